Source: an optimization exercise on an open RTL-to-GDS flow (aim: small area, a short achievable clock period and few clock cycles per item). Production flows keep margins and buffers that such runs may drop.
Function was checked by simulation only, so behaviour that the tests miss may differ from the original.
Order is by start time. A run may have started before the one above it ended, and the first run may already hold edits.
The series may have gaps, and a smaller design here may also do less where the tests do not look.

==> design.v <==
module fp_mul (
    input  wire [31:0] a,
    input  wire [31:0] b,
    output reg  [31:0] y
);
    wire        sa = a[31];
    wire        sb = b[31];
    wire [7:0]  ea = a[30:23];
    wire [7:0]  eb = b[30:23];
    wire [22:0] fa = a[22:0];
    wire [22:0] fb = b[22:0];
    wire a_nan  = (ea == 8'hFF) && (fa != 0);
    wire b_nan  = (eb == 8'hFF) && (fb != 0);
    wire a_inf  = (ea == 8'hFF) && (fa == 0);
    wire b_inf  = (eb == 8'hFF) && (fb == 0);
    wire a_zero = (ea == 8'h00) && (fa == 0);
    wire b_zero = (eb == 8'h00) && (fb == 0);
    wire        sy = sa ^ sb;
    wire [23:0] ma = {(ea != 0), fa};
    wire [23:0] mb = {(eb != 0), fb};
    wire [9:0]  xa = (ea == 0) ? 10'd1 : {2'b00, ea};
    wire [9:0]  xb = (eb == 0) ? 10'd1 : {2'b00, eb};
    wire [47:0] prod = ma * mb;
    reg [5:0] lz;
    integer i;
    always @* begin
        lz = 6'd48;
        for (i = 0; i < 48; i = i + 1)
            if (prod[i]) lz = 6'd47 - i[5:0];
    end
    wire [47:0] pn = prod << lz;
    wire signed [11:0] e = $signed({2'b00, xa}) + $signed({2'b00, xb})
                           - 12'sd126 - $signed({6'b0, lz});
    reg [7:0]  efield;
    reg [22:0] frac;
    reg        g, s;
    reg [95:0] sh;
    reg [11:0] samt;
    reg [30:0] mag;
    always @* begin
        efield = 8'd0;
        frac   = 23'd0;
        g      = 1'b0;
        s      = 1'b0;
        sh     = 96'd0;
        samt   = 12'd0;
        mag    = 31'd0;
        if (a_nan || b_nan || (a_inf && b_zero) || (b_inf && a_zero)) begin
            y = 32'h7FC00000;
        end else if (a_inf || b_inf) begin
            y = {sy, 8'hFF, 23'd0};
        end else if (a_zero || b_zero) begin
            y = {sy, 31'd0};
        end else if (e >= 12'sd255) begin
            y = {sy, 8'hFF, 23'd0};
        end else begin
            if (e >= 12'sd1) begin
                efield = e[7:0];
                frac   = pn[46:24];
                g      = pn[23];
                s      = |pn[22:0];
            end else begin
                samt = 12'sd1 - e;
                if (samt > 12'd60) samt = 12'd60;
                sh     = {pn, 48'd0} >> samt;
                efield = 8'd0;
                frac   = sh[94:72];
                g      = sh[71];
                s      = |sh[70:0];
            end
            mag = {efield, frac} + {30'd0, (g & (s | frac[0]))};
            y   = {sy, mag};
        end
    end
endmodule
module fp_add (
    input  wire [31:0] a,
    input  wire [31:0] b,
    input  wire        sub,
    output reg  [31:0] y
);
    wire [31:0] bb = {b[31] ^ sub, b[30:0]};
    wire a_nan = (a[30:23] == 8'hFF) && (a[22:0] != 0);
    wire b_nan = (bb[30:23] == 8'hFF) && (bb[22:0] != 0);
    wire a_inf = (a[30:23] == 8'hFF) && (a[22:0] == 0);
    wire b_inf = (bb[30:23] == 8'hFF) && (bb[22:0] == 0);
    wire        swap = (bb[30:0] > a[30:0]);
    wire [31:0] p = swap ? bb : a;
    wire [31:0] q = swap ? a  : bb;
    wire [7:0]  ep = (p[30:23] == 0) ? 8'd1 : p[30:23];
    wire [7:0]  eq = (q[30:23] == 0) ? 8'd1 : q[30:23];
    wire [26:0] mp = {(p[30:23] != 0), p[22:0], 3'b000};
    wire [26:0] mq = {(q[30:23] != 0), q[22:0], 3'b000};
    wire [7:0]  d = ep - eq;
    reg [26:0] mq_al;
    reg [53:0] tmp;
    always @* begin
        if (d > 8'd27) begin
            mq_al = {26'd0, (mq != 0)};
            tmp   = 54'd0;
        end else begin
            tmp   = {mq, 27'd0} >> d;
            mq_al = {tmp[53:28], tmp[27] | (|tmp[26:0])};
        end
    end
    wire        eff_sub = p[31] ^ q[31];
    wire [27:0] sum = eff_sub ? ({1'b0, mp} - {1'b0, mq_al})
                              : ({1'b0, mp} + {1'b0, mq_al});
    reg [4:0] lz;
    integer i;
    always @* begin
        lz = 5'd27;
        for (i = 0; i < 27; i = i + 1)
            if (sum[i]) lz = 5'd26 - i[4:0];
    end
    reg [8:0]  e;
    reg [26:0] n;
    reg [4:0]  shl;
    reg [7:0]  efield;
    reg [22:0] frac;
    reg        g, s;
    reg [30:0] mag;
    always @* begin
        e      = 9'd0;
        n      = 27'd0;
        shl    = 5'd0;
        efield = 8'd0;
        frac   = 23'd0;
        g      = 1'b0;
        s      = 1'b0;
        mag    = 31'd0;
        if (a_nan || b_nan || (a_inf && b_inf && (a[31] != bb[31]))) begin
            y = 32'h7FC00000;
        end else if (a_inf) begin
            y = a;
        end else if (b_inf) begin
            y = bb;
        end else if (sum == 28'd0) begin
            y = {(a[31] & bb[31]), 31'd0};
        end else begin
            if (sum[27]) begin
                n = {sum[27:2], sum[1] | sum[0]};
                e = {1'b0, ep} + 9'd1;
            end else begin
                shl = ({3'b0, lz} < ep) ? lz : (ep[4:0] - 5'd1);
                n = sum[26:0] << shl;
                e = {1'b0, ep} - {4'd0, shl};
            end
            efield = n[26] ? e[7:0] : 8'd0;
            frac   = n[25:3];
            g      = n[2];
            s      = n[1] | n[0];
            if (e >= 9'd255) begin
                y = {p[31], 8'hFF, 23'd0};
            end else begin
                mag = {efield, frac} + {30'd0, (g & (s | frac[0]))};
                y   = {p[31], mag};
            end
        end
    end
endmodule
module ladder_core (
    input  wire        clk,
    input  wire        rst,        
    input  wire        in_valid,
    output wire        in_ready,
    input  wire [31:0] x,          
    input  wire [31:0] ec,         
    input  wire [31:0] rr,         
    output reg         out_valid,
    output wire [31:0] y           
);
    localparam [31:0] C_4_0  = 32'h40800000;
    localparam [31:0] C_1_16 = 32'h3F947AE1;
    localparam [31:0] C_0_15 = 32'h3E19999A;
    localparam [31:0] C_1_0  = 32'h3F800000;
    localparam [4:0] LAST_STEP = 5'd20;
    reg [31:0] s1, s2, s3, s4;
    reg [31:0] xr, ecr, rrr;
    reg [31:0] f, g, fb, t, t2;
    reg        busy;
    reg [4:0]  step;
    assign in_ready = ~busy;
    assign y        = s4;
    reg  [31:0] op_a, op_b;
    reg         use_add;    
    reg         sub;
    wire [31:0] mul_y, add_y;
    wire [31:0] res = use_add ? add_y : mul_y;
    fp_mul u_mul (.a(op_a), .b(op_b), .y(mul_y));
    fp_add u_add (.a(op_a), .b(op_b), .sub(sub), .y(add_y));
    always @* begin
        op_a    = 32'd0;
        op_b    = 32'd0;
        use_add = 1'b0;
        sub     = 1'b0;
        case (step)
            5'd0:  begin op_a = rrr;    op_b = C_4_0;  end                
            5'd1:  begin op_a = ecr;    op_b = C_1_16; end                
            5'd2:  begin op_a = C_0_15; op_b = f;      end                
            5'd3:  begin op_a = t;      op_b = f;      end                
            5'd4:  begin op_a = C_1_0;  op_b = t;  use_add = 1'b1; sub = 1'b1; end  
            5'd5:  begin op_a = t2;     op_b = t;      end                
            5'd6:  begin op_a = C_1_0;  op_b = f;  use_add = 1'b1; sub = 1'b1; end  
            5'd7:  begin op_a = fb;     op_b = s4;     end                
            5'd8:  begin op_a = xr;     op_b = t;  use_add = 1'b1; sub = 1'b1; end  
            5'd9:  begin op_a = t2;     op_b = f;      end                
            5'd10: begin op_a = s1;     op_b = g;      end                
            5'd11: begin op_a = t;      op_b = t2; use_add = 1'b1; end    
            5'd12: begin op_a = s1;     op_b = f;      end
            5'd13: begin op_a = s2;     op_b = g;      end
            5'd14: begin op_a = t;      op_b = t2; use_add = 1'b1; end    
            5'd15: begin op_a = s2;     op_b = f;      end
            5'd16: begin op_a = s3;     op_b = g;      end
            5'd17: begin op_a = t;      op_b = t2; use_add = 1'b1; end    
            5'd18: begin op_a = s3;     op_b = f;      end
            5'd19: begin op_a = s4;     op_b = g;      end
            5'd20: begin op_a = t;      op_b = t2; use_add = 1'b1; end    
            default: ;
        endcase
    end
    always @(posedge clk) begin
        if (rst) begin
            busy      <= 1'b0;
            step      <= 5'd0;
            out_valid <= 1'b0;
            s1        <= 32'd0;
            s2        <= 32'd0;
            s3        <= 32'd0;
            s4        <= 32'd0;
        end else begin
            out_valid <= 1'b0;
            if (!busy) begin
                if (in_valid) begin
                    xr   <= x;
                    ecr  <= ec;
                    rrr  <= rr;
                    busy <= 1'b1;
                    step <= 5'd0;
                end
            end else begin
                case (step)
                    5'd0:  t2 <= res;
                    5'd1:  f  <= res;
                    5'd2:  t  <= res;
                    5'd3:  t  <= res;
                    5'd4:  t  <= res;
                    5'd5:  fb <= res;
                    5'd6:  g  <= res;
                    5'd7:  t  <= res;
                    5'd8:  t2 <= res;
                    5'd9:  t  <= res;
                    5'd10: t2 <= res;
                    5'd11: s1 <= res;
                    5'd12: t  <= res;
                    5'd13: t2 <= res;
                    5'd14: s2 <= res;
                    5'd15: t  <= res;
                    5'd16: t2 <= res;
                    5'd17: s3 <= res;
                    5'd18: t  <= res;
                    5'd19: t2 <= res;
                    5'd20: s4 <= res;
                    default: ;
                endcase
                if (step == LAST_STEP) begin
                    busy      <= 1'b0;
                    out_valid <= 1'b1;
                end else begin
                    step <= step + 5'd1;
                end
            end
        end
    end
endmodule
==> run.sh <==
#!/bin/bash
# synth_recipe.tcl (not shown) runs the flow's synth.tcl, then flattens the netlist and writes it again
# the make line also repeats each setting of config.mk as NAME=value (left out here)
make -C /OpenROAD-flow-scripts/flow DESIGN_CONFIG=/design/flow/config.mk WORK_HOME=/design/flow/orfs CLKGATE_MAP_FILE= SYNTH_SCRIPT=/design/flow/synth_recipe.tcl finish
==> config.mk <==
export PLATFORM = sky130hd
export DESIGN_NAME = ladder_core
export DESIGN_NICKNAME = ladder_core
export VERILOG_FILES = /design/flow/design.v
export SDC_FILE = /design/flow/constraint.sdc
export NUM_CORES = 4
export LEC_CHECK = 0
export CAP_MARGIN = 20
export CORE_MARGIN = 2
export CORE_UTILIZATION = 40
export SLEW_MARGIN = 20
==> constraint.sdc <==
create_clock -name core_clock -period 22.0 [get_ports {clk}]
set_input_delay 4.4000 -clock core_clock [delete_from_list [all_inputs] [get_ports {clk}]]
set_output_delay 4.4000 -clock core_clock [all_outputs]
set_load 0.01 [all_outputs]
==> key figures, run 1 <==
Outcome
  – Status: no timing/DRC/antenna violations

Synthesis
  – Syn Inst Count: 6996
  – Synth Warn #: 3
  – Synth async-reset ratio: 0%
  – Ys flop type: edfxtp_1
  – Library cells used by synthesis: 127
  – Sequential share of the synthesized area: 18.3%
  – Cell area after synthesis: 56800 um2
  – Mapped Nets: 7911
  – Syn Area/Cell: 8.12 um2
  – Synthesized flop and latch total: 391
  – Post-synth EDFFs: 256

STA
  – Hold Vio Cnt, Final: 0
  – Period utilization: 96.2%
  – Relative slew slack: 16.9%
  – Post-layout min period: 21.17 ns
  – Achievable Freq: 0.0472 GHz
  – Setup Total Neg Slack: 0 ns
  – Worst-Margin Slew: 1.24 ns
  – Clock skew: 0.0173 ns
  – RSZ-0062 raised after global routing: false
  – Max-slew violations: 0
  – Setup violators final: 0

Setup path
  – Worst reg2reg path depth: 65
  – CP max FO: 30
  – WP data required: 22.25 ns
  – WP data arrival: 21.42 ns
  – Buf/Inv on CP: 12
  – CP max stage cell: and2_1
  – Crit path capture type: register
  – Critical Path Stages: 65
  – Worst path max stage delay: 0.83 ns
  – CP startpoint kind: register
  – CP Class: register to register
  – Most Frequent Cell on Critical Path: fa_1
  – CP top delay family: simple AND/OR/NAND/NOR gates

Global route
  – First-pass GRT wire length: 369000 um
  – Vias in the first global route: 55900
  – Largest net degree at the start of global routing: 90
  – Gr ovfl total: 0
  – GRT Total Usage: 33.2%
  – Initial antenna violation count: 6

Routing
  – Antenna Violating Nets Remaining: 0
  – DR vias: 57700
  – Routed vias/inst: 6.51
  – Post-Route WL: 249000 um
  – First drt pass iteration count: 9
  – WL/cell: 28.1 um
  – Drt drc: 0
  – DRT iter0 DRCs: 7846

Clock tree
  – Total CTS buffers: 37
  – Post-CTS Setup Bufs: 0
  – Clock Latency Late Sink: 0.55 ns
  – Sink Count: 391
  – H-tree levels: 2
  – TritonCTS clock tree: built
  – Clock tree buffer depth: 3
  – Root Driver: clkbuf_16
  – Clock transition at path regs: 0.06 ns

Floorplan
  – Initial Util: 40.2%
  – Row count: 138
  – I/O Pins: 133
  – Die Width: 381 um
  – Die height: 381 um
  – Die area: 145000 um2
  – Core area: 141000 um2

Final layout
  – Final std cells w/o fill: 8859
  – # fillers: 14200
  – Diodes inserted: 0
  – Share of cells above drive strength 1: 7.78%
  – P&R area growth vs syn: 9.22%
  – Final net count: 7855

Placed design
  – DP Cell Count: 8790
  – Final RePlAce weighted congestion: 1.00
  – HPWL after DPL: 191000 um
  – I/O Buffers: 132

Min path
  – Hold path cells: 2
  – HP Class: register to register

Run
  – Max-cap viol count: 0
tightest hold or removal path: cells and delay by family (launching register included):
family,cells,cell delay [ns]
AND/OR/NAND/NOR,1,0.05
AO/OA/AOI/OAI,1,0.05
flip-flops,1,0.31
per-layer routing:
layer	GRT usage [%]	vias to the layer above	routed length, um
met2	50.3	3652	107000
met3	7.33	600	27900
li1	-	25000	-
met4	13.9	10	12300
met1	45.6	28400	101000
met5	0	-	71
final cells by class:
class | count | area [um2] | area share, %
inverter | 559 | 2100 | 3.39
tap | 1890 | 2360 | 3.81
multi-input combinational | 5562 | 42600 | 68.7
clock buffer | 51 | 1070 | 1.73
clock inverter | 17 | 183 | 0.294
timing repair buffer | 389 | 3300 | 5.31
sequential | 391 | 10400 | 16.8
registers in the layout, summed over array words and instances, names as in the netlist:
name and flops:
s3 32, s2 32, t 32, xr 32, s4 32, step 5
busy 1, out_valid 1, f 32, s1 32, t2 32, fb 32
g 32, rrr 32, ecr 32
logic make-up (layout without fill, tap and decap cells):
kind of cell / Yosys count / in the layout / share of synthesized area, %
AOI/OAI and AO/OA: 1899 / 1899 / 23.4
muxes: 168 / 168 / 3.48
adders and majority gates: 816 / 816 / 24.4
buffers and inverters: 1043 / 1016 / 7.14
DFF: 391 / 391 / 18.3
xor gates and xnor gates: 150 / 150 / 2.38
and+or+nand+nor: 2529 / 2529 / 20.9
stage by stage:
step	setup slack, ns	cell area [um2]	hold slack, ns	utilization [%]
2_1_floorplan	2.69	56800	0.431	-
3_3_place_gp	0.463	60700	0.441	43.0
3_5_place_dp	0.671	60700	0.448	43.0
4_1_cts	0.555	62000	0.456	43.9
5_1_grt	0.0434	62100	0.478	43.9
6_report	0.831	62100	0.458	43.9
worst paths after layout:
path	startpoint	slack [ns]	end
worst max register to register	step[0]	0.83	f[28]
worst min register to register	s3[14]	0.46	s3[14]
worst max-delay path	step[0]	0.83	f[28]
worst min-delay path	s3[14]	0.46	s3[14]
cell usage in the layout, fill, tap and decap left out, drive strengths merged, types with 57 or more instances in the layout:
cell,count
a211oi,138
a21o,66
a21oi,442
a221oi,57
a22oi,89
and2,116
and3,57
buf,258
clkdlybuf4s50,131
dfxtp,135
edfxtp,256
fa,487
ha,329
inv,556
mux2i,112
nand2,961
nand3,172
nand4,77
nor2,603
nor3,182
nor4,64
o211ai,84
o21ai,312
xnor2,102
Yosys cell counts, types with 129 or more instances:
cell type,number,area share [%]
nor2_1,600,4.0
fa_1,487,17
edfxtp_1,256,14
a21oi_1,440,3.9
ha_1,329,7.2
o21ai_0,298,2.6
nand2_1,960,6.3
nand3_1,171,1.5
nor3_1,179,1.6
dfxtp_1,135,4.8
a211oi_1,129,1.7
clkbuf_1,383,2.5
inv_1,549,3.6
what timing repair did:
action,in CTS,in global routing
endpoints found under the setup margin,0,179
hold buffers,0,0
gates resized for setup,0,7
Testbench counts, summed over its fixed seeds: cycles 70,400, items 3,200.
Power of run 1 is not shown: the default activity estimate is doubtful for this run.
==> inputs of run 2 (changes only) <==
--- a/design.v
+++ b/design.v
@@ -172,3 +172,2 @@
 );
-    localparam [31:0] C_4_0  = 32'h40800000;
     localparam [31:0] C_1_16 = 32'h3F947AE1;
@@ -176,44 +175,47 @@
     localparam [31:0] C_1_0  = 32'h3F800000;
-    localparam [4:0] LAST_STEP = 5'd20;
     reg [31:0] s1, s2, s3, s4;
-    reg [31:0] xr, ecr, rrr;
-    reg [31:0] f, g, fb, t, t2;
-    reg        busy;
-    reg [4:0]  step;
-    assign in_ready = ~busy;
+    reg [31:0] f, g;
+    reg [31:0] m, a, sa, sb;
+    reg [3:0]  cyc;
+    reg        cur;      
+    reg        nxt;      
+    assign in_ready = cur & (cyc == 4'd0);
     assign y        = s4;
-    reg  [31:0] op_a, op_b;
-    reg         use_add;    
-    reg         sub;
-    wire [31:0] mul_y, add_y;
-    wire [31:0] res = use_add ? add_y : mul_y;
-    fp_mul u_mul (.a(op_a), .b(op_b), .y(mul_y));
-    fp_add u_add (.a(op_a), .b(op_b), .sub(sub), .y(add_y));
-    always @* begin
-        op_a    = 32'd0;
-        op_b    = 32'd0;
-        use_add = 1'b0;
-        sub     = 1'b0;
-        case (step)
-            5'd0:  begin op_a = rrr;    op_b = C_4_0;  end                
-            5'd1:  begin op_a = ecr;    op_b = C_1_16; end                
-            5'd2:  begin op_a = C_0_15; op_b = f;      end                
-            5'd3:  begin op_a = t;      op_b = f;      end                
-            5'd4:  begin op_a = C_1_0;  op_b = t;  use_add = 1'b1; sub = 1'b1; end  
-            5'd5:  begin op_a = t2;     op_b = t;      end                
-            5'd6:  begin op_a = C_1_0;  op_b = f;  use_add = 1'b1; sub = 1'b1; end  
-            5'd7:  begin op_a = fb;     op_b = s4;     end                
-            5'd8:  begin op_a = xr;     op_b = t;  use_add = 1'b1; sub = 1'b1; end  
-            5'd9:  begin op_a = t2;     op_b = f;      end                
-            5'd10: begin op_a = s1;     op_b = g;      end                
-            5'd11: begin op_a = t;      op_b = t2; use_add = 1'b1; end    
-            5'd12: begin op_a = s1;     op_b = f;      end
-            5'd13: begin op_a = s2;     op_b = g;      end
-            5'd14: begin op_a = t;      op_b = t2; use_add = 1'b1; end    
-            5'd15: begin op_a = s2;     op_b = f;      end
-            5'd16: begin op_a = s3;     op_b = g;      end
-            5'd17: begin op_a = t;      op_b = t2; use_add = 1'b1; end    
-            5'd18: begin op_a = s3;     op_b = f;      end
-            5'd19: begin op_a = s4;     op_b = g;      end
-            5'd20: begin op_a = t;      op_b = t2; use_add = 1'b1; end    
+    function [31:0] times2(input [31:0] v);
+        if (v[30:23] == 8'd0)        times2 = {v[31], v[29:0], 1'b0};
+        else if (v[30:23] >= 8'd254) times2 = {v[31], 8'hFF, (v[30:23] == 8'hFF) ? v[22:0] : 23'd0};
+        else                         times2 = {v[31], v[30:23] + 8'd1, v[22:0]};
+    endfunction
+    wire [31:0] res_in = times2(times2(rr));
+    reg  [31:0] mx, my;
+    always @* begin
+        case (cyc)
+            4'd0:    begin mx = s4; my = m;      end
+            4'd1:    begin mx = s2; my = g;      end
+            4'd2:    begin mx = a;  my = f;      end
+            4'd3:    begin mx = s3; my = g;      end
+            4'd4:    begin mx = s1; my = f;      end
+            4'd5:    begin mx = s4; my = g;      end
+            4'd6:    begin mx = s2; my = f;      end
+            4'd7:    begin mx = a;  my = C_1_16; end
+            4'd8:    begin mx = s3; my = f;      end
+            4'd9:    begin mx = sb; my = C_0_15; end
+            4'd10:   begin mx = m;  my = f;      end
+            4'd11:   begin mx = s1; my = g;      end
+            default: begin mx = sa; my = a;      end
+        endcase
+    end
+    reg         aneg;
+    reg  [31:0] aq;
+    always @* begin
+        aneg = 1'b0;
+        aq   = sa;
+        case (cyc)
+            4'd1:  begin aneg = 1'b1; aq = sa;    end
+            4'd3:  begin              aq = sb;    end
+            4'd5:  begin              aq = sa;    end
+            4'd7:  begin              aq = sb;    end
+            4'd8:  begin aneg = 1'b1; aq = C_1_0; end
+            4'd9:  begin              aq = sa;    end
+            4'd11: begin aneg = 1'b1; aq = C_1_0; end
             default: ;
@@ -221,7 +223,22 @@
     end
+    wire [31:0] mul_y, add_y;
+    fp_mul u_mul (.a(mx), .b(my), .y(mul_y));
+    fp_add u_add (.a({m[31] ^ aneg, m[30:0]}), .b(aq), .sub(1'b0), .y(add_y));
+    always @(posedge clk) begin
+        m <= mul_y;
+        case (cyc)
+            4'd0:  sa <= x;
+            4'd1:  a  <= add_y;
+            4'd2:  sa <= m;
+            4'd4:  sb <= m;
+            4'd6:  begin sa <= m; a <= ec; end
+            4'd8:  begin sb <= m; g <= add_y; end
+            4'd9:  f  <= sb;
+            4'd11: begin a <= add_y; sa <= res_in; end
+            4'd12: sb <= m;
+            default: ;
+        endcase
+    end
     always @(posedge clk) begin
         if (rst) begin
-            busy      <= 1'b0;
-            step      <= 5'd0;
-            out_valid <= 1'b0;
             s1        <= 32'd0;
@@ -230,43 +247,24 @@
             s4        <= 32'd0;
-        end else begin
+            cyc       <= 4'd6;
+            cur       <= 1'b0;
+            nxt       <= 1'b0;
             out_valid <= 1'b0;
-            if (!busy) begin
-                if (in_valid) begin
-                    xr   <= x;
-                    ecr  <= ec;
-                    rrr  <= rr;
-                    busy <= 1'b1;
-                    step <= 5'd0;
-                end
-            end else begin
-                case (step)
-                    5'd0:  t2 <= res;
-                    5'd1:  f  <= res;
-                    5'd2:  t  <= res;
-                    5'd3:  t  <= res;
-                    5'd4:  t  <= res;
-                    5'd5:  fb <= res;
-                    5'd6:  g  <= res;
-                    5'd7:  t  <= res;
-                    5'd8:  t2 <= res;
-                    5'd9:  t  <= res;
-                    5'd10: t2 <= res;
-                    5'd11: s1 <= res;
-                    5'd12: t  <= res;
-                    5'd13: t2 <= res;
-                    5'd14: s2 <= res;
-                    5'd15: t  <= res;
-                    5'd16: t2 <= res;
-                    5'd17: s3 <= res;
-                    5'd18: t  <= res;
-                    5'd19: t2 <= res;
-                    5'd20: s4 <= res;
+        end else begin
+            out_valid <= 1'b0;
+            if (cur) begin
+                case (cyc)
+                    4'd3: s1 <= add_y;
+                    4'd5: s2 <= add_y;
+                    4'd7: s3 <= add_y;
+                    4'd9: begin s4 <= add_y; out_valid <= 1'b1; end
                     default: ;
                 endcase
-                if (step == LAST_STEP) begin
-                    busy      <= 1'b0;
-                    out_valid <= 1'b1;
-                end else begin
-                    step <= step + 5'd1;
-                end
+            end
+            if (cyc == 4'd6) nxt <= in_valid;
+            if (cyc == 4'd9) cur <= 1'b0;
+            if (cyc == 4'd12) begin
+                cyc <= nxt ? 4'd0 : 4'd6;
+                cur <= nxt;
+            end else begin
+                cyc <= cyc + 4'd1;
             end
==> key figures, run 2 <==
Global route
  – Gr ovfl total: 0
  – GRT Total Usage: 36.5%
  – Initial antenna violation count: 10
  – First-pass GRT wire length: 404000 um
  – Vias in the first global route: 59500
  – Largest net degree at the start of global routing: 81

Setup path
  – Critical Path Stages: 69
  – Reg2reg start: cyc[0]
  – Crit path capture type: register
  – Worst path max stage delay: 0.91 ns
  – Buf/Inv on CP: 7
  – CP top delay family: compound AO/OA/AOI/OAI gates
  – CP startpoint kind: register
  – CP Class: register to register
  – WP data arrival: 21.07 ns
  – Critical path startpoint: cyc[0]
  – CP max stage cell: nor4_1
  – Worst reg2reg path depth: 69
  – Most Frequent Cell on Critical Path: nand2_1
  – CP max FO: 44
  – WP data required: 22.48 ns

STA
  – Hold Vio Cnt, Final: 0
  – Setup Total Neg Slack: 0 ns
  – Clock skew: 0.0331 ns
  – Post-layout min period: 20.59 ns
  – Period utilization: 93.6%
  – Setup violators final: 0
  – Achievable Freq: 0.0486 GHz
  – RSZ-0062 raised after global routing: false
  – Max-slew violations: 0
  – Worst-Margin Slew: 1.23 ns
  – Relative slew slack: 17.1%

Synthesis
  – Mapped Nets: 8374
  – Synth async-reset ratio: 0%
  – Sequential share of the synthesized area: 14.2%
  – Ys flop type: dfxtp_1
  – Synth Warn #: 3
  – Post-synth EDFFs: 160
  – Cell area after synthesis: 57500 um2
  – Top cells by area, synth: fa_1 17%, edfxtp_1 8.4%, ha_1 6.8%
  – Library cells used by synthesis: 135
  – Synthesized flop and latch total: 327
  – Synth area leader: fa_1
  – Syn Inst Count: 7477
  – Yosys top cell area share: 17.0%
  – Syn Area/Cell: 7.69 um2
  – Most frequent cells after synthesis: 964 x nand2_1, 688 x nor2_1, 666 x inv_1
  – Most common cell in the netlist: nand2_1

Routing
  – Antenna Violating Nets Remaining: 0
  – Drt drc: 0
  – DR vias: 62900
  – First drt pass iteration count: 10
  – WL/cell: 29.8 um
  – DRT iter0 DRCs: 9637
  – Routed vias/inst: 6.73
  – Post-Route WL: 279000 um

Floorplan
  – Die area: 147000 um2
  – Die Width: 383 um
  – Die height: 383 um
  – I/O Pins: 133
  – Initial Util: 40.2%
  – Row count: 139
  – Core area: 143000 um2

Clock tree
  – H-tree levels: 2
  – Sink Count: 327
  – TritonCTS clock tree: built
  – # hold bufs at CTS: 0
  – Clock transition at path regs: 0.06 ns
  – Total CTS buffers: 38
  – Post-CTS Setup Bufs: 0
  – Clock tree buffer depth: 3
  – Number of cells upsized or downsized after cts: 0
  – Root Driver: clkbuf_16
  – Clock Latency Late Sink: 0.58 ns

Placed design
  – I/O Buffers: 132
  – HPWL after DPL: 218000 um
  – Final RePlAce weighted congestion: 1.03

Final layout
  – P&R area growth vs syn: 9.09%
  – Commonest non-fill, non-tap cell in the layout: nand2_1
  – Share of cells above drive strength 1: 7.65%
  – Final net count: 8320
  – Commonest cells after routing, fill and taps aside: 962 x nand2_1, 683 x nor2_1, 665 x inv_1

Min path
  – HP Class: register to register
  – Worst hold start: s1[9]
  – Hold path cells: 2

Run
  – Max-cap viol count: 0

Outcome
  – Status: no timing/DRC/antenna violations
## run 2: final timing paths
| check | endpoint | slack [ns] |
|---|---|---|
| worst max-delay path | s4[3] | 1.41 |
| worst min-delay path | s1[9] | 0.46 |
| worst max register to register | s4[3] | 1.41 |
| worst min register to register | s1[9] | 0.46 |
## run 2: worst min-delay path: stages, from the launching register on
cell and delay (ns):
dfxtp_1 0.30, nand2_1 0.05, a21oi_1 0.05
## run 2: through the flow
step	instance area [um2]	hold WS [ns]	utilization [%]	cells	worst slack, ns
finish	62700	0.455	43.8	9359	1.41
global route	62700	0.467	43.8	9355	0.424
CTS	62700	0.454	43.8	9352	2.09
detailed placement	61500	0.446	43.0	9283	2.13
global placement	61500	0.442	42.9	9283	2.32
floorplan	57500	0.406	-	7477	4.34
## run 2: cells by family (layout without fill, tap and decap cells)
logic type	count (synthesis)	count (layout)	share of synthesized area, %
adders and majority gates	798	798	23.7
xor gates and xnor gates	145	145	2.27
buffers and inverters	1163	1138	7.86
DFF	327	327	14.2
AOI/OAI and AO/OA	2132	2132	26.3
other	0	4	0
muxes	186	186	3.46
and+or+nand+nor	2726	2726	22.2
## run 2: routing by layer
layer  up-vias  GRT usage, %  routed length (um)
li1      26900             -                   -
met3       869          7.57               31500
met1     30800          47.5              107000
met2      4353          56.8              123000
met5         -             0                  68
met4        10          19.7               17600
## run 2: cell type report
cell class / count / area, um2
Clock inverter: 10 / 104
Inverter: 679 / 2550
Fill cell: 14600 / 80400
Tap cell: 1903 / 2380
Antenna cell: 4 / 10.0
Clock buffer: 59 / 1100
Timing Repair Buffer: 390 / 3290
Sequential cell: 327 / 8150
Multi-Input combinational cell: 5987 / 45100
Testbench counts for the RTL of run 2, summed over its fixed seeds: cycles 41,632, items 3,200.
Power of run 2 is left out: the tool's default activity adds up to more than one toggle a clock period on the data nets, which glitch-free logic cannot reach.
==> inputs of run 3 (changes only) <==
==> design.v (replaced) <==
module fp_mul (
    input  wire [31:0] a,
    input  wire [31:0] b,
    output reg  [31:0] y
);
    wire        sy = a[31] ^ b[31];
    wire [7:0]  ea = a[30:23];
    wire [7:0]  eb = b[30:23];
    wire        a_ez = (ea == 8'd0);
    wire        b_ez = (eb == 8'd0);
    wire        a_fz = (a[22:0] == 23'd0);
    wire        b_fz = (b[22:0] == 23'd0);
    wire        a_nan  = (&ea) & ~a_fz;
    wire        b_nan  = (&eb) & ~b_fz;
    wire        a_inf  = (&ea) & a_fz;
    wire        b_inf  = (&eb) & b_fz;
    wire        a_zero = a_ez & a_fz;
    wire        b_zero = b_ez & b_fz;
    wire [23:0] ma = {~a_ez, a[22:0]};
    wire [23:0] mb = {~b_ez, b[22:0]};
    wire [47:0] prod = ma * mb;
    function [4:0] lzc24(input [23:0] v);
        integer i;
        begin
            lzc24 = 5'd0;
            for (i = 0; i < 24; i = i + 1)
                if (v[i]) lzc24 = 5'd23 - i[4:0];
        end
    endfunction
    function [4:0] tzc24(input [23:0] v);
        integer i;
        begin
            tzc24 = 5'd0;
            for (i = 23; i >= 0; i = i - 1)
                if (v[i]) tzc24 = i[4:0];
        end
    endfunction
    wire [4:0]  lza = a_ez ? lzc24(ma) : 5'd0;
    wire [4:0]  lzb = b_ez ? lzc24(mb) : 5'd0;
    wire [5:0]  lzs = {1'b0, lza} + {1'b0, lzb};
    wire [5:0]  tzs = {1'b0, tzc24(ma)} + {1'b0, tzc24(mb)};
    wire signed [10:0] eraw = $signed({3'b000, ea | {7'd0, a_ez}})
                            + $signed({3'b000, eb | {7'd0, b_ez}}) - 11'sd127;
    wire        left = (eraw >= 11'sd1);
    wire signed [10:0] em1 = eraw - 11'sd1;
    wire [4:0]  lsh = ($signed({5'd0, lzs}) <= em1) ? lzs[4:0] : em1[4:0];
    wire signed [10:0] rneg = 11'sd1 - eraw;
    wire [4:0]  rsh = (rneg > 11'sd31) ? 5'd31 : rneg[4:0];
    wire [4:0]  lshf = left ? lsh : 5'd0;
    wire [4:0]  rshf = left ? 5'd0 : rsh;
    wire [47:0] pl = prod << lshf;
    wire [47:0] pr = prod >> rshf;
    wire [25:0] w  = left ? pl[47:22] : pr[47:22];
    wire        st22 = left ? ({1'b0, tzs} + {2'b0, lshf} < 7'd22)
                            : ({1'b0, tzs} < 7'd22 + {2'b0, rshf});
    wire signed [10:0] e0 = left ? (eraw - $signed({6'd0, lshf})) : 11'sd1;
    reg  [7:0]  efield;
    reg  [22:0] frac;
    reg         g, s, ovf;
    reg  [30:0] mag;
    always @* begin
        if (w[25]) begin
            efield = e0[7:0] + 8'd1;
            frac   = w[24:2];
            g      = w[1];
            s      = w[0] | st22;
            ovf    = (e0 >= 11'sd254);
        end else begin
            efield = w[24] ? e0[7:0] : 8'd0;
            frac   = w[23:1];
            g      = w[0];
            s      = st22;
            ovf    = (e0 >= 11'sd255);
        end
        mag = {efield, frac} + {30'd0, (g & (s | frac[0]))};
        if (a_nan || b_nan || (a_inf && b_zero) || (b_inf && a_zero))
            y = 32'h7FC00000;
        else if (a_inf || b_inf || ovf)
            y = {sy, 8'hFF, 23'd0};
        else if (a_zero || b_zero)
            y = {sy, 31'd0};
        else
            y = {sy, mag};
    end
endmodule
module fp_add (
    input  wire [31:0] a,
    input  wire [31:0] b,
    input  wire        sub,
    output reg  [31:0] y
);
    wire [31:0] bb = {b[31] ^ sub, b[30:0]};
    wire a_emax = &a[30:23];
    wire b_emax = &bb[30:23];
    wire a_fz   = (a[22:0] == 23'd0);
    wire b_fz   = (bb[22:0] == 23'd0);
    wire a_nan  = a_emax & ~a_fz;
    wire b_nan  = b_emax & ~b_fz;
    wire a_inf  = a_emax & a_fz;
    wire b_inf  = b_emax & b_fz;
    wire        a_ez = (a[30:23] == 8'd0);
    wire        b_ez = (bb[30:23] == 8'd0);
    wire [7:0]  ea = a[30:23]  | {7'd0, a_ez};
    wire [7:0]  eb = bb[30:23] | {7'd0, b_ez};
    wire [23:0] ma = {~a_ez, a[22:0]};
    wire [23:0] mb = {~b_ez, bb[22:0]};
    wire        swap = (bb[30:0] > a[30:0]);
    wire [8:0]  dab  = {1'b0, ea} - {1'b0, eb};
    wire [8:0]  dba  = {1'b0, eb} - {1'b0, ea};
    wire [7:0]  d    = swap ? dba[7:0] : dab[7:0];
    wire        sp   = swap ? bb[31] : a[31];
    wire [7:0]  ep   = swap ? eb : ea;
    wire [23:0] mp   = swap ? mb : ma;
    wire [23:0] mq   = swap ? ma : mb;
    wire        eff_sub = a[31] ^ bb[31];
    function [4:0] tzc24(input [23:0] v);
        integer i;
        begin
            tzc24 = 5'd24;
            for (i = 23; i >= 0; i = i - 1)
                if (v[i]) tzc24 = i[4:0];
        end
    endfunction
    wire [4:0]  ds  = (d > 8'd27) ? 5'd27 : d[4:0];
    wire [26:0] mqs = {mq, 3'b000} >> ds;
    wire [4:0]  tzq = tzc24(mq);
    wire        stk = ({1'b0, tzq} + 6'd3 < {1'b0, ds}) || ((d > 8'd27) && (mq != 24'd0));
    wire [26:0] mq_al = {mqs[26:1], mqs[0] | stk};
    wire [27:0] mp27 = {1'b0, mp, 3'b000};
    wire [27:0] sum  = eff_sub ? (mp27 - {1'b0, mq_al}) : (mp27 + {1'b0, mq_al});
    wire [7:0]  em1 = ep - 8'd1;
    wire [26:0] lim = (em1 < 8'd27) ? (27'h4000000 >> em1[4:0]) : 27'd0;
    wire [26:0] sv  = sum[26:0] | lim;
    function [4:0] lzc27(input [26:0] v);
        integer i;
        begin
            lzc27 = 5'd27;
            for (i = 0; i < 27; i = i + 1)
                if (v[i]) lzc27 = 5'd26 - i[4:0];
        end
    endfunction
    wire [4:0]  shl = lzc27(sv);
    wire [26:0] nl  = sum[26:0] << shl;
    wire [8:0]  el  = {1'b0, ep} - {4'd0, shl};
    reg  [26:0] n;
    reg  [8:0]  e;
    reg  [7:0]  efield;
    reg  [30:0] mag;
    reg         rnd;
    always @* begin
        if (sum[27]) begin
            n = {sum[27:2], sum[1] | sum[0]};
            e = {1'b0, ep} + 9'd1;
        end else begin
            n = nl;
            e = el;
        end
        efield = n[26] ? e[7:0] : 8'd0;
        rnd    = n[2] & (n[1] | n[0] | n[3]);
        mag    = {efield, n[25:3]} + {30'd0, rnd};
        if (a_nan || b_nan || (a_inf && b_inf && (a[31] != bb[31])))
            y = 32'h7FC00000;
        else if (a_inf)
            y = a;
        else if (b_inf)
            y = bb;
        else if (sum == 28'd0)
            y = {(a[31] & bb[31]), 31'd0};
        else if (e >= 9'd255)
            y = {sp, 8'hFF, 23'd0};
        else
            y = {sp, mag};
    end
endmodule
module ladder_core (
    input  wire        clk,
    input  wire        rst,        
    input  wire        in_valid,
    output wire        in_ready,
    input  wire [31:0] x,          
    input  wire [31:0] ec,         
    input  wire [31:0] rr,         
    output reg         out_valid,
    output wire [31:0] y           
);
    localparam [31:0] C_1_16 = 32'h3F947AE1;
    localparam [31:0] C_0_15 = 32'h3E19999A;
    localparam [31:0] C_1_0  = 32'h3F800000;
    reg [31:0] s1, s2, s3, s4;
    reg [31:0] f, g;
    reg [31:0] m, a, sa, sb;
    reg [3:0]  cyc;
    reg        cur;      
    reg        nxt;      
    assign in_ready = cur & (cyc == 4'd0);
    assign y        = s4;
    function [31:0] times2(input [31:0] v);
        if (v[30:23] == 8'd0)        times2 = {v[31], v[29:0], 1'b0};
        else if (v[30:23] >= 8'd254) times2 = {v[31], 8'hFF, (v[30:23] == 8'hFF) ? v[22:0] : 23'd0};
        else                         times2 = {v[31], v[30:23] + 8'd1, v[22:0]};
    endfunction
    wire [31:0] res_in = times2(times2(rr));
    reg  [31:0] mx, my;
    always @* begin
        case (cyc)
            4'd0:    begin mx = s4; my = m;      end
            4'd1:    begin mx = s2; my = g;      end
            4'd2:    begin mx = a;  my = f;      end
            4'd3:    begin mx = s3; my = g;      end
            4'd4:    begin mx = s1; my = f;      end
            4'd5:    begin mx = s4; my = g;      end
            4'd6:    begin mx = s2; my = f;      end
            4'd7:    begin mx = a;  my = C_1_16; end
            4'd8:    begin mx = s3; my = f;      end
            4'd9:    begin mx = sb; my = C_0_15; end
            4'd10:   begin mx = m;  my = f;      end
            4'd11:   begin mx = s1; my = g;      end
            default: begin mx = sa; my = a;      end
        endcase
    end
    reg         aneg;
    reg  [31:0] aq;
    always @* begin
        aneg = 1'b0;
        aq   = sa;
        case (cyc)
            4'd1:  begin aneg = 1'b1; aq = sa;    end
            4'd3:  begin              aq = sb;    end
            4'd5:  begin              aq = sa;    end
            4'd7:  begin              aq = sb;    end
            4'd8:  begin aneg = 1'b1; aq = C_1_0; end
            4'd9:  begin              aq = sa;    end
            4'd11: begin aneg = 1'b1; aq = C_1_0; end
            default: ;
        endcase
    end
    wire [31:0] mul_y, add_y;
    fp_mul u_mul (.a(mx), .b(my), .y(mul_y));
    fp_add u_add (.a({m[31] ^ aneg, m[30:0]}), .b(aq), .sub(1'b0), .y(add_y));
    always @(posedge clk) begin
        m <= mul_y;
        case (cyc)
            4'd0:  sa <= x;
            4'd1:  a  <= add_y;
            4'd2:  sa <= m;
            4'd4:  sb <= m;
            4'd6:  begin sa <= m; a <= ec; end
            4'd8:  begin sb <= m; g <= add_y; end
            4'd9:  f  <= sb;
            4'd11: begin a <= add_y; sa <= res_in; end
            4'd12: sb <= m;
            default: ;
        endcase
    end
    always @(posedge clk) begin
        if (rst) begin
            s1        <= 32'd0;
            s2        <= 32'd0;
            s3        <= 32'd0;
            s4        <= 32'd0;
            cyc       <= 4'd6;
            cur       <= 1'b0;
            nxt       <= 1'b0;
            out_valid <= 1'b0;
        end else begin
            out_valid <= 1'b0;
            if (cur) begin
                case (cyc)
                    4'd3: s1 <= add_y;
                    4'd5: s2 <= add_y;
                    4'd7: s3 <= add_y;
                    4'd9: begin s4 <= add_y; out_valid <= 1'b1; end
                    default: ;
                endcase
            end
            if (cyc == 4'd6) nxt <= in_valid;
            if (cyc == 4'd9) cur <= 1'b0;
            if (cyc == 4'd12) begin
                cyc <= nxt ? 4'd0 : 4'd6;
                cur <= nxt;
            end else begin
                cyc <= cyc + 4'd1;
            end
        end
    end
endmodule
--- a/config.mk
+++ b/config.mk
@@ -7,2 +7,3 @@
 export LEC_CHECK = 0
+export ABC_AREA = 1
 export CAP_MARGIN = 20
==> key figures, run 3 <==
Synthesis
  – Yosys top cell area share: 19.4%
  – Post-synth EDFFs: 160
  – Synth Warn #: 3
  – Synth async-reset ratio: 0%
  – Cell area after synthesis: 50800 um2
  – Sequential share of the synthesized area: 16.0%
  – Most common cell in the netlist: nand2_1
  – Synth area leader: fa_1
  – Ys flop type: dfxtp_1
  – Library cells used by synthesis: 73
  – Most frequent cells after synthesis: 1912 x nand2_1, 1169 x inv_1, 663 x nor2_1
  – Mapped Nets: 8412
  – Syn Inst Count: 7483
  – Syn Area/Cell: 6.79 um2
  – Top cells by area, synth: fa_1 19%, nand2_1 14%, edfxtp_1 9.5%
  – Synthesized flop and latch total: 327

Routing
  – Routed vias/inst: 5.71
  – DRT iter0 DRCs: 6006
  – Post-Route WL: 215000 um
  – Drt drc: 0
  – First drt pass iteration count: 9
  – DR vias: 52100
  – Antenna Violating Nets Remaining: 0
  – WL/cell: 23.5 um

Clock tree
  – Clock tree buffer depth: 3
  – H-tree levels: 2
  – # hold bufs at CTS: 0
  – Total CTS buffers: 39
  – Number of cells upsized or downsized after cts: 0
  – TritonCTS clock tree: built
  – Root Driver: clkbuf_16
  – Clock transition at path regs: 0.06 ns
  – Post-CTS Setup Bufs: 0
  – Clock Latency Late Sink: 0.57 ns
  – Sink Count: 327

Placed design
  – HPWL after DPL: 169000 um
  – I/O Buffers: 132
  – Final RePlAce weighted congestion: 1.02
  – DP Cell Count: 9061

STA
  – Relative slew slack: 20.7%
  – Clock skew: 0.0298 ns
  – Achievable Freq: 0.0618 GHz
  – Max-slew violations: 0
  – Worst-Margin Slew: 1.18 ns
  – Period utilization: 73.6%
  – Setup violators final: 0
  – Hold Vio Cnt, Final: 0
  – Post-layout min period: 16.18 ns
  – RSZ-0062 raised after global routing: false
  – Setup Total Neg Slack: 0 ns

Setup path
  – Crit path to: a[2]
  – CP max stage cell: a21oi_1
  – Reg2reg start: cyc[0]
  – CP Class: register to register
  – Most Frequent Cell on Critical Path: nand2_1
  – R2r endpoint: a[2]
  – WP data arrival: 16.59 ns
  – Worst path max stage delay: 0.55 ns
  – Reg2reg setup slack: 5.82 ns
  – CP startpoint kind: register
  – Crit path capture type: register
  – Critical path startpoint: cyc[0]
  – WP data required: 22.40 ns
  – CP max FO: 73
  – Worst reg2reg path depth: 80

Global route
  – Vias in the first global route: 49400
  – Initial antenna violation count: 7
  – GRT Total Usage: 32.3%
  – Largest net degree at the start of global routing: 104
  – First-pass GRT wire length: 318000 um
  – Gr ovfl total: 0

Final layout
  – Share of cells above drive strength 1: 4.28%
  – Commonest non-fill, non-tap cell in the layout: nand2_1
  – # fillers: 13300
  – P&R area growth vs syn: 8.60%
  – Final net count: 8382
  – Commonest cells after routing, fill and taps aside: 1910 x nand2_1, 1167 x inv_1, 655 x nor2_1
  – Final std cells w/o fill: 9136

Floorplan
  – Row count: 130
  – I/O Pins: 133
  – Die area: 130000 um2
  – Die height: 360 um
  – Initial Util: 40.4%
  – Die Width: 360 um
  – Core area: 126000 um2

Min path
  – HP Class: register to register

Outcome
  – Status: no timing/DRC/antenna violations

Run
  – Max-cap viol count: 0
## run 3: area by class of cell
type | count | area, um2 | area share (%)
Inverter | 1229 | 4620 | 8.37
Antenna cell | 2 | 5.00 | 0.00908
Tap cell | 1650 | 2060 | 3.74
Timing Repair Buffer | 258 | 2280 | 4.13
Clock buffer | 55 | 1090 | 1.97
Sequential cell | 327 | 8150 | 14.8
Multi-Input combinational cell | 5598 | 36800 | 66.7
Clock inverter | 17 | 154 | 0.279
## run 3: logic make-up (layout without fill, tap and decap cells)
family / Yosys count / in the layout / share of synthesized area (%)
fa+ha+maj: 830 / 830 / 27.7
xor+xnor: 112 / 112 / 1.96
mux: 12 / 12 / 0.237
buf+inv: 1558 / 1559 / 11.7
other cells: 0 / 2 / 0
compound gates: 1440 / 1440 / 16.3
flops: 327 / 327 / 16.0
simple gates: 3204 / 3204 / 26.0
## run 3: worst min path at each step
stage,depth (start not counted),startpoint,endpoint
finish,0,sb[22],f[22]
global route,0,sb[28],f[28]
CTS,0,sb[22],f[22]
detailed placement,0,sb[1],f[1]
global placement,0,sb[1],f[1]
floorplan,0,sb[15],f[15]
## run 3: critical path, delay by kind of cell (launching register included)
kind	cells	cell delay, ns
compound gates	22	4.39
simple gates	39	6.24
flops	1	0.38
buf+inv	11	2.77
xor+xnor	3	0.62
fa+ha+maj	5	1.51
## run 3: metal layers
metal  GRT usage [%]  vias up  routed length, um
met5           0.814        -                161
met4            12.5        4              10200
met3            7.30      463              23200
met2            50.0     2775              93500
met1            43.7    24900              88100
li1                -    24000                  -
## run 3: stage by stage
step           setup slack [ns]  utilization [%]  hold WS, ns  instance area [um2]
2_1_floorplan              8.11                -        0.426                50800
3_3_place_gp               5.93             42.8        0.431                53900
3_5_place_dp               5.71             42.8        0.436                53900
4_1_cts                    5.66             43.8        0.443                55100
5_1_grt                    3.98             43.9        0.461                55100
6_report                   5.82             43.9        0.446                55100
Testbench counts for the RTL of run 3, summed over its fixed seeds: cycles 41,632, items 3,200.
Power of run 3 is left out for the same reason.
==> inputs of run 4 (changes only) <==
--- a/design.v
+++ b/design.v
@@ -2,12 +2,18 @@
     input  wire [31:0] a,
-    input  wire [31:0] b,
+    input  wire [12:0] b_one,      
+    input  wire [12:0] b_two,
+    input  wire [12:0] b_neg,
+    input  wire        b_s,        
+    input  wire [7:0]  b_e,        
+    input  wire        b_ez,       
+    input  wire        b_fz,       
+    input  wire [4:0]  b_lz,       
+    input  wire [4:0]  b_tz,       
     output reg  [31:0] y
 );
-    wire        sy = a[31] ^ b[31];
+    wire        sy = a[31] ^ b_s;
     wire [7:0]  ea = a[30:23];
-    wire [7:0]  eb = b[30:23];
+    wire [7:0]  eb = b_e;
     wire        a_ez = (ea == 8'd0);
-    wire        b_ez = (eb == 8'd0);
     wire        a_fz = (a[22:0] == 23'd0);
-    wire        b_fz = (b[22:0] == 23'd0);
     wire        a_nan  = (&ea) & ~a_fz;
@@ -19,4 +25,4 @@
     wire [23:0] ma = {~a_ez, a[22:0]};
-    wire [23:0] mb = {~b_ez, b[22:0]};
-    wire [47:0] prod = ma * mb;
+    wire [47:0] prod;
+    mul24b u_mul24 (.a(ma), .one(b_one), .two(b_two), .neg(b_neg), .p(prod));
     function [4:0] lzc24(input [23:0] v);
@@ -38,5 +44,5 @@
     wire [4:0]  lza = a_ez ? lzc24(ma) : 5'd0;
-    wire [4:0]  lzb = b_ez ? lzc24(mb) : 5'd0;
+    wire [4:0]  lzb = b_lz;
     wire [5:0]  lzs = {1'b0, lza} + {1'b0, lzb};
-    wire [5:0]  tzs = {1'b0, tzc24(ma)} + {1'b0, tzc24(mb)};
+    wire [5:0]  tzs = {1'b0, tzc24(ma)} + {1'b0, b_tz};
     wire signed [10:0] eraw = $signed({3'b000, ea | {7'd0, a_ez}})
@@ -85,2 +91,694 @@
 endmodule
+module fp_mul_prep (
+    input  wire [31:0] b,
+    output wire [12:0] b_one,
+    output wire [12:0] b_two,
+    output wire [12:0] b_neg,
+    output wire        b_s,
+    output wire [7:0]  b_e,
+    output wire        b_ez,
+    output wire        b_fz,
+    output reg  [4:0]  b_lz,
+    output reg  [4:0]  b_tz
+);
+    assign b_s  = b[31];
+    assign b_e  = b[30:23];
+    assign b_ez = (b[30:23] == 8'd0);
+    assign b_fz = (b[22:0] == 23'd0);
+    wire [23:0] mb = {~b_ez, b[22:0]};
+    booth_enc u_enc (.b(mb), .one(b_one), .two(b_two), .neg(b_neg));
+    integer i;
+    always @* begin
+        b_lz = 5'd0;
+        for (i = 0; i < 23; i = i + 1)
+            if (mb[i]) b_lz = 5'd23 - i[4:0];
+        if (!b_ez) b_lz = 5'd0;
+        b_tz = 5'd0;
+        for (i = 23; i >= 0; i = i - 1)
+            if (mb[i]) b_tz = i[4:0];
+    end
+endmodule
+module booth_enc (
+    input  wire [23:0] b,
+    output wire [12:0] one,
+    output wire [12:0] two,
+    output wire [12:0] neg
+);
+    wire [26:0] bx = {2'b00, b, 1'b0};
+    genvar i;
+    generate
+        for (i = 0; i < 13; i = i + 1) begin : g_enc
+            wire [2:0] bd = bx[2*i+2:2*i];
+            assign one[i] = bd[0] ^ bd[1];
+            assign two[i] = (bd == 3'b011) | (bd == 3'b100);
+            assign neg[i] = bd[2] & ~(bd[1] & bd[0]);
+        end
+    endgenerate
+endmodule
+module mul24b (
+    input  wire [23:0] a,
+    input  wire [12:0] one,
+    input  wire [12:0] two,
+    input  wire [12:0] neg,
+    output wire [47:0] p
+);
+    wire [25:0] a1 = {2'b00, a};
+    wire [25:0] a2 = {1'b0, a, 1'b0};
+    wire [26:0] q0 = {1'b0, ({26{one[0]}} & a1) | ({26{two[0]}} & a2)} ^ {27{neg[0]}};
+    wire [26:0] q1 = {1'b0, ({26{one[1]}} & a1) | ({26{two[1]}} & a2)} ^ {27{neg[1]}};
+    wire [26:0] q2 = {1'b0, ({26{one[2]}} & a1) | ({26{two[2]}} & a2)} ^ {27{neg[2]}};
+    wire [26:0] q3 = {1'b0, ({26{one[3]}} & a1) | ({26{two[3]}} & a2)} ^ {27{neg[3]}};
+    wire [26:0] q4 = {1'b0, ({26{one[4]}} & a1) | ({26{two[4]}} & a2)} ^ {27{neg[4]}};
+    wire [26:0] q5 = {1'b0, ({26{one[5]}} & a1) | ({26{two[5]}} & a2)} ^ {27{neg[5]}};
+    wire [26:0] q6 = {1'b0, ({26{one[6]}} & a1) | ({26{two[6]}} & a2)} ^ {27{neg[6]}};
+    wire [26:0] q7 = {1'b0, ({26{one[7]}} & a1) | ({26{two[7]}} & a2)} ^ {27{neg[7]}};
+    wire [26:0] q8 = {1'b0, ({26{one[8]}} & a1) | ({26{two[8]}} & a2)} ^ {27{neg[8]}};
+    wire [26:0] q9 = {1'b0, ({26{one[9]}} & a1) | ({26{two[9]}} & a2)} ^ {27{neg[9]}};
+    wire [26:0] q10 = {1'b0, ({26{one[10]}} & a1) | ({26{two[10]}} & a2)} ^ {27{neg[10]}};
+    wire [26:0] q11 = {1'b0, ({26{one[11]}} & a1) | ({26{two[11]}} & a2)} ^ {27{neg[11]}};
+    wire [26:0] q12 = {1'b0, ({26{one[12]}} & a1) | ({26{two[12]}} & a2)} ^ {27{neg[12]}};
+    wire t1 = q0[24] ^ q1[22];
+    wire t2 = q0[24] & q1[22];
+    wire t3 = q0[25] ^ q1[23];
+    wire t4 = q0[25] & q1[23];
+    wire t5 = ~q0[26] ^ q1[24] ^ q2[22];
+    wire t6 = (~q0[26] & q1[24]) | (q2[22] & (~q0[26] ^ q1[24]));
+    wire t7 = q1[25] ^ q2[23];
+    wire t8 = q1[25] & q2[23];
+    wire t9 = q0[16] ^ q1[14];
+    wire t10 = q0[16] & q1[14];
+    wire t11 = q0[17] ^ q1[15];
+    wire t12 = q0[17] & q1[15];
+    wire t13 = q0[18] ^ q1[16] ^ q2[14];
+    wire t14 = (q0[18] & q1[16]) | (q2[14] & (q0[18] ^ q1[16]));
+    wire t15 = q3[12] ^ q4[10];
+    wire t16 = q3[12] & q4[10];
+    wire t17 = q0[19] ^ q1[17] ^ q2[15];
+    wire t18 = (q0[19] & q1[17]) | (q2[15] & (q0[19] ^ q1[17]));
+    wire t19 = q3[13] ^ q4[11];
+    wire t20 = q3[13] & q4[11];
+    wire t21 = q0[20] ^ q1[18] ^ q2[16];
+    wire t22 = (q0[20] & q1[18]) | (q2[16] & (q0[20] ^ q1[18]));
+    wire t23 = q3[14] ^ q4[12] ^ q5[10];
+    wire t24 = (q3[14] & q4[12]) | (q5[10] & (q3[14] ^ q4[12]));
+    wire t25 = q6[8] ^ q7[6];
+    wire t26 = q6[8] & q7[6];
+    wire t27 = q0[21] ^ q1[19] ^ q2[17];
+    wire t28 = (q0[21] & q1[19]) | (q2[17] & (q0[21] ^ q1[19]));
+    wire t29 = q3[15] ^ q4[13] ^ q5[11];
+    wire t30 = (q3[15] & q4[13]) | (q5[11] & (q3[15] ^ q4[13]));
+    wire t31 = q6[9] ^ q7[7];
+    wire t32 = q6[9] & q7[7];
+    wire t33 = q0[22] ^ q1[20] ^ q2[18];
+    wire t34 = (q0[22] & q1[20]) | (q2[18] & (q0[22] ^ q1[20]));
+    wire t35 = q3[16] ^ q4[14] ^ q5[12];
+    wire t36 = (q3[16] & q4[14]) | (q5[12] & (q3[16] ^ q4[14]));
+    wire t37 = q6[10] ^ q7[8] ^ q8[6];
+    wire t38 = (q6[10] & q7[8]) | (q8[6] & (q6[10] ^ q7[8]));
+    wire t39 = q9[4] ^ q10[2];
+    wire t40 = q9[4] & q10[2];
+    wire t41 = q0[23] ^ q1[21] ^ q2[19];
+    wire t42 = (q0[23] & q1[21]) | (q2[19] & (q0[23] ^ q1[21]));
+    wire t43 = q3[17] ^ q4[15] ^ q5[13];
+    wire t44 = (q3[17] & q4[15]) | (q5[13] & (q3[17] ^ q4[15]));
+    wire t45 = q6[11] ^ q7[9] ^ q8[7];
+    wire t46 = (q6[11] & q7[9]) | (q8[7] & (q6[11] ^ q7[9]));
+    wire t47 = q9[5] ^ q10[3];
+    wire t48 = q9[5] & q10[3];
+    wire t49 = t1 ^ q2[20] ^ q3[18];
+    wire t50 = (t1 & q2[20]) | (q3[18] & (t1 ^ q2[20]));
+    wire t51 = q4[16] ^ q5[14] ^ q6[12];
+    wire t52 = (q4[16] & q5[14]) | (q6[12] & (q4[16] ^ q5[14]));
+    wire t53 = q7[10] ^ q8[8] ^ q9[6];
+    wire t54 = (q7[10] & q8[8]) | (q9[6] & (q7[10] ^ q8[8]));
+    wire t55 = q10[4] ^ q11[2] ^ q12[0];
+    wire t56 = (q10[4] & q11[2]) | (q12[0] & (q10[4] ^ q11[2]));
+    wire t57 = t2 ^ t3 ^ q2[21];
+    wire t58 = (t2 & t3) | (q2[21] & (t2 ^ t3));
+    wire t59 = q3[19] ^ q4[17] ^ q5[15];
+    wire t60 = (q3[19] & q4[17]) | (q5[15] & (q3[19] ^ q4[17]));
+    wire t61 = q6[13] ^ q7[11] ^ q8[9];
+    wire t62 = (q6[13] & q7[11]) | (q8[9] & (q6[13] ^ q7[11]));
+    wire t63 = q9[7] ^ q10[5] ^ q11[3];
+    wire t64 = (q9[7] & q10[5]) | (q11[3] & (q9[7] ^ q10[5]));
+    wire t65 = t4 ^ t5 ^ q3[20];
+    wire t66 = (t4 & t5) | (q3[20] & (t4 ^ t5));
+    wire t67 = q4[18] ^ q5[16] ^ q6[14];
+    wire t68 = (q4[18] & q5[16]) | (q6[14] & (q4[18] ^ q5[16]));
+    wire t69 = q7[12] ^ q8[10] ^ q9[8];
+    wire t70 = (q7[12] & q8[10]) | (q9[8] & (q7[12] ^ q8[10]));
+    wire t71 = q10[6] ^ q11[4] ^ q12[2];
+    wire t72 = (q10[6] & q11[4]) | (q12[2] & (q10[6] ^ q11[4]));
+    wire t73 = t6 ^ t7 ^ q3[21];
+    wire t74 = (t6 & t7) | (q3[21] & (t6 ^ t7));
+    wire t75 = q4[19] ^ q5[17] ^ q6[15];
+    wire t76 = (q4[19] & q5[17]) | (q6[15] & (q4[19] ^ q5[17]));
+    wire t77 = q7[13] ^ q8[11] ^ q9[9];
+    wire t78 = (q7[13] & q8[11]) | (q9[9] & (q7[13] ^ q8[11]));
+    wire t79 = q10[7] ^ q11[5] ^ q12[3];
+    wire t80 = (q10[7] & q11[5]) | (q12[3] & (q10[7] ^ q11[5]));
+    wire t81 = t8 ^ ~q1[26] ^ q2[24];
+    wire t82 = (t8 & ~q1[26]) | (q2[24] & (t8 ^ ~q1[26]));
+    wire t83 = q3[22] ^ q4[20] ^ q5[18];
+    wire t84 = (q3[22] & q4[20]) | (q5[18] & (q3[22] ^ q4[20]));
+    wire t85 = q6[16] ^ q7[14] ^ q8[12];
+    wire t86 = (q6[16] & q7[14]) | (q8[12] & (q6[16] ^ q7[14]));
+    wire t87 = q9[10] ^ q10[8] ^ q11[6];
+    wire t88 = (q9[10] & q10[8]) | (q11[6] & (q9[10] ^ q10[8]));
+    wire t89 = q2[25] ^ q3[23] ^ q4[21];
+    wire t90 = (q2[25] & q3[23]) | (q4[21] & (q2[25] ^ q3[23]));
+    wire t91 = q5[19] ^ q6[17] ^ q7[15];
+    wire t92 = (q5[19] & q6[17]) | (q7[15] & (q5[19] ^ q6[17]));
+    wire t93 = q8[13] ^ q9[11] ^ q10[9];
+    wire t94 = (q8[13] & q9[11]) | (q10[9] & (q8[13] ^ q9[11]));
+    wire t95 = q11[7] ^ q12[5];
+    wire t96 = q11[7] & q12[5];
+    wire t97 = ~q2[26] ^ q3[24] ^ q4[22];
+    wire t98 = (~q2[26] & q3[24]) | (q4[22] & (~q2[26] ^ q3[24]));
+    wire t99 = q5[20] ^ q6[18] ^ q7[16];
+    wire t100 = (q5[20] & q6[18]) | (q7[16] & (q5[20] ^ q6[18]));
+    wire t101 = q8[14] ^ q9[12] ^ q10[10];
+    wire t102 = (q8[14] & q9[12]) | (q10[10] & (q8[14] ^ q9[12]));
+    wire t103 = q3[25] ^ q4[23] ^ q5[21];
+    wire t104 = (q3[25] & q4[23]) | (q5[21] & (q3[25] ^ q4[23]));
+    wire t105 = q6[19] ^ q7[17] ^ q8[15];
+    wire t106 = (q6[19] & q7[17]) | (q8[15] & (q6[19] ^ q7[17]));
+    wire t107 = q9[13] ^ q10[11];
+    wire t108 = q9[13] & q10[11];
+    wire t109 = ~q3[26] ^ q4[24] ^ q5[22];
+    wire t110 = (~q3[26] & q4[24]) | (q5[22] & (~q3[26] ^ q4[24]));
+    wire t111 = q6[20] ^ q7[18] ^ q8[16];
+    wire t112 = (q6[20] & q7[18]) | (q8[16] & (q6[20] ^ q7[18]));
+    wire t113 = q4[25] ^ q5[23] ^ q6[21];
+    wire t114 = (q4[25] & q5[23]) | (q6[21] & (q4[25] ^ q5[23]));
+    wire t115 = q7[19] ^ q8[17];
+    wire t116 = q7[19] & q8[17];
+    wire t117 = ~q4[26] ^ q5[24] ^ q6[22];
+    wire t118 = (~q4[26] & q5[24]) | (q6[22] & (~q4[26] ^ q5[24]));
+    wire t119 = q5[25] ^ q6[23];
+    wire t120 = q5[25] & q6[23];
+    wire t121 = q0[10] ^ q1[8];
+    wire t122 = q0[10] & q1[8];
+    wire t123 = q0[11] ^ q1[9];
+    wire t124 = q0[11] & q1[9];
+    wire t125 = q0[12] ^ q1[10] ^ q2[8];
+    wire t126 = (q0[12] & q1[10]) | (q2[8] & (q0[12] ^ q1[10]));
+    wire t127 = q3[6] ^ q4[4];
+    wire t128 = q3[6] & q4[4];
+    wire t129 = q0[13] ^ q1[11] ^ q2[9];
+    wire t130 = (q0[13] & q1[11]) | (q2[9] & (q0[13] ^ q1[11]));
+    wire t131 = q3[7] ^ q4[5];
+    wire t132 = q3[7] & q4[5];
+    wire t133 = q0[14] ^ q1[12] ^ q2[10];
+    wire t134 = (q0[14] & q1[12]) | (q2[10] & (q0[14] ^ q1[12]));
+    wire t135 = q3[8] ^ q4[6] ^ q5[4];
+    wire t136 = (q3[8] & q4[6]) | (q5[4] & (q3[8] ^ q4[6]));
+    wire t137 = q6[2] ^ q7[0];
+    wire t138 = q6[2] & q7[0];
+    wire t139 = q0[15] ^ q1[13] ^ q2[11];
+    wire t140 = (q0[15] & q1[13]) | (q2[11] & (q0[15] ^ q1[13]));
+    wire t141 = q3[9] ^ q4[7] ^ q5[5];
+    wire t142 = (q3[9] & q4[7]) | (q5[5] & (q3[9] ^ q4[7]));
+    wire t143 = q6[3] ^ q7[1];
+    wire t144 = q6[3] & q7[1];
+    wire t145 = t9 ^ q2[12] ^ q3[10];
+    wire t146 = (t9 & q2[12]) | (q3[10] & (t9 ^ q2[12]));
+    wire t147 = q4[8] ^ q5[6] ^ q6[4];
+    wire t148 = (q4[8] & q5[6]) | (q6[4] & (q4[8] ^ q5[6]));
+    wire t149 = q7[2] ^ q8[0] ^ neg[8];
+    wire t150 = (q7[2] & q8[0]) | (neg[8] & (q7[2] ^ q8[0]));
+    wire t151 = t10 ^ t11 ^ q2[13];
+    wire t152 = (t10 & t11) | (q2[13] & (t10 ^ t11));
+    wire t153 = q3[11] ^ q4[9] ^ q5[7];
+    wire t154 = (q3[11] & q4[9]) | (q5[7] & (q3[11] ^ q4[9]));
+    wire t155 = q6[5] ^ q7[3] ^ q8[1];
+    wire t156 = (q6[5] & q7[3]) | (q8[1] & (q6[5] ^ q7[3]));
+    wire t157 = t12 ^ t13 ^ t15;
+    wire t158 = (t12 & t13) | (t15 & (t12 ^ t13));
+    wire t159 = q5[8] ^ q6[6] ^ q7[4];
+    wire t160 = (q5[8] & q6[6]) | (q7[4] & (q5[8] ^ q6[6]));
+    wire t161 = q8[2] ^ q9[0] ^ neg[9];
+    wire t162 = (q8[2] & q9[0]) | (neg[9] & (q8[2] ^ q9[0]));
+    wire t163 = t14 ^ t16 ^ t17;
+    wire t164 = (t14 & t16) | (t17 & (t14 ^ t16));
+    wire t165 = t19 ^ q5[9] ^ q6[7];
+    wire t166 = (t19 & q5[9]) | (q6[7] & (t19 ^ q5[9]));
+    wire t167 = q7[5] ^ q8[3] ^ q9[1];
+    wire t168 = (q7[5] & q8[3]) | (q9[1] & (q7[5] ^ q8[3]));
+    wire t169 = t18 ^ t20 ^ t21;
+    wire t170 = (t18 & t20) | (t21 & (t18 ^ t20));
+    wire t171 = t23 ^ t25 ^ q8[4];
+    wire t172 = (t23 & t25) | (q8[4] & (t23 ^ t25));
+    wire t173 = q9[2] ^ q10[0] ^ neg[10];
+    wire t174 = (q9[2] & q10[0]) | (neg[10] & (q9[2] ^ q10[0]));
+    wire t175 = t22 ^ t24 ^ t26;
+    wire t176 = (t22 & t24) | (t26 & (t22 ^ t24));
+    wire t177 = t27 ^ t29 ^ t31;
+    wire t178 = (t27 & t29) | (t31 & (t27 ^ t29));
+    wire t179 = q8[5] ^ q9[3] ^ q10[1];
+    wire t180 = (q8[5] & q9[3]) | (q10[1] & (q8[5] ^ q9[3]));
+    wire t181 = t28 ^ t30 ^ t32;
+    wire t182 = (t28 & t30) | (t32 & (t28 ^ t30));
+    wire t183 = t33 ^ t35 ^ t37;
+    wire t184 = (t33 & t35) | (t37 & (t33 ^ t35));
+    wire t185 = t39 ^ q11[0] ^ neg[11];
+    wire t186 = (t39 & q11[0]) | (neg[11] & (t39 ^ q11[0]));
+    wire t187 = t34 ^ t36 ^ t38;
+    wire t188 = (t34 & t36) | (t38 & (t34 ^ t36));
+    wire t189 = t40 ^ t41 ^ t43;
+    wire t190 = (t40 & t41) | (t43 & (t40 ^ t41));
+    wire t191 = t45 ^ t47 ^ q11[1];
+    wire t192 = (t45 & t47) | (q11[1] & (t45 ^ t47));
+    wire t193 = t42 ^ t44 ^ t46;
+    wire t194 = (t42 & t44) | (t46 & (t42 ^ t44));
+    wire t195 = t48 ^ t49 ^ t51;
+    wire t196 = (t48 & t49) | (t51 & (t48 ^ t49));
+    wire t197 = t53 ^ t55 ^ neg[12];
+    wire t198 = (t53 & t55) | (neg[12] & (t53 ^ t55));
+    wire t199 = t50 ^ t52 ^ t54;
+    wire t200 = (t50 & t52) | (t54 & (t50 ^ t52));
+    wire t201 = t56 ^ t57 ^ t59;
+    wire t202 = (t56 & t57) | (t59 & (t56 ^ t57));
+    wire t203 = t61 ^ t63 ^ q12[1];
+    wire t204 = (t61 & t63) | (q12[1] & (t61 ^ t63));
+    wire t205 = t58 ^ t60 ^ t62;
+    wire t206 = (t58 & t60) | (t62 & (t58 ^ t60));
+    wire t207 = t64 ^ t65 ^ t67;
+    wire t208 = (t64 & t65) | (t67 & (t64 ^ t65));
+    wire t209 = t69 ^ t71 ^ 1'b1;
+    wire t210 = (t69 & t71) | (1'b1 & (t69 ^ t71));
+    wire t211 = t66 ^ t68 ^ t70;
+    wire t212 = (t66 & t68) | (t70 & (t66 ^ t68));
+    wire t213 = t72 ^ t73 ^ t75;
+    wire t214 = (t72 & t73) | (t75 & (t72 ^ t73));
+    wire t215 = t77 ^ t79 ^ 1'b1;
+    wire t216 = (t77 & t79) | (1'b1 & (t77 ^ t79));
+    wire t217 = t74 ^ t76 ^ t78;
+    wire t218 = (t74 & t76) | (t78 & (t74 ^ t76));
+    wire t219 = t80 ^ t81 ^ t83;
+    wire t220 = (t80 & t81) | (t83 & (t80 ^ t81));
+    wire t221 = t85 ^ t87 ^ q12[4];
+    wire t222 = (t85 & t87) | (q12[4] & (t85 ^ t87));
+    wire t223 = t82 ^ t84 ^ t86;
+    wire t224 = (t82 & t84) | (t86 & (t82 ^ t84));
+    wire t225 = t88 ^ t89 ^ t91;
+    wire t226 = (t88 & t89) | (t91 & (t88 ^ t89));
+    wire t227 = t93 ^ t95 ^ 1'b1;
+    wire t228 = (t93 & t95) | (1'b1 & (t93 ^ t95));
+    wire t229 = t90 ^ t92 ^ t94;
+    wire t230 = (t90 & t92) | (t94 & (t90 ^ t92));
+    wire t231 = t96 ^ t97 ^ t99;
+    wire t232 = (t96 & t97) | (t99 & (t96 ^ t97));
+    wire t233 = t101 ^ q11[8] ^ q12[6];
+    wire t234 = (t101 & q11[8]) | (q12[6] & (t101 ^ q11[8]));
+    wire t235 = t98 ^ t100 ^ t102;
+    wire t236 = (t98 & t100) | (t102 & (t98 ^ t100));
+    wire t237 = t103 ^ t105 ^ t107;
+    wire t238 = (t103 & t105) | (t107 & (t103 ^ t105));
+    wire t239 = q11[9] ^ q12[7] ^ 1'b1;
+    wire t240 = (q11[9] & q12[7]) | (1'b1 & (q11[9] ^ q12[7]));
+    wire t241 = t104 ^ t106 ^ t108;
+    wire t242 = (t104 & t106) | (t108 & (t104 ^ t106));
+    wire t243 = t109 ^ t111 ^ q9[14];
+    wire t244 = (t109 & t111) | (q9[14] & (t109 ^ t111));
+    wire t245 = q10[12] ^ q11[10] ^ q12[8];
+    wire t246 = (q10[12] & q11[10]) | (q12[8] & (q10[12] ^ q11[10]));
+    wire t247 = t110 ^ t112 ^ t113;
+    wire t248 = (t110 & t112) | (t113 & (t110 ^ t112));
+    wire t249 = t115 ^ q9[15] ^ q10[13];
+    wire t250 = (t115 & q9[15]) | (q10[13] & (t115 ^ q9[15]));
+    wire t251 = q11[11] ^ q12[9] ^ 1'b1;
+    wire t252 = (q11[11] & q12[9]) | (1'b1 & (q11[11] ^ q12[9]));
+    wire t253 = t114 ^ t116 ^ t117;
+    wire t254 = (t114 & t116) | (t117 & (t114 ^ t116));
+    wire t255 = q7[20] ^ q8[18] ^ q9[16];
+    wire t256 = (q7[20] & q8[18]) | (q9[16] & (q7[20] ^ q8[18]));
+    wire t257 = q10[14] ^ q11[12] ^ q12[10];
+    wire t258 = (q10[14] & q11[12]) | (q12[10] & (q10[14] ^ q11[12]));
+    wire t259 = t118 ^ t119 ^ q7[21];
+    wire t260 = (t118 & t119) | (q7[21] & (t118 ^ t119));
+    wire t261 = q8[19] ^ q9[17] ^ q10[15];
+    wire t262 = (q8[19] & q9[17]) | (q10[15] & (q8[19] ^ q9[17]));
+    wire t263 = q11[13] ^ q12[11] ^ 1'b1;
+    wire t264 = (q11[13] & q12[11]) | (1'b1 & (q11[13] ^ q12[11]));
+    wire t265 = t120 ^ ~q5[26] ^ q6[24];
+    wire t266 = (t120 & ~q5[26]) | (q6[24] & (t120 ^ ~q5[26]));
+    wire t267 = q7[22] ^ q8[20] ^ q9[18];
+    wire t268 = (q7[22] & q8[20]) | (q9[18] & (q7[22] ^ q8[20]));
+    wire t269 = q10[16] ^ q11[14] ^ q12[12];
+    wire t270 = (q10[16] & q11[14]) | (q12[12] & (q10[16] ^ q11[14]));
+    wire t271 = q6[25] ^ q7[23] ^ q8[21];
+    wire t272 = (q6[25] & q7[23]) | (q8[21] & (q6[25] ^ q7[23]));
+    wire t273 = q9[19] ^ q10[17] ^ q11[15];
+    wire t274 = (q9[19] & q10[17]) | (q11[15] & (q9[19] ^ q10[17]));
+    wire t275 = q12[13] ^ 1'b1;
+    wire t276 = q12[13] & 1'b1;
+    wire t277 = ~q6[26] ^ q7[24] ^ q8[22];
+    wire t278 = (~q6[26] & q7[24]) | (q8[22] & (~q6[26] ^ q7[24]));
+    wire t279 = q9[20] ^ q10[18] ^ q11[16];
+    wire t280 = (q9[20] & q10[18]) | (q11[16] & (q9[20] ^ q10[18]));
+    wire t281 = q7[25] ^ q8[23] ^ q9[21];
+    wire t282 = (q7[25] & q8[23]) | (q9[21] & (q7[25] ^ q8[23]));
+    wire t283 = q10[19] ^ q11[17];
+    wire t284 = q10[19] & q11[17];
+    wire t285 = ~q7[26] ^ q8[24] ^ q9[22];
+    wire t286 = (~q7[26] & q8[24]) | (q9[22] & (~q7[26] ^ q8[24]));
+    wire t287 = q8[25] ^ q9[23];
+    wire t288 = q8[25] & q9[23];
+    wire t289 = q0[6] ^ q1[4];
+    wire t290 = q0[6] & q1[4];
+    wire t291 = q0[7] ^ q1[5];
+    wire t292 = q0[7] & q1[5];
+    wire t293 = q0[8] ^ q1[6] ^ q2[4];
+    wire t294 = (q0[8] & q1[6]) | (q2[4] & (q0[8] ^ q1[6]));
+    wire t295 = q3[2] ^ q4[0];
+    wire t296 = q3[2] & q4[0];
+    wire t297 = q0[9] ^ q1[7] ^ q2[5];
+    wire t298 = (q0[9] & q1[7]) | (q2[5] & (q0[9] ^ q1[7]));
+    wire t299 = q3[3] ^ q4[1];
+    wire t300 = q3[3] & q4[1];
+    wire t301 = t121 ^ q2[6] ^ q3[4];
+    wire t302 = (t121 & q2[6]) | (q3[4] & (t121 ^ q2[6]));
+    wire t303 = q4[2] ^ q5[0] ^ neg[5];
+    wire t304 = (q4[2] & q5[0]) | (neg[5] & (q4[2] ^ q5[0]));
+    wire t305 = t122 ^ t123 ^ q2[7];
+    wire t306 = (t122 & t123) | (q2[7] & (t122 ^ t123));
+    wire t307 = q3[5] ^ q4[3] ^ q5[1];
+    wire t308 = (q3[5] & q4[3]) | (q5[1] & (q3[5] ^ q4[3]));
+    wire t309 = t124 ^ t125 ^ t127;
+    wire t310 = (t124 & t125) | (t127 & (t124 ^ t125));
+    wire t311 = q5[2] ^ q6[0] ^ neg[6];
+    wire t312 = (q5[2] & q6[0]) | (neg[6] & (q5[2] ^ q6[0]));
+    wire t313 = t126 ^ t128 ^ t129;
+    wire t314 = (t126 & t128) | (t129 & (t126 ^ t128));
+    wire t315 = t131 ^ q5[3] ^ q6[1];
+    wire t316 = (t131 & q5[3]) | (q6[1] & (t131 ^ q5[3]));
+    wire t317 = t130 ^ t132 ^ t133;
+    wire t318 = (t130 & t132) | (t133 & (t130 ^ t132));
+    wire t319 = t135 ^ t137 ^ neg[7];
+    wire t320 = (t135 & t137) | (neg[7] & (t135 ^ t137));
+    wire t321 = t134 ^ t136 ^ t138;
+    wire t322 = (t134 & t136) | (t138 & (t134 ^ t136));
+    wire t323 = t139 ^ t141 ^ t143;
+    wire t324 = (t139 & t141) | (t143 & (t139 ^ t141));
+    wire t325 = t140 ^ t142 ^ t144;
+    wire t326 = (t140 & t142) | (t144 & (t140 ^ t142));
+    wire t327 = t145 ^ t147 ^ t149;
+    wire t328 = (t145 & t147) | (t149 & (t145 ^ t147));
+    wire t329 = t146 ^ t148 ^ t150;
+    wire t330 = (t146 & t148) | (t150 & (t146 ^ t148));
+    wire t331 = t151 ^ t153 ^ t155;
+    wire t332 = (t151 & t153) | (t155 & (t151 ^ t153));
+    wire t333 = t152 ^ t154 ^ t156;
+    wire t334 = (t152 & t154) | (t156 & (t152 ^ t154));
+    wire t335 = t157 ^ t159 ^ t161;
+    wire t336 = (t157 & t159) | (t161 & (t157 ^ t159));
+    wire t337 = t158 ^ t160 ^ t162;
+    wire t338 = (t158 & t160) | (t162 & (t158 ^ t160));
+    wire t339 = t163 ^ t165 ^ t167;
+    wire t340 = (t163 & t165) | (t167 & (t163 ^ t165));
+    wire t341 = t164 ^ t166 ^ t168;
+    wire t342 = (t164 & t166) | (t168 & (t164 ^ t166));
+    wire t343 = t169 ^ t171 ^ t173;
+    wire t344 = (t169 & t171) | (t173 & (t169 ^ t171));
+    wire t345 = t170 ^ t172 ^ t174;
+    wire t346 = (t170 & t172) | (t174 & (t170 ^ t172));
+    wire t347 = t175 ^ t177 ^ t179;
+    wire t348 = (t175 & t177) | (t179 & (t175 ^ t177));
+    wire t349 = t176 ^ t178 ^ t180;
+    wire t350 = (t176 & t178) | (t180 & (t176 ^ t178));
+    wire t351 = t181 ^ t183 ^ t185;
+    wire t352 = (t181 & t183) | (t185 & (t181 ^ t183));
+    wire t353 = t182 ^ t184 ^ t186;
+    wire t354 = (t182 & t184) | (t186 & (t182 ^ t184));
+    wire t355 = t187 ^ t189 ^ t191;
+    wire t356 = (t187 & t189) | (t191 & (t187 ^ t189));
+    wire t357 = t188 ^ t190 ^ t192;
+    wire t358 = (t188 & t190) | (t192 & (t188 ^ t190));
+    wire t359 = t193 ^ t195 ^ t197;
+    wire t360 = (t193 & t195) | (t197 & (t193 ^ t195));
+    wire t361 = t194 ^ t196 ^ t198;
+    wire t362 = (t194 & t196) | (t198 & (t194 ^ t196));
+    wire t363 = t199 ^ t201 ^ t203;
+    wire t364 = (t199 & t201) | (t203 & (t199 ^ t201));
+    wire t365 = t200 ^ t202 ^ t204;
+    wire t366 = (t200 & t202) | (t204 & (t200 ^ t202));
+    wire t367 = t205 ^ t207 ^ t209;
+    wire t368 = (t205 & t207) | (t209 & (t205 ^ t207));
+    wire t369 = t206 ^ t208 ^ t210;
+    wire t370 = (t206 & t208) | (t210 & (t206 ^ t208));
+    wire t371 = t211 ^ t213 ^ t215;
+    wire t372 = (t211 & t213) | (t215 & (t211 ^ t213));
+    wire t373 = t212 ^ t214 ^ t216;
+    wire t374 = (t212 & t214) | (t216 & (t212 ^ t214));
+    wire t375 = t217 ^ t219 ^ t221;
+    wire t376 = (t217 & t219) | (t221 & (t217 ^ t219));
+    wire t377 = t218 ^ t220 ^ t222;
+    wire t378 = (t218 & t220) | (t222 & (t218 ^ t220));
+    wire t379 = t223 ^ t225 ^ t227;
+    wire t380 = (t223 & t225) | (t227 & (t223 ^ t225));
+    wire t381 = t224 ^ t226 ^ t228;
+    wire t382 = (t224 & t226) | (t228 & (t224 ^ t226));
+    wire t383 = t229 ^ t231 ^ t233;
+    wire t384 = (t229 & t231) | (t233 & (t229 ^ t231));
+    wire t385 = t230 ^ t232 ^ t234;
+    wire t386 = (t230 & t232) | (t234 & (t230 ^ t232));
+    wire t387 = t235 ^ t237 ^ t239;
+    wire t388 = (t235 & t237) | (t239 & (t235 ^ t237));
+    wire t389 = t236 ^ t238 ^ t240;
+    wire t390 = (t236 & t238) | (t240 & (t236 ^ t238));
+    wire t391 = t241 ^ t243 ^ t245;
+    wire t392 = (t241 & t243) | (t245 & (t241 ^ t243));
+    wire t393 = t242 ^ t244 ^ t246;
+    wire t394 = (t242 & t244) | (t246 & (t242 ^ t244));
+    wire t395 = t247 ^ t249 ^ t251;
+    wire t396 = (t247 & t249) | (t251 & (t247 ^ t249));
+    wire t397 = t248 ^ t250 ^ t252;
+    wire t398 = (t248 & t250) | (t252 & (t248 ^ t250));
+    wire t399 = t253 ^ t255 ^ t257;
+    wire t400 = (t253 & t255) | (t257 & (t253 ^ t255));
+    wire t401 = t254 ^ t256 ^ t258;
+    wire t402 = (t254 & t256) | (t258 & (t254 ^ t256));
+    wire t403 = t259 ^ t261 ^ t263;
+    wire t404 = (t259 & t261) | (t263 & (t259 ^ t261));
+    wire t405 = t260 ^ t262 ^ t264;
+    wire t406 = (t260 & t262) | (t264 & (t260 ^ t262));
+    wire t407 = t265 ^ t267 ^ t269;
+    wire t408 = (t265 & t267) | (t269 & (t265 ^ t267));
+    wire t409 = t266 ^ t268 ^ t270;
+    wire t410 = (t266 & t268) | (t270 & (t266 ^ t268));
+    wire t411 = t271 ^ t273 ^ t275;
+    wire t412 = (t271 & t273) | (t275 & (t271 ^ t273));
+    wire t413 = t272 ^ t274 ^ t276;
+    wire t414 = (t272 & t274) | (t276 & (t272 ^ t274));
+    wire t415 = t277 ^ t279 ^ q12[14];
+    wire t416 = (t277 & t279) | (q12[14] & (t277 ^ t279));
+    wire t417 = t278 ^ t280 ^ t281;
+    wire t418 = (t278 & t280) | (t281 & (t278 ^ t280));
+    wire t419 = t283 ^ q12[15] ^ 1'b1;
+    wire t420 = (t283 & q12[15]) | (1'b1 & (t283 ^ q12[15]));
+    wire t421 = t282 ^ t284 ^ t285;
+    wire t422 = (t282 & t284) | (t285 & (t282 ^ t284));
+    wire t423 = q10[20] ^ q11[18] ^ q12[16];
+    wire t424 = (q10[20] & q11[18]) | (q12[16] & (q10[20] ^ q11[18]));
+    wire t425 = t286 ^ t287 ^ q10[21];
+    wire t426 = (t286 & t287) | (q10[21] & (t286 ^ t287));
+    wire t427 = q11[19] ^ q12[17] ^ 1'b1;
+    wire t428 = (q11[19] & q12[17]) | (1'b1 & (q11[19] ^ q12[17]));
+    wire t429 = t288 ^ ~q8[26] ^ q9[24];
+    wire t430 = (t288 & ~q8[26]) | (q9[24] & (t288 ^ ~q8[26]));
+    wire t431 = q10[22] ^ q11[20] ^ q12[18];
+    wire t432 = (q10[22] & q11[20]) | (q12[18] & (q10[22] ^ q11[20]));
+    wire t433 = q9[25] ^ q10[23] ^ q11[21];
+    wire t434 = (q9[25] & q10[23]) | (q11[21] & (q9[25] ^ q10[23]));
+    wire t435 = q12[19] ^ 1'b1;
+    wire t436 = q12[19] & 1'b1;
+    wire t437 = ~q9[26] ^ q10[24] ^ q11[22];
+    wire t438 = (~q9[26] & q10[24]) | (q11[22] & (~q9[26] ^ q10[24]));
+    wire t439 = q10[25] ^ q11[23];
+    wire t440 = q10[25] & q11[23];
+    wire t441 = q0[4] ^ q1[2];
+    wire t442 = q0[4] & q1[2];
+    wire t443 = q0[5] ^ q1[3];
+    wire t444 = q0[5] & q1[3];
+    wire t445 = t289 ^ q2[2] ^ q3[0];
+    wire t446 = (t289 & q2[2]) | (q3[0] & (t289 ^ q2[2]));
+    wire t447 = t290 ^ t291 ^ q2[3];
+    wire t448 = (t290 & t291) | (q2[3] & (t290 ^ t291));
+    wire t449 = t292 ^ t293 ^ t295;
+    wire t450 = (t292 & t293) | (t295 & (t292 ^ t293));
+    wire t451 = t294 ^ t296 ^ t297;
+    wire t452 = (t294 & t296) | (t297 & (t294 ^ t296));
+    wire t453 = t298 ^ t300 ^ t301;
+    wire t454 = (t298 & t300) | (t301 & (t298 ^ t300));
+    wire t455 = t302 ^ t304 ^ t305;
+    wire t456 = (t302 & t304) | (t305 & (t302 ^ t304));
+    wire t457 = t306 ^ t308 ^ t309;
+    wire t458 = (t306 & t308) | (t309 & (t306 ^ t308));
+    wire t459 = t310 ^ t312 ^ t313;
+    wire t460 = (t310 & t312) | (t313 & (t310 ^ t312));
+    wire t461 = t314 ^ t316 ^ t317;
+    wire t462 = (t314 & t316) | (t317 & (t314 ^ t316));
+    wire t463 = t318 ^ t320 ^ t321;
+    wire t464 = (t318 & t320) | (t321 & (t318 ^ t320));
+    wire t465 = t322 ^ t324 ^ t325;
+    wire t466 = (t322 & t324) | (t325 & (t322 ^ t324));
+    wire t467 = t326 ^ t328 ^ t329;
+    wire t468 = (t326 & t328) | (t329 & (t326 ^ t328));
+    wire t469 = t330 ^ t332 ^ t333;
+    wire t470 = (t330 & t332) | (t333 & (t330 ^ t332));
+    wire t471 = t334 ^ t336 ^ t337;
+    wire t472 = (t334 & t336) | (t337 & (t334 ^ t336));
+    wire t473 = t338 ^ t340 ^ t341;
+    wire t474 = (t338 & t340) | (t341 & (t338 ^ t340));
+    wire t475 = t342 ^ t344 ^ t345;
+    wire t476 = (t342 & t344) | (t345 & (t342 ^ t344));
+    wire t477 = t346 ^ t348 ^ t349;
+    wire t478 = (t346 & t348) | (t349 & (t346 ^ t348));
+    wire t479 = t350 ^ t352 ^ t353;
+    wire t480 = (t350 & t352) | (t353 & (t350 ^ t352));
+    wire t481 = t354 ^ t356 ^ t357;
+    wire t482 = (t354 & t356) | (t357 & (t354 ^ t356));
+    wire t483 = t358 ^ t360 ^ t361;
+    wire t484 = (t358 & t360) | (t361 & (t358 ^ t360));
+    wire t485 = t362 ^ t364 ^ t365;
+    wire t486 = (t362 & t364) | (t365 & (t362 ^ t364));
+    wire t487 = t366 ^ t368 ^ t369;
+    wire t488 = (t366 & t368) | (t369 & (t366 ^ t368));
+    wire t489 = t370 ^ t372 ^ t373;
+    wire t490 = (t370 & t372) | (t373 & (t370 ^ t372));
+    wire t491 = t374 ^ t376 ^ t377;
+    wire t492 = (t374 & t376) | (t377 & (t374 ^ t376));
+    wire t493 = t378 ^ t380 ^ t381;
+    wire t494 = (t378 & t380) | (t381 & (t378 ^ t380));
+    wire t495 = t382 ^ t384 ^ t385;
+    wire t496 = (t382 & t384) | (t385 & (t382 ^ t384));
+    wire t497 = t386 ^ t388 ^ t389;
+    wire t498 = (t386 & t388) | (t389 & (t386 ^ t388));
+    wire t499 = t390 ^ t392 ^ t393;
+    wire t500 = (t390 & t392) | (t393 & (t390 ^ t392));
+    wire t501 = t394 ^ t396 ^ t397;
+    wire t502 = (t394 & t396) | (t397 & (t394 ^ t396));
+    wire t503 = t398 ^ t400 ^ t401;
+    wire t504 = (t398 & t400) | (t401 & (t398 ^ t400));
+    wire t505 = t402 ^ t404 ^ t405;
+    wire t506 = (t402 & t404) | (t405 & (t402 ^ t404));
+    wire t507 = t406 ^ t408 ^ t409;
+    wire t508 = (t406 & t408) | (t409 & (t406 ^ t408));
+    wire t509 = t410 ^ t412 ^ t413;
+    wire t510 = (t410 & t412) | (t413 & (t410 ^ t412));
+    wire t511 = t414 ^ t416 ^ t417;
+    wire t512 = (t414 & t416) | (t417 & (t414 ^ t416));
+    wire t513 = t418 ^ t420 ^ t421;
+    wire t514 = (t418 & t420) | (t421 & (t418 ^ t420));
+    wire t515 = t422 ^ t424 ^ t425;
+    wire t516 = (t422 & t424) | (t425 & (t422 ^ t424));
+    wire t517 = t426 ^ t428 ^ t429;
+    wire t518 = (t426 & t428) | (t429 & (t426 ^ t428));
+    wire t519 = t430 ^ t432 ^ t433;
+    wire t520 = (t430 & t432) | (t433 & (t430 ^ t432));
+    wire t521 = t434 ^ t436 ^ t437;
+    wire t522 = (t434 & t436) | (t437 & (t434 ^ t436));
+    wire t523 = t438 ^ t439 ^ q12[21];
+    wire t524 = (t438 & t439) | (q12[21] & (t438 ^ t439));
+    wire t525 = t440 ^ ~q10[26] ^ q11[24];
+    wire t526 = (t440 & ~q10[26]) | (q11[24] & (t440 ^ ~q10[26]));
+    wire t527 = q11[25] ^ q12[23];
+    wire t528 = q11[25] & q12[23];
+    wire t529 = q0[2] ^ q1[0];
+    wire t530 = q0[2] & q1[0];
+    wire t531 = q0[3] ^ q1[1];
+    wire t532 = q0[3] & q1[1];
+    wire t533 = t441 ^ q2[0] ^ neg[2];
+    wire t534 = (t441 & q2[0]) | (neg[2] & (t441 ^ q2[0]));
+    wire t535 = t442 ^ t443 ^ q2[1];
+    wire t536 = (t442 & t443) | (q2[1] & (t442 ^ t443));
+    wire t537 = t444 ^ t445 ^ neg[3];
+    wire t538 = (t444 & t445) | (neg[3] & (t444 ^ t445));
+    wire t539 = t446 ^ t447 ^ q3[1];
+    wire t540 = (t446 & t447) | (q3[1] & (t446 ^ t447));
+    wire t541 = t448 ^ t449 ^ neg[4];
+    wire t542 = (t448 & t449) | (neg[4] & (t448 ^ t449));
+    wire t543 = t450 ^ t451 ^ t299;
+    wire t544 = (t450 & t451) | (t299 & (t450 ^ t451));
+    wire t545 = t452 ^ t453 ^ t303;
+    wire t546 = (t452 & t453) | (t303 & (t452 ^ t453));
+    wire t547 = t454 ^ t455 ^ t307;
+    wire t548 = (t454 & t455) | (t307 & (t454 ^ t455));
+    wire t549 = t456 ^ t457 ^ t311;
+    wire t550 = (t456 & t457) | (t311 & (t456 ^ t457));
+    wire t551 = t458 ^ t459 ^ t315;
+    wire t552 = (t458 & t459) | (t315 & (t458 ^ t459));
+    wire t553 = t460 ^ t461 ^ t319;
+    wire t554 = (t460 & t461) | (t319 & (t460 ^ t461));
+    wire t555 = t462 ^ t463 ^ t323;
+    wire t556 = (t462 & t463) | (t323 & (t462 ^ t463));
+    wire t557 = t464 ^ t465 ^ t327;
+    wire t558 = (t464 & t465) | (t327 & (t464 ^ t465));
+    wire t559 = t466 ^ t467 ^ t331;
+    wire t560 = (t466 & t467) | (t331 & (t466 ^ t467));
+    wire t561 = t468 ^ t469 ^ t335;
+    wire t562 = (t468 & t469) | (t335 & (t468 ^ t469));
+    wire t563 = t470 ^ t471 ^ t339;
+    wire t564 = (t470 & t471) | (t339 & (t470 ^ t471));
+    wire t565 = t472 ^ t473 ^ t343;
+    wire t566 = (t472 & t473) | (t343 & (t472 ^ t473));
+    wire t567 = t474 ^ t475 ^ t347;
+    wire t568 = (t474 & t475) | (t347 & (t474 ^ t475));
+    wire t569 = t476 ^ t477 ^ t351;
+    wire t570 = (t476 & t477) | (t351 & (t476 ^ t477));
+    wire t571 = t478 ^ t479 ^ t355;
+    wire t572 = (t478 & t479) | (t355 & (t478 ^ t479));
+    wire t573 = t480 ^ t481 ^ t359;
+    wire t574 = (t480 & t481) | (t359 & (t480 ^ t481));
+    wire t575 = t482 ^ t483 ^ t363;
+    wire t576 = (t482 & t483) | (t363 & (t482 ^ t483));
+    wire t577 = t484 ^ t485 ^ t367;
+    wire t578 = (t484 & t485) | (t367 & (t484 ^ t485));
+    wire t579 = t486 ^ t487 ^ t371;
+    wire t580 = (t486 & t487) | (t371 & (t486 ^ t487));
+    wire t581 = t488 ^ t489 ^ t375;
+    wire t582 = (t488 & t489) | (t375 & (t488 ^ t489));
+    wire t583 = t490 ^ t491 ^ t379;
+    wire t584 = (t490 & t491) | (t379 & (t490 ^ t491));
+    wire t585 = t492 ^ t493 ^ t383;
+    wire t586 = (t492 & t493) | (t383 & (t492 ^ t493));
+    wire t587 = t494 ^ t495 ^ t387;
+    wire t588 = (t494 & t495) | (t387 & (t494 ^ t495));
+    wire t589 = t496 ^ t497 ^ t391;
+    wire t590 = (t496 & t497) | (t391 & (t496 ^ t497));
+    wire t591 = t498 ^ t499 ^ t395;
+    wire t592 = (t498 & t499) | (t395 & (t498 ^ t499));
+    wire t593 = t500 ^ t501 ^ t399;
+    wire t594 = (t500 & t501) | (t399 & (t500 ^ t501));
+    wire t595 = t502 ^ t503 ^ t403;
+    wire t596 = (t502 & t503) | (t403 & (t502 ^ t503));
+    wire t597 = t504 ^ t505 ^ t407;
+    wire t598 = (t504 & t505) | (t407 & (t504 ^ t505));
+    wire t599 = t506 ^ t507 ^ t411;
+    wire t600 = (t506 & t507) | (t411 & (t506 ^ t507));
+    wire t601 = t508 ^ t509 ^ t415;
+    wire t602 = (t508 & t509) | (t415 & (t508 ^ t509));
+    wire t603 = t510 ^ t511 ^ t419;
+    wire t604 = (t510 & t511) | (t419 & (t510 ^ t511));
+    wire t605 = t512 ^ t513 ^ t423;
+    wire t606 = (t512 & t513) | (t423 & (t512 ^ t513));
+    wire t607 = t514 ^ t515 ^ t427;
+    wire t608 = (t514 & t515) | (t427 & (t514 ^ t515));
+    wire t609 = t516 ^ t517 ^ t431;
+    wire t610 = (t516 & t517) | (t431 & (t516 ^ t517));
+    wire t611 = t518 ^ t519 ^ t435;
+    wire t612 = (t518 & t519) | (t435 & (t518 ^ t519));
+    wire t613 = t520 ^ t521 ^ q12[20];
+    wire t614 = (t520 & t521) | (q12[20] & (t520 ^ t521));
+    wire t615 = t522 ^ t523 ^ 1'b1;
+    wire t616 = (t522 & t523) | (1'b1 & (t522 ^ t523));
+    wire t617 = t524 ^ t525 ^ q12[22];
+    wire t618 = (t524 & t525) | (q12[22] & (t524 ^ t525));
+    wire t619 = t526 ^ t527 ^ 1'b1;
+    wire t620 = (t526 & t527) | (1'b1 & (t526 ^ t527));
+    wire [47:0] r0 = {t618, t616, t614, t612, t610, t608, t606, t604, t602, t600, t598, t596, t594, t592, t590, t588, t586, t584, t582, t580, t578, t576, t574, t572, t570, t568, t566, t564, t562, t560, t558, t556, t554, t552, t550, t548, t546, t544, t542, t540, t538, t536, t534, t532, t530, t529, q0[1], q0[0]};
+    wire [47:0] r1 = {t619, t617, t615, t613, t611, t609, t607, t605, t603, t601, t599, t597, t595, t593, t591, t589, t587, t585, t583, t581, t579, t577, t575, t573, t571, t569, t567, t565, t563, t561, t559, t557, t555, t553, t551, t549, t547, t545, t543, t541, t539, t537, t535, t533, t531, neg[1], 1'b0, neg[0]};
+    assign p = r0 + r1;
+endmodule
 module fp_add (
@@ -106,10 +804,11 @@
     wire [23:0] mb = {~b_ez, bb[22:0]};
-    wire        swap = (bb[30:0] > a[30:0]);
     wire [8:0]  dab  = {1'b0, ea} - {1'b0, eb};
     wire [8:0]  dba  = {1'b0, eb} - {1'b0, ea};
-    wire [7:0]  d    = swap ? dba[7:0] : dab[7:0];
-    wire        sp   = swap ? bb[31] : a[31];
-    wire [7:0]  ep   = swap ? eb : ea;
-    wire [23:0] mp   = swap ? mb : ma;
-    wire [23:0] mq   = swap ? ma : mb;
+    wire        bbig = dab[8];                  
+    wire [7:0]  d    = bbig ? dba[7:0] : dab[7:0];
+    wire [7:0]  ep   = bbig ? eb : ea;
+    wire [23:0] mp   = bbig ? mb : ma;
+    wire [23:0] mq   = bbig ? ma : mb;
+    wire        sp   = bbig ? bb[31] : a[31];
+    wire        sq   = bbig ? a[31] : bb[31];
     wire        eff_sub = a[31] ^ bb[31];
@@ -123,9 +822,15 @@
     endfunction
-    wire [4:0]  ds  = (d > 8'd27) ? 5'd27 : d[4:0];
-    wire [26:0] mqs = {mq, 3'b000} >> ds;
-    wire [4:0]  tzq = tzc24(mq);
-    wire        stk = ({1'b0, tzq} + 6'd3 < {1'b0, ds}) || ((d > 8'd27) && (mq != 24'd0));
+    wire        dbig = (d > 8'd27);
+    wire [4:0]  ds   = dbig ? 5'd27 : d[4:0];
+    wire [26:0] mqs  = {mq, 3'b000} >> ds;
+    wire [4:0]  tzq  = bbig ? tzc24(ma) : tzc24(mb);
+    wire        stk  = ({1'b0, tzq} + 6'd3 < {1'b0, ds});
     wire [26:0] mq_al = {mqs[26:1], mqs[0] | stk};
     wire [27:0] mp27 = {1'b0, mp, 3'b000};
-    wire [27:0] sum  = eff_sub ? (mp27 - {1'b0, mq_al}) : (mp27 + {1'b0, mq_al});
+    wire [27:0] sadd = mp27 + {1'b0, mq_al};
+    wire [27:0] sd1  = mp27 - {1'b0, mq_al};
+    wire [27:0] sd2  = {1'b0, mq_al} - mp27;    
+    wire        neg  = sd1[27];                 
+    wire [27:0] sum  = ~eff_sub ? sadd : (neg ? sd2 : sd1);
+    wire        sr   = (eff_sub & neg) ? sq : sp;
     wire [7:0]  em1 = ep - 8'd1;
@@ -169,5 +874,5 @@
         else if (e >= 9'd255)
-            y = {sp, 8'hFF, 23'd0};
+            y = {sr, 8'hFF, 23'd0};
         else
-            y = {sp, mag};
+            y = {sr, mag};
     end
@@ -190,3 +895,3 @@
     reg [31:0] f, g;
-    reg [31:0] m, a, sa, sb;
+    reg [31:0] m, a, sa, sb, q;
     reg [3:0]  cyc;
@@ -202,39 +907,61 @@
     wire [31:0] res_in = times2(times2(rr));
-    reg  [31:0] mx, my;
+    reg  [3:0]  ncyc;
     always @* begin
-        case (cyc)
-            4'd0:    begin mx = s4; my = m;      end
-            4'd1:    begin mx = s2; my = g;      end
-            4'd2:    begin mx = a;  my = f;      end
-            4'd3:    begin mx = s3; my = g;      end
-            4'd4:    begin mx = s1; my = f;      end
-            4'd5:    begin mx = s4; my = g;      end
-            4'd6:    begin mx = s2; my = f;      end
-            4'd7:    begin mx = a;  my = C_1_16; end
-            4'd8:    begin mx = s3; my = f;      end
-            4'd9:    begin mx = sb; my = C_0_15; end
-            4'd10:   begin mx = m;  my = f;      end
-            4'd11:   begin mx = s1; my = g;      end
-            default: begin mx = sa; my = a;      end
-        endcase
+        if (rst)               ncyc = 4'd6;
+        else if (cyc == 4'd12) ncyc = nxt ? 4'd0 : 4'd6;
+        else                   ncyc = cyc + 4'd1;
+    end
+    reg xm, xs2, xa, xs3, xs1, xs4, xsb;
+    reg aneg;
+    always @(posedge clk) begin
+        xm    <= (ncyc == 4'd0) | (ncyc == 4'd10);
+        xs2   <= (ncyc == 4'd1) | (ncyc == 4'd6);
+        xa    <= (ncyc == 4'd2) | (ncyc == 4'd7) | (ncyc == 4'd12);
+        xs3   <= (ncyc == 4'd3) | (ncyc == 4'd8);
+        xs1   <= (ncyc == 4'd4) | (ncyc == 4'd11);
+        xs4   <= (ncyc == 4'd5);
+        xsb   <= (ncyc == 4'd9);
+        aneg  <= (ncyc == 4'd1) | (ncyc == 4'd8) | (ncyc == 4'd11);
     end
-    reg         aneg;
-    reg  [31:0] aq;
+    reg  [31:0] yn;
     always @* begin
-        aneg = 1'b0;
-        aq   = sa;
-        case (cyc)
-            4'd1:  begin aneg = 1'b1; aq = sa;    end
-            4'd3:  begin              aq = sb;    end
-            4'd5:  begin              aq = sa;    end
-            4'd7:  begin              aq = sb;    end
-            4'd8:  begin aneg = 1'b1; aq = C_1_0; end
-            4'd9:  begin              aq = sa;    end
-            4'd11: begin aneg = 1'b1; aq = C_1_0; end
-            default: ;
+        case (ncyc)
+            4'd0:    yn = s4;
+            4'd1, 4'd3, 4'd5, 4'd11:
+                     yn = g;
+            4'd7:    yn = C_1_16;
+            4'd9:    yn = C_0_15;
+            4'd10:   yn = sb;
+            4'd12:   yn = res_in;
+            default: yn = f;
         endcase
     end
+    wire [12:0] yn_one, yn_two, yn_neg;
+    wire        yn_s, yn_ez, yn_fz;
+    wire [7:0]  yn_e;
+    wire [4:0]  yn_lz, yn_tz;
+    fp_mul_prep u_prep (.b(yn), .b_one(yn_one), .b_two(yn_two), .b_neg(yn_neg), .b_s(yn_s),
+                        .b_e(yn_e), .b_ez(yn_ez), .b_fz(yn_fz), .b_lz(yn_lz), .b_tz(yn_tz));
+    reg  [12:0] y_one, y_two, y_neg;
+    reg         y_s, y_ez, y_fz;
+    reg  [7:0]  y_e;
+    reg  [4:0]  y_lz, y_tz;
+    always @(posedge clk) begin
+        y_one <= yn_one;
+        y_two <= yn_two;
+        y_neg <= yn_neg;
+        y_s   <= yn_s;
+        y_e   <= yn_e;
+        y_ez  <= yn_ez;
+        y_fz  <= yn_fz;
+        y_lz  <= yn_lz;
+        y_tz  <= yn_tz;
+    end
+    wire [31:0] mx = ({32{xm}}  & m)  | ({32{xs2}} & s2) | ({32{xa}}  & a)
+                   | ({32{xs3}} & s3) | ({32{xs1}} & s1) | ({32{xs4}} & s4)
+                   | ({32{xsb}} & sb);
     wire [31:0] mul_y, add_y;
-    fp_mul u_mul (.a(mx), .b(my), .y(mul_y));
-    fp_add u_add (.a({m[31] ^ aneg, m[30:0]}), .b(aq), .sub(1'b0), .y(add_y));
+    fp_mul u_mul (.a(mx), .b_one(y_one), .b_two(y_two), .b_neg(y_neg), .b_s(y_s), .b_e(y_e),
+                  .b_ez(y_ez), .b_fz(y_fz), .b_lz(y_lz), .b_tz(y_tz), .y(mul_y));
+    fp_add u_add (.a({m[31] ^ aneg, m[30:0]}), .b(q), .sub(1'b0), .y(add_y));
     always @(posedge clk) begin
@@ -242,10 +969,12 @@
         case (cyc)
-            4'd0:  sa <= x;
+            4'd0:  q  <= x;
             4'd1:  a  <= add_y;
-            4'd2:  sa <= m;
-            4'd4:  sb <= m;
-            4'd6:  begin sa <= m; a <= ec; end
-            4'd8:  begin sb <= m; g <= add_y; end
+            4'd2:  begin sa <= m; q <= sb; end
+            4'd4:  begin sb <= m; q <= sa; end
+            4'd6:  begin sa <= m; a <= ec; q <= sb; end
+            4'd7:  q  <= C_1_0;
+            4'd8:  begin sb <= m; g <= add_y; q <= sa; end
             4'd9:  f  <= sb;
-            4'd11: begin a <= add_y; sa <= res_in; end
+            4'd10: q  <= C_1_0;
+            4'd11: a  <= add_y;
             4'd12: sb <= m;
@@ -260,3 +989,2 @@
             s4        <= 32'd0;
-            cyc       <= 4'd6;
             cur       <= 1'b0;
@@ -277,9 +1005,5 @@
             if (cyc == 4'd9) cur <= 1'b0;
-            if (cyc == 4'd12) begin
-                cyc <= nxt ? 4'd0 : 4'd6;
-                cur <= nxt;
-            end else begin
-                cyc <= cyc + 4'd1;
-            end
+            if (cyc == 4'd12) cur <= nxt;
         end
+        cyc <= ncyc;
     end
==> key figures, run 4 <==
Clock tree
  – TritonCTS clock tree: built
  – Clock transition at path regs: 0.06 ns
  – Number of cells upsized or downsized after cts: 0
  – Sink Count: 425
  – Total CTS buffers: 49
  – Clock Latency Late Sink: 0.65 ns
  – # hold bufs at CTS: 0
  – Clock tree buffer depth: 3
  – Post-CTS Setup Bufs: 0
  – Root Driver: clkbuf_16
  – H-tree levels: 2

Final layout
  – Commonest cells after routing, fill and taps aside: 1625 x nand2_1, 1023 x inv_1, 655 x o21ai_0
  – Commonest non-fill, non-tap cell in the layout: nand2_1
  – # fillers: 13100
  – P&R area growth vs syn: 9.32%
  – Share of cells above drive strength 1: 4.99%
  – Final net count: 8058

Setup path
  – WP data arrival: 16.08 ns
  – CP startpoint kind: register
  – Worst path max stage delay: 0.95 ns
  – CP top delay family: compound AO/OA/AOI/OAI gates
  – Most Frequent Cell on Critical Path: nand2_1
  – Critical path startpoint: q[24]
  – Critical Path Stages: 67
  – CP Class: register to register
  – Crit path to: a[7]
  – CP max FO: 117
  – Worst reg2reg path depth: 67
  – Buf/Inv on CP: 13
  – WP data required: 22.48 ns
  – Reg2reg setup slack: 6.40 ns
  – CP max stage cell: a2111oi_0
  – Crit path capture type: register
  – R2r endpoint: a[7]
  – Reg2reg start: q[24]

STA
  – Relative slew slack: 16.4%
  – Period utilization: 70.9%
  – Max-slew violations: 0
  – Setup violators final: 0
  – Hold Vio Cnt, Final: 0
  – Achievable Freq: 0.0641 GHz
  – Setup Total Neg Slack: 0 ns
  – RSZ-0062 raised after global routing: false
  – Clock skew: 0.0513 ns
  – Post-layout min period: 15.60 ns
  – Worst-Margin Slew: 1.24 ns

Synthesis
  – Synth area leader: nand2_1
  – Post-synth EDFFs: 192
  – Compound-gate portion of the synthesized area: 20.3%
  – Synth async-reset ratio: 0%
  – Syn Area/Cell: 6.80 um2
  – Mux cell area share after synthesis: 0.314%
  – Syn Inst Count: 7490
  – Ys flop type: dfxtp_1
  – Most common cell in the netlist: nand2_1
  – Adder and majority gate portion of the synthesized area: 17.3%
  – Top cells by area, synth: nand2_1 12%, edfxtp_1 11%, fa_1 10%
  – Synthesized flop and latch total: 425
  – Sequential share of the synthesized area: 20.5%
  – Library cells used by synthesis: 77
  – Largest family of logic cells by synthesized area: simple AND/OR/NAND/NOR gates
  – Most frequent cells after synthesis: 1626 x nand2_1, 1025 x inv_1, 655 x o21ai_0
  – Synth Warn #: 4
  – Cell area after synthesis: 51000 um2
  – Simple-Gate Fraction of Synth Area: 23.3%
  – Xor and xnor fraction of the mapped netlist area: 7.29%
  – Yosys top cell area share: 12.0%
  – Mapped Nets: 8137

Floorplan
  – Row count: 130
  – Die area: 130000 um2
  – Initial Util: 40.4%
  – I/O Pins: 133
  – Die Width: 361 um
  – Die height: 361 um
  – Core area: 126000 um2

Placed design
  – I/O Buffers: 132
  – Final RePlAce weighted congestion: 1.01
  – HPWL after DPL: 170000 um

Routing
  – Post-Route WL: 224000 um
  – DR vias: 53400
  – DRT iter0 DRCs: 6675
  – WL/cell: 24.6 um
  – Antenna Violating Nets Remaining: 0
  – First drt pass iteration count: 8
  – Routed vias/inst: 5.87
  – Drt drc: 0

Run
  – Max-cap viol count: 0

Global route
  – Initial antenna violation count: 6
  – GRT Total Usage: 33.1%
  – First-pass GRT wire length: 327000 um
  – Gr ovfl total: 0
  – Vias in the first global route: 49500
  – Largest net degree at the start of global routing: 118

Min path
  – HP Class: register to register

Outcome
  – Status: no timing/DRC/antenna violations
[run 4: changes by cell type after synthesis, moves of 63 or more]
cell	previous run	this run
inv_1	1169	1025
dfxtp_1	167	233
a22oi_1	71	8
o22ai_1	24	290
nand2_1	1912	1626
nor2_1	663	553
fa_1	491	263
xor2_1	85	382
[run 4: metal layers]
metal | share of wire [%] | up-vias | global-route usage, %
li1 | - | 24600 | -
met1 | 41 | 25300 | 45.1
met2 | 43 | 2955 | 50.2
met3 | 10 | 518 | 5.74
met4 | 6.0 | 10 | 16.8
met5 | 0.034 | - | 0.0740
[run 4: layout make-up]
| cell class | instances | area [um2] | share of cell area, % |
|---|---|---|---|
| multi-input cells | 5612 | 35300 | 63.3 |
| inverters | 1072 | 4030 | 7.23 |
| clock buffers | 64 | 1350 | 2.41 |
| clock inverters | 26 | 337 | 0.604 |
| well taps | 1650 | 2060 | 3.71 |
| diodes | 3 | 7.51 | 0.0135 |
| flip-flops and latches | 425 | 10400 | 18.7 |
| repair buffers | 251 | 2230 | 4.01 |
[run 4: cell families after synthesis]
logic type	Yosys count
xor gates and xnor gates	421
AOI/OAI and AO/OA	1793
and+or+nand+nor	2834
muxes	16
buffers and inverters	1453
DFF	425
adders and majority gates	548
[run 4: how the worst min path moves through the flow]
stage                start  endpoint  slack (ns)  cells past startpoint
finish              sb[21]     f[21]        0.45                      0
global route        sb[21]     f[21]        0.47                      0
CTS                 sb[21]     f[21]        0.45                      0
detailed placement  sb[21]     f[21]        0.43                      0
global placement    sb[21]     f[21]        0.43                      0
floorplan            f[31]       y_s        0.42                      2
[run 4: through the flow]
stage	std cells	hold slack [ns]	setup WS, ns	util [%]	area [um2]
2_1_floorplan	7490	0.419	11.31	-	51000
3_3_place_gp	9009	0.431	7.25	42.8	54000
3_5_place_dp	9009	0.432	6.98	42.8	54000
4_1_cts	9099	0.446	6.92	44.2	55700
5_1_grt	9100	0.468	5.30	44.2	55700
6_report	9103	0.450	6.40	44.2	55700
[run 4: worst register-to-register path, delay by kind of cell, from the launching register on]
| kind | cells | cell delay (ns) |
|---|---|---|
| and+or+nand+nor | 26 | 4.71 |
| DFF | 1 | 0.47 |
| adders and majority gates | 4 | 1.10 |
| xor gates and xnor gates | 3 | 0.87 |
| AOI/OAI and AO/OA | 21 | 4.99 |
| buffers and inverters | 13 | 3.34 |
Testbench counts for the RTL of run 4, summed over its fixed seeds: cycles 41,632, items 3,200.
Power of run 4 is left out for the same reason.
==> inputs of run 5 (changes only) <==
--- a/design.v
+++ b/design.v
@@ -812,4 +812,6 @@
     wire        sp   = bbig ? bb[31] : a[31];
-    wire        sq   = bbig ? a[31] : bb[31];
     wire        eff_sub = a[31] ^ bb[31];
+    wire        d0   = (ea == eb);
+    wire        d1   = (dab[7:0] == 8'd1) | (dba[7:0] == 8'd1);
+    wire        near = eff_sub & (d0 | d1);
     function [4:0] tzc24(input [23:0] v);
@@ -829,38 +831,47 @@
     wire [27:0] mp27 = {1'b0, mp, 3'b000};
-    wire [27:0] sadd = mp27 + {1'b0, mq_al};
-    wire [27:0] sd1  = mp27 - {1'b0, mq_al};
-    wire [27:0] sd2  = {1'b0, mq_al} - mp27;    
-    wire        neg  = sd1[27];                 
-    wire [27:0] sum  = ~eff_sub ? sadd : (neg ? sd2 : sd1);
-    wire        sr   = (eff_sub & neg) ? sq : sp;
+    wire [27:0] fsum = eff_sub ? (mp27 - {1'b0, mq_al}) : (mp27 + {1'b0, mq_al});
+    reg  [26:0] fn;
+    reg  [8:0]  fe;
+    always @* begin
+        if (fsum[27]) begin
+            fn = {fsum[27:2], fsum[1] | fsum[0]};
+            fe = {1'b0, ep} + 9'd1;
+        end else if (fsum[26] || ep == 8'd1) begin
+            fn = fsum[26:0];
+            fe = {1'b0, ep};
+        end else begin
+            fn = {fsum[25:0], 1'b0};
+            fe = {1'b0, ep} - 9'd1;
+        end
+    end
+    wire [24:0] dab0 = {ma, 1'b0} - {mb, 1'b0};
+    wire [24:0] dba0 = {mb, 1'b0} - {ma, 1'b0};
+    wire        aneg0 = (mb > ma);
+    wire [24:0] dn1  = {mp, 1'b0} - {1'b0, mq};
+    wire [24:0] r25  = d0 ? (aneg0 ? dba0 : dab0) : dn1;
+    wire        nsgn = d0 ? (aneg0 ? bb[31] : a[31]) : sp;
     wire [7:0]  em1 = ep - 8'd1;
-    wire [26:0] lim = (em1 < 8'd27) ? (27'h4000000 >> em1[4:0]) : 27'd0;
-    wire [26:0] sv  = sum[26:0] | lim;
-    function [4:0] lzc27(input [26:0] v);
+    wire [24:0] lim = (em1 < 8'd25) ? (25'h1000000 >> em1[4:0]) : 25'd0;
+    wire [24:0] rv  = r25 | lim;
+    function [4:0] lzc25(input [24:0] v);
         integer i;
         begin
-            lzc27 = 5'd27;
-            for (i = 0; i < 27; i = i + 1)
-                if (v[i]) lzc27 = 5'd26 - i[4:0];
+            lzc25 = 5'd25;
+            for (i = 0; i < 25; i = i + 1)
+                if (v[i]) lzc25 = 5'd24 - i[4:0];
         end
     endfunction
-    wire [4:0]  shl = lzc27(sv);
-    wire [26:0] nl  = sum[26:0] << shl;
-    wire [8:0]  el  = {1'b0, ep} - {4'd0, shl};
-    reg  [26:0] n;
-    reg  [8:0]  e;
-    reg  [7:0]  efield;
-    reg  [30:0] mag;
-    reg         rnd;
+    wire [4:0]  shl = lzc25(rv);
+    wire [24:0] rn  = r25 << shl;
+    wire [26:0] nn  = {rn, 2'b00};
+    wire [8:0]  ne  = {1'b0, ep} - {4'd0, shl};
+    wire [26:0] n  = near ? nn : fn;
+    wire [8:0]  e  = near ? ne : fe;
+    wire        sr = near ? nsgn : sp;
+    wire [7:0]  efield = n[26] ? e[7:0] : 8'd0;
+    wire        rnd = n[2] & (n[1] | n[0] | n[3]);
+    wire [30:0] mag = {efield, n[25:3]} + {30'd0, rnd};
+    wire        zero = near & d0 & (ma == mb);
+    wire        ovf  = ~near & (e >= 9'd255);
     always @* begin
-        if (sum[27]) begin
-            n = {sum[27:2], sum[1] | sum[0]};
-            e = {1'b0, ep} + 9'd1;
-        end else begin
-            n = nl;
-            e = el;
-        end
-        efield = n[26] ? e[7:0] : 8'd0;
-        rnd    = n[2] & (n[1] | n[0] | n[3]);
-        mag    = {efield, n[25:3]} + {30'd0, rnd};
         if (a_nan || b_nan || (a_inf && b_inf && (a[31] != bb[31])))
@@ -871,5 +882,5 @@
             y = bb;
-        else if (sum == 28'd0)
+        else if (zero)
             y = {(a[31] & bb[31]), 31'd0};
-        else if (e >= 9'd255)
+        else if (ovf)
             y = {sr, 8'hFF, 23'd0};
--- a/config.mk
+++ b/config.mk
@@ -10,3 +10,3 @@
 export CORE_MARGIN = 2
-export CORE_UTILIZATION = 40
+export CORE_UTILIZATION = 55
 export SLEW_MARGIN = 20
==> key figures, run 5 <==
Placed design
  – Dpl ws: 9.77 ns
  – DP Cell Count: 9495
  – I/O Buffers: 132
  – Final RePlAce weighted congestion: 1.07
  – HPWL after DPL: 180000 um

Routing
  – First drt pass iteration count: 6
  – Post-Route WL: 234000 um
  – DR vias: 60000
  – Antenna Violating Nets Remaining: 0
  – Drt drc: 0
  – Routed vias/inst: 6.26
  – DRT iter0 DRCs: 8262
  – WL/cell: 24.4 um

Floorplan
  – Die area: 103000 um2
  – Die height: 322 um
  – I/O Pins: 133
  – Core area: 100000 um2
  – Initial Util: 55.5%
  – Row count: 116
  – Die Width: 322 um

Clock tree
  – Sink Count: 425
  – Number of cells upsized or downsized after cts: 0
  – TritonCTS clock tree: built
  – H-tree levels: 2
  – Total CTS buffers: 46
  – Clock Latency Late Sink: 0.63 ns
  – Clock tree buffer depth: 3
  – Post-CTS Setup Bufs: 0
  – Root Driver: clkbuf_16
  – Clock transition at path regs: 0.07 ns
  – # hold bufs at CTS: 0

Synthesis
  – Most common cell in the netlist: nand2_1
  – Synth Warn #: 4
  – Cell area after synthesis: 55500 um2
  – Yosys top cell area share: 12.9%
  – Ys flop type: dfxtp_1
  – Sequential share of the synthesized area: 18.8%
  – Mapped Nets: 9034
  – Syn Area/Cell: 6.65 um2
  – Synthesized flop and latch total: 425
  – Library cells used by synthesis: 90
  – Synth area leader: nand2_1
  – Syn Inst Count: 8339
  – Synth async-reset ratio: 0%
  – Top cells by area, synth: nand2_1 13%, edfxtp_1 10%, fa_1 9.6%
  – Post-synth EDFFs: 192
  – Most frequent cells after synthesis: 1909 x nand2_1, 1206 x inv_1, 635 x o21ai_0

Run
  – Max-cap viol count: 0

Final layout
  – Final std cells w/o fill: 9584
  – Share of cells above drive strength 1: 5.18%
  – Final net count: 8941
  – Commonest cells after routing, fill and taps aside: 1909 x nand2_1, 1205 x inv_1, 630 x o21ai_0
  – P&R area growth vs syn: 7.19%
  – Commonest non-fill, non-tap cell in the layout: nand2_1

Global route
  – Gr ovfl total: 0
  – Largest net degree at the start of global routing: 120
  – GRT Total Usage: 43.9%
  – Vias in the first global route: 56000
  – Initial antenna violation count: 10
  – First-pass GRT wire length: 345000 um

Setup path
  – Worst path max stage delay: 0.55 ns
  – WP data arrival: 13.03 ns
  – Most Frequent Cell on Critical Path: nand2_1
  – CP startpoint kind: register
  – CP max stage cell: inv_1
  – CP max FO: 44
  – Crit path capture type: register
  – CP Class: register to register
  – WP data required: 22.41 ns

STA
  – Setup Total Neg Slack: 0 ns
  – Worst-Margin Slew: 1.18 ns
  – Post-layout min period: 12.63 ns
  – Relative slew slack: 21.1%
  – Achievable Freq: 0.0792 GHz
  – Hold Vio Cnt, Final: 0
  – RSZ-0062 raised after global routing: false
  – Setup violators final: 0
  – Setup WS post-layout: 9.37 ns
  – Clock skew: 0.0388 ns
  – Max-slew violations: 0
  – Period utilization: 57.4%

Outcome
  – Status: no timing/DRC/antenna violations

Min path
  – HP Class: register to register
run 5: changes by cell type in the layout (fill, tap and decap cells not counted), sizes merged, moves of 23 or more:
cell | before | now
a22oi | 8 | 41
a21oi | 417 | 467
ha | 285 | 331
nor2 | 567 | 647
nand3 | 371 | 460
nand2 | 1654 | 1957
nor3 | 75 | 52
inv | 1059 | 1264
run 5: final cells by class:
type                            count  area [um2]
Fill cell                        9746       40500
Multi-Input combinational cell   6247       38700
Sequential cell                   425       10400
Inverter                         1275        4790
Timing Repair Buffer              251        2230
Tap cell                         1298        1620
Clock buffer                       63        1320
Clock inverter                     23         330
Antenna cell                        2        5.00
run 5: metrics by stage:
stage	hold slack (ns)	instance area, um2	utilization, %
2_1_floorplan	0.419	55500	-
3_3_place_gp	0.428	57800	57.8
3_5_place_dp	0.440	57800	57.8
4_1_cts	0.456	59400	59.4
5_1_grt	0.485	59500	59.5
6_report	0.453	59500	59.5
run 5: kinds of logic after synthesis:
kind of cell / Yosys count / share of synthesized area, %
flip-flops: 425 / 18.8
AO/OA/AOI/OAI: 1894 / 19.9
adder cells (fa/ha/maj): 596 / 17.0
buffers and inverters: 1667 / 11.8
AND/OR/NAND/NOR: 3299 / 25.2
multiplexers: 10 / 0.180
XOR/XNOR: 448 / 7.07
run 5: worst max-delay path: cells and delay by family, from the launching register on:
family | cells | cell delay, ns
AOI/OAI and AO/OA | 14 | 3.32
xor gates and xnor gates | 2 | 0.58
adders and majority gates | 8 | 3.32
buffers and inverters | 9 | 2.28
DFF | 1 | 0.32
and+or+nand+nor | 16 | 2.53
run 5: layer usage:
layer  share of wire [%]  wire, um  global-route usage, %  vias to the layer above
li1                    -         -                      -                    27200
met1                  37     87600                   54.4                    27900
met2                  43    101000                   68.5                     3914
met3                  11     25300                   8.73                      992
met4                 8.6     20000                   31.0                       10
met5               0.027        63                      0                        -
run 5: worst paths after layout:
path,start,end,slack (ns),cells past startpoint
max reg2reg,xsb,m[26],9.37,49
max,xsb,m[26],9.37,49
min,f[31],y_s,0.45,2
min reg2reg,f[31],y_s,0.45,2
Testbench counts for the RTL of run 5, summed over its fixed seeds: cycles 41,632, items 3,200.
Power of run 5 is left out for the same reason.
==> inputs of run 6 (changes only) <==
--- a/design.v
+++ b/design.v
@@ -807,6 +807,4 @@
     wire        bbig = dab[8];                  
-    wire [7:0]  d    = bbig ? dba[7:0] : dab[7:0];
     wire [7:0]  ep   = bbig ? eb : ea;
     wire [23:0] mp   = bbig ? mb : ma;
-    wire [23:0] mq   = bbig ? ma : mb;
     wire        sp   = bbig ? bb[31] : a[31];
@@ -824,8 +822,16 @@
     endfunction
-    wire        dbig = (d > 8'd27);
-    wire [4:0]  ds   = dbig ? 5'd27 : d[4:0];
-    wire [26:0] mqs  = {mq, 3'b000} >> ds;
-    wire [4:0]  tzq  = bbig ? tzc24(ma) : tzc24(mb);
-    wire        stk  = ({1'b0, tzq} + 6'd3 < {1'b0, ds});
-    wire [26:0] mq_al = {mqs[26:1], mqs[0] | stk};
+    function [26:0] align(input [23:0] m, input [7:0] d);
+        reg [4:0]  ds;
+        reg [26:0] ms;
+        reg        stk;
+        begin
+            ds    = (d > 8'd27) ? 5'd27 : d[4:0];
+            ms    = {m, 3'b000} >> ds;
+            stk   = ({1'b0, tzc24(m)} + 6'd3 < {1'b0, ds});
+            align = {ms[26:1], ms[0] | stk};
+        end
+    endfunction
+    wire [26:0] mb_al = align(mb, dab[7:0]);    
+    wire [26:0] ma_al = align(ma, dba[7:0]);    
+    wire [26:0] mq_al = bbig ? ma_al : mb_al;
     wire [27:0] mp27 = {1'b0, mp, 3'b000};
@@ -846,7 +852,8 @@
     end
-    wire [24:0] dab0 = {ma, 1'b0} - {mb, 1'b0};
+    wire [25:0] dab0 = {1'b0, ma, 1'b0} - {1'b0, mb, 1'b0};
     wire [24:0] dba0 = {mb, 1'b0} - {ma, 1'b0};
-    wire        aneg0 = (mb > ma);
-    wire [24:0] dn1  = {mp, 1'b0} - {1'b0, mq};
-    wire [24:0] r25  = d0 ? (aneg0 ? dba0 : dab0) : dn1;
+    wire        aneg0 = dab0[25];                
+    wire [24:0] dn1a = {ma, 1'b0} - {1'b0, mb};   
+    wire [24:0] dn1b = {mb, 1'b0} - {1'b0, ma};   
+    wire [24:0] r25  = d0 ? (aneg0 ? dba0 : dab0[24:0]) : (bbig ? dn1b : dn1a);
     wire        nsgn = d0 ? (aneg0 ? bb[31] : a[31]) : sp;
@@ -906,3 +913,3 @@
     reg [31:0] f, g;
-    reg [31:0] m, a, sa, sb, q;
+    reg [31:0] m, xr, sa, sb, q;
     reg [3:0]  cyc;
@@ -924,14 +931,5 @@
     end
-    reg xm, xs2, xa, xs3, xs1, xs4, xsb;
     reg aneg;
-    always @(posedge clk) begin
-        xm    <= (ncyc == 4'd0) | (ncyc == 4'd10);
-        xs2   <= (ncyc == 4'd1) | (ncyc == 4'd6);
-        xa    <= (ncyc == 4'd2) | (ncyc == 4'd7) | (ncyc == 4'd12);
-        xs3   <= (ncyc == 4'd3) | (ncyc == 4'd8);
-        xs1   <= (ncyc == 4'd4) | (ncyc == 4'd11);
-        xs4   <= (ncyc == 4'd5);
-        xsb   <= (ncyc == 4'd9);
-        aneg  <= (ncyc == 4'd1) | (ncyc == 4'd8) | (ncyc == 4'd11);
-    end
+    always @(posedge clk)
+        aneg <= (ncyc == 4'd1) | (ncyc == 4'd8) | (ncyc == 4'd11);
     reg  [31:0] yn;
@@ -970,22 +968,32 @@
     end
-    wire [31:0] mx = ({32{xm}}  & m)  | ({32{xs2}} & s2) | ({32{xa}}  & a)
-                   | ({32{xs3}} & s3) | ({32{xs1}} & s1) | ({32{xs4}} & s4)
-                   | ({32{xsb}} & sb);
     wire [31:0] mul_y, add_y;
-    fp_mul u_mul (.a(mx), .b_one(y_one), .b_two(y_two), .b_neg(y_neg), .b_s(y_s), .b_e(y_e),
+    fp_mul u_mul (.a(xr), .b_one(y_one), .b_two(y_two), .b_neg(y_neg), .b_s(y_s), .b_e(y_e),
                   .b_ez(y_ez), .b_fz(y_fz), .b_lz(y_lz), .b_tz(y_tz), .y(mul_y));
     fp_add u_add (.a({m[31] ^ aneg, m[30:0]}), .b(q), .sub(1'b0), .y(add_y));
+    reg xadd, xmul, xs1, xs2, xs3, xs4, xm, xec;
+    always @(posedge clk) begin
+        xadd <= (ncyc == 4'd1) | (ncyc == 4'd3) | (ncyc == 4'd5) | (ncyc == 4'd7) | (ncyc == 4'd11);
+        xmul <= (ncyc == 4'd9) | (ncyc == 4'd12);
+        xs2  <= (ncyc == 4'd0);
+        xs3  <= (ncyc == 4'd2);
+        xs4  <= (ncyc == 4'd4);
+        xec  <= (ncyc == 4'd6);
+        xm   <= (ncyc == 4'd8);
+        xs1  <= (ncyc == 4'd10);
+    end
+    wire [31:0] xe = ({32{xs1}} & s1) | ({32{xs2}} & s2) | ({32{xs3}} & s3)
+                   | ({32{xs4}} & s4) | ({32{xm}}  & m)  | ({32{xec}} & ec);
+    wire [31:0] xn = xadd ? add_y : (xmul ? mul_y : xe);
     always @(posedge clk) begin
-        m <= mul_y;
+        m  <= mul_y;
+        xr <= xn;
         case (cyc)
-            4'd0:  q  <= x;
-            4'd1:  a  <= add_y;
+            4'd0:  q <= x;
             4'd2:  begin sa <= m; q <= sb; end
             4'd4:  begin sb <= m; q <= sa; end
-            4'd6:  begin sa <= m; a <= ec; q <= sb; end
-            4'd7:  q  <= C_1_0;
+            4'd6:  begin sa <= m; q <= sb; end
+            4'd7:  q <= C_1_0;
             4'd8:  begin sb <= m; g <= add_y; q <= sa; end
-            4'd9:  f  <= sb;
-            4'd10: q  <= C_1_0;
-            4'd11: a  <= add_y;
+            4'd9:  f <= sb;
+            4'd10: q <= C_1_0;
             4'd12: sb <= m;
--- a/config.mk
+++ b/config.mk
@@ -8,5 +8,5 @@
 export ABC_AREA = 1
-export CAP_MARGIN = 20
+export CAP_MARGIN = 50
 export CORE_MARGIN = 2
 export CORE_UTILIZATION = 55
-export SLEW_MARGIN = 20
+export SLEW_MARGIN = 70
==> key figures, run 6 <==
Outcome
  – Status: no timing/DRC/antenna violations

Clock tree
  – Total CTS buffers: 43
  – # hold bufs at CTS: 0
  – Sink Count: 426
  – H-tree levels: 2
  – Root Driver: clkbuf_16
  – Clock tree buffer depth: 3
  – Post-CTS Setup Bufs: 0
  – Clock transition at path regs: 0.07 ns
  – Clock Latency Late Sink: 0.58 ns
  – Number of cells upsized or downsized after cts: 0
  – TritonCTS clock tree: built

Final layout
  – P&R area growth vs syn: 9.72%
  – # fillers: 9790
  – Commonest cells after routing, fill and taps aside: 2066 x nand2_1, 1051 x inv_1, 620 x o21ai_0
  – Final instance area: 62400 um2
  – Share of cells above drive strength 1: 7.39%
  – Area of the multi-input gates: 41900 um2
  – Final net count: 9300
  – Commonest non-fill, non-tap cell in the layout: nand2_1
  – FF/Latch Area: 10200 um2

Floorplan
  – Die Width: 325 um
  – Row count: 117
  – I/O Pins: 133
  – Core area: 102000 um2
  – Initial Util: 55.6%
  – Die height: 325 um
  – Die area: 106000 um2

Synthesis
  – Synth Warn #: 4
  – Synthesized flop and latch total: 426
  – Post-synth EDFFs: 160
  – Synth async-reset ratio: 0%
  – Sequential share of the synthesized area: 17.8%
  – Most frequent cells after synthesis: 2075 x nand2_1, 1086 x inv_1, 687 x o21ai_0
  – Most common cell in the netlist: nand2_1
  – Syn Inst Count: 8662
  – Mapped Nets: 9388
  – Syn Area/Cell: 6.56 um2
  – Top cells by area, synth: nand2_1 14%, dfxtp_1 9.4%, fa_1 9.4%
  – Yosys top cell area share: 13.7%
  – Ys flop type: dfxtp_1
  – Synth area leader: nand2_1
  – Library cells used by synthesis: 81
  – Cell area after synthesis: 56800 um2

Setup path
  – CP startpoint kind: register
  – Worst path max stage delay: 0.44 ns
  – WP data required: 22.19 ns
  – CP max stage cell: dfxtp_1
  – CP max FO: 38
  – Most Frequent Cell on Critical Path: nand2_1
  – WP data arrival: 11.49 ns
  – Crit path capture type: register
  – CP Class: register to register

Global route
  – GR Util met1: 58.4%
  – Gr ovfl total: 0
  – GRT Total Usage: 46.1%
  – Largest net degree at the start of global routing: 69
  – GR peak layer: met2
  – First-pass GRT wire length: 373000 um
  – M3 GR Usage: 12.7%
  – Routing usage on met2: 69.3%
  – Vias in the first global route: 58600
  – Initial antenna violation count: 7

STA
  – Max-slew violations: 0
  – Post-layout min period: 11.31 ns
  – Setup Total Neg Slack: 0 ns
  – Period utilization: 51.4%
  – RSZ-0062 raised after global routing: false
  – Achievable Freq: 0.0885 GHz
  – Clock skew: 0.0228 ns
  – Hold Vio Cnt, Final: 0
  – Relative slew slack: 65.5%
  – Setup violators final: 0
  – Worst-Margin Slew: 0.518 ns

Placed design
  – I/O Buffers: 132
  – Cell Area, Placed: 60500 um2
  – Final RePlAce weighted congestion: 1.09
  – HPWL after DPL: 199000 um

Min path
  – HP Class: register to register

Routing
  – DR vias: 63600
  – Routed vias/inst: 6.37
  – Antenna Violating Nets Remaining: 0
  – First drt pass iteration count: 10
  – DRT iter0 DRCs: 10200
  – Drt drc: 0
  – Post-Route WL: 255000 um
  – WL/cell: 25.5 um

Run
  – Max-cap viol count: 0
-- run 6: final cells by class --
cell class,instances,area share (%)
inverters,1146,7.02
clock buffers,60,2.06
repair buffers,290,4.42
flip-flops and latches,426,16.3
well taps,1368,2.74
diodes,2,0.00802
multi-input cells,6667,67.1
clock inverters,20,0.323
-- run 6: metrics by stage --
step                std cells  setup slack, ns  hold slack (ns)  util [%]
floorplan                8662            13.06            0.419         -
global placement         9857            10.03            0.449      57.8
detailed placement       9888            11.00            0.457      59.2
CTS                      9968            10.95            0.473      60.6
global route             9977             9.65            0.483      61.0
finish                   9979            10.69            0.476      61.0
-- run 6: logic make-up after synthesis --
kind of cell / count (synthesis) / share of synthesized area [%]
buf+inv: 1569 / 10.8
compound gates: 1987 / 20.1
mux: 23 / 0.407
flops: 426 / 17.8
xor+xnor: 458 / 7.08
fa+ha+maj: 627 / 17.3
simple gates: 3572 / 26.5
-- run 6: worst paths after layout --
path	end	from	slack (ns)	cells past startpoint
worst max-delay path	g[26]	m[24]	10.69	68
worst min-delay path	y_s	f[31]	0.48	2
worst max register to register	g[26]	m[24]	10.69	68
worst min register to register	y_s	f[31]	0.48	2
-- run 6: routing by layer --
layer	share of wire, %	vias up
met5	0.016	-
met4	8.2	6
met3	13	1024
met2	42	4470
met1	37	29600
li1	-	28500
-- run 6: worst max-delay path: cells and delay by family, from the launching register on --
family | cells | cell delay (ns)
and+or+nand+nor | 40 | 5.32
AOI/OAI and AO/OA | 14 | 2.94
buffers and inverters | 11 | 1.41
adders and majority gates | 3 | 0.78
DFF | 1 | 0.44
Testbench counts for the RTL of run 6, summed over its fixed seeds: cycles 41,632, items 3,200.
Power of run 6 is left out for the same reason.
==> inputs of run 7 (changes only) <==
--- a/design.v
+++ b/design.v
@@ -65,3 +65,4 @@
     reg         g, s, ovf;
-    reg  [30:0] mag;
+    wire [30:0] mag;
+    ks_add #(.W(31)) u_rnd (.a({efield, frac}), .b(31'd0), .ci(g & (s | frac[0])), .s(mag), .co());
     always @* begin
@@ -80,3 +81,2 @@
         end
-        mag = {efield, frac} + {30'd0, (g & (s | frac[0]))};
         if (a_nan || b_nan || (a_inf && b_zero) || (b_inf && a_zero))
@@ -781,3 +781,3 @@
     wire [47:0] r1 = {t619, t617, t615, t613, t611, t609, t607, t605, t603, t601, t599, t597, t595, t593, t591, t589, t587, t585, t583, t581, t579, t577, t575, t573, t571, t569, t567, t565, t563, t561, t559, t557, t555, t553, t551, t549, t547, t545, t543, t541, t539, t537, t535, t533, t531, neg[1], 1'b0, neg[0]};
-    assign p = r0 + r1;
+    ks_add #(.W(48)) u_cpa (.a(r0), .b(r1), .ci(1'b0), .s(p), .co());
 endmodule
@@ -837,3 +837,4 @@
     wire [27:0] mp27 = {1'b0, mp, 3'b000};
-    wire [27:0] fsum = eff_sub ? (mp27 - {1'b0, mq_al}) : (mp27 + {1'b0, mq_al});
+    wire [27:0] fsum;
+    ks_add #(.W(28)) u_fsum (.a(mp27), .b({1'b0, mq_al} ^ {28{eff_sub}}), .ci(eff_sub), .s(fsum), .co());
     reg  [26:0] fn;
@@ -879,3 +880,4 @@
     wire        rnd = n[2] & (n[1] | n[0] | n[3]);
-    wire [30:0] mag = {efield, n[25:3]} + {30'd0, rnd};
+    wire [30:0] mag;
+    ks_add #(.W(31)) u_rnd (.a({efield, n[25:3]}), .b(31'd0), .ci(rnd), .s(mag), .co());
     wire        zero = near & d0 & (ma == mb);
@@ -897,2 +899,33 @@
 endmodule
+module ks_add #(
+    parameter W = 8
+) (
+    input  wire [W-1:0] a,
+    input  wire [W-1:0] b,
+    input  wire         ci,
+    output wire [W-1:0] s,
+    output wire         co
+);
+    localparam L = (W >= 64) ? 7 : (W >= 32) ? 6 : (W >= 16) ? 5 : (W >= 8) ? 4 : 3;
+    wire [W:0] g [0:L];
+    wire [W:0] p [0:L];
+    assign g[0] = {a & b, ci};
+    assign p[0] = {a ^ b, 1'b0};
+    genvar k, i;
+    generate
+        for (k = 0; k < L; k = k + 1) begin : g_lvl
+            for (i = 0; i <= W; i = i + 1) begin : g_bit
+                if (i >= (1 << k)) begin : g_op
+                    assign g[k+1][i] = g[k][i] | (p[k][i] & g[k][i-(1<<k)]);
+                    assign p[k+1][i] = p[k][i] & p[k][i-(1<<k)];
+                end else begin : g_pass
+                    assign g[k+1][i] = g[k][i];
+                    assign p[k+1][i] = p[k][i];
+                end
+            end
+        end
+    endgenerate
+    assign s  = (a ^ b) ^ g[L][W-1:0];
+    assign co = g[L][W];
+endmodule
 module ladder_core (
==> key figures, run 7 <==
STA
  – Worst-Margin Slew: 0.532 ns
  – Achievable Freq: 0.0968 GHz
  – Clock skew: 0.0347 ns
  – Hold Vio Cnt, Final: 0
  – RSZ-0062 raised after global routing: false
  – Post-layout min period: 10.33 ns
  – Relative slew slack: 64.2%
  – Setup Total Neg Slack: 0 ns
  – Max-slew violations: 0
  – Setup violators final: 0
  – Period utilization: 47.0%

Routing
  – Routed vias/inst: 6.37
  – DR vias: 61400
  – Post-Route WL: 246000 um
  – DRT iter0 DRCs: 8056
  – Antenna Violating Nets Remaining: 0
  – First drt pass iteration count: 6
  – Drt drc: 0
  – WL/cell: 25.5 um

Min path
  – Worst hold start: sb[18]
  – HP Class: register to register
  – Worst hold endpoint: f[18]
  – Hold path cells: 0

Synthesis
  – Library cells used by synthesis: 83
  – Sequential share of the synthesized area: 18.2%
  – Cell area after synthesis: 55800 um2
  – Most frequent cells after synthesis: 1861 x nand2_1, 1005 x inv_1, 702 x o21ai_0
  – Mapped Nets: 9025
  – Ys flop type: dfxtp_1
  – Synth async-reset ratio: 0%
  – Post-synth EDFFs: 160
  – Synth area leader: nand2_1
  – Top cells by area, synth: nand2_1 13%, dfxtp_1 9.5%, fa_1 9.5%
  – Yosys top cell area share: 12.5%
  – Synthesized flop and latch total: 426
  – Syn Area/Cell: 6.70 um2
  – Syn Inst Count: 8327
  – Most common cell in the netlist: nand2_1
  – Synth Warn #: 7

Floorplan
  – Initial Util: 55.6%
  – Row count: 116
  – Core area: 100000 um2
  – Die height: 322 um
  – I/O Pins: 133
  – Die Width: 322 um
  – Die area: 104000 um2

Clock tree
  – Root Driver: clkbuf_16
  – # hold bufs at CTS: 0
  – Clock transition at path regs: 0.07 ns
  – Clock Latency Late Sink: 0.59 ns
  – H-tree levels: 2
  – Sink Count: 426
  – Post-CTS Setup Bufs: 0
  – Number of cells upsized or downsized after cts: 0
  – Total CTS buffers: 41
  – TritonCTS clock tree: built
  – Clock tree buffer depth: 3

Outcome
  – Status: no timing/DRC/antenna violations

Placed design
  – HPWL after DPL: 191000 um
  – Final RePlAce weighted congestion: 1.08
  – I/O Buffers: 132
  – Cell Area, Placed: 58900 um2

Setup path
  – CP max stage cell: fa_1
  – WP data required: 22.45 ns
  – Crit path capture type: register
  – CP startpoint kind: register
  – Most Frequent Cell on Critical Path: nand2_1
  – Reg2reg setup slack: 11.67 ns
  – Worst path max stage delay: 0.62 ns
  – CP max FO: 35
  – Worst reg2reg path depth: 45
  – Critical path startpoint: y_neg[2]
  – Reg2reg start: y_neg[2]
  – R2r endpoint: xr[26]
  – WP data arrival: 10.78 ns
  – CP Class: register to register

Run
  – Max-cap viol count: 0

Final layout
  – Final instance area: 60600 um2
  – Commonest cells after routing, fill and taps aside: 1838 x nand2_1, 954 x inv_1, 648 x o21ai_0
  – Commonest non-fill, non-tap cell in the layout: nand2_1
  – Share of cells above drive strength 1: 7.79%
  – P&R area growth vs syn: 8.71%
  – # fillers: 9671
  – Final net count: 8942

Global route
  – Initial antenna violation count: 12
  – First-pass GRT wire length: 360000 um
  – GRT Total Usage: 46.0%
  – Gr ovfl total: 0
  – Largest net degree at the start of global routing: 79
  – Vias in the first global route: 57000
[run 7: worst max-delay path, delay by kind of cell, from the launching register on]
kind,cells,cell delay [ns]
AOI/OAI and AO/OA,8,1.38
xor gates and xnor gates,2,0.55
adders and majority gates,7,3.46
buffers and inverters,8,1.53
DFF,1,0.33
and+or+nand+nor,20,2.92
[run 7: per-layer routing]
layer / up-vias / track usage, % / wire length [um]
met1: 28700 / 52.7 / 86800
met3: 1128 / 12.6 / 28000
met2: 3841 / 71.9 / 106000
li1: 27700 / - / -
met4: 8 / 37.3 / 24900
met5: - / 0 / 97
[run 7: stage by stage]
step                util (%)  hold WS, ns  worst slack, ns  instances
floorplan                  -        0.419            13.54       8327
global placement        57.6        0.432            11.63       9502
detailed placement      58.7        0.433            11.94       9543
CTS                     60.1        0.450            11.89       9619
global route            60.4        0.457            10.66       9634
finish                  60.5        0.448            11.67       9642
[run 7: logic make-up (layout without fill, tap and decap cells)]
kind of cell	Yosys count	after routing	synth area share [%]
buf+inv	1490	1440	10.6
compound gates	2115	2115	22.1
flops	426	426	18.2
simple gates	3205	3205	24.4
other cells	0	8	0
xor+xnor	470	470	7.42
mux	22	22	0.399
fa+ha+maj	599	599	17.0
[run 7: worst max path at each step]
stage | endpoint | slack, ns | depth (start not counted)
floorplan | xr[19] | 13.54 | 48
finish | xr[26] | 11.67 | 45
detailed placement | xr[26] | 11.94 | 51
global placement | g[14] | 11.63 | 51
CTS | xr[26] | 11.89 | 48
global route | xr[28] | 10.66 | 53
[run 7: cell type report]
cell class / instances / area [um2] / area share, %
tap: 1357 / 1700 / 2.80
antenna: 8 / 20.0 / 0.0330
inverter: 1075 / 4140 / 6.83
clock buffer: 58 / 1150 / 1.90
clock inverter: 18 / 190 / 0.314
timing repair buffer: 289 / 2660 / 4.39
multi-input combinational: 6411 / 40600 / 67.0
sequential: 426 / 10200 / 16.7
Testbench counts for the RTL of run 7, summed over its fixed seeds: cycles 41,632, items 3,200.
Power of run 7 is left out for the same reason.

static timing again, ports no longer ideal:
The results above use ideal ports. As a check the final layouts listed here were re-extracted and re-timed, cells and wires unchanged.
Step 1 assumes that a clkbuf_16 drives the clock port and a buf_2 every other input.
Step 2 times the ports against the registers' clock, not the clock port: input delays grow and output delays shrink by t, the midpoint of the rising clock arrivals with the driver on.
a / b / c = no drivers / after step 1 / after step 2; a / b = the first two.
run | t (ns) | setup slack, ns | hold slack, ns | worst setup path after step 2 | latest minus earliest clock arrival (ns)
run 1 | 0.594 | 0.831 / 0.831 / 0.831 | 0.458 / 0.458 / 0.458 | register to register | 0.018 / 0.018
run 2 | 0.619 | 1.415 / 1.415 / 1.415 | 0.455 / 0.455 / 0.455 | register to register | 0.033 / 0.033
run 3 | 0.618 | 5.815 / 5.815 / 5.815 | 0.446 / 0.446 / 0.446 | register to register | 0.030 / 0.030
run 4 | 0.681 | 6.398 / 6.398 / 6.398 | 0.450 / 0.450 / 0.450 | register to register | 0.052 / 0.052
run 5 | 0.684 | 9.375 / 9.375 / 9.375 | 0.453 / 0.453 / 0.453 | register to register | 0.039 / 0.039
run 6 | 0.625 | 10.695 / 10.695 / 10.695 | 0.476 / 0.476 / 0.476 | register to register | 0.022 / 0.023
run 7 | 0.643 | 11.666 / 11.666 / 11.666 | 0.448 / 0.448 / 0.448 | register to register | 0.034 / 0.035
After both steps setup and hold are still met in every run listed.
